This design comes from an exercise in tuning for small area and a short achievable clock period on the open sky130 flow, not from production work. At most, simulation tests tie the RTL to the original design; equivalence was not proved. Order is by start time. A run may have started before the one above it ended, and the first run may already hold edits. Not every run is shown, and edits may drop behaviour that the tests do not exercise. Function not checked in runs 2 to 4, 6 and 7: the RTL went through the layout flow alone.

==> design.v <==
module zsc_lpm (
    input  wire         clk,
    input  wire         rst,         
    input  wire         reg_we,
    input  wire [10:0]  reg_addr,
    input  wire [15:0]  reg_wdata,
    input  wire         in_valid,
    input  wire [127:0] in_color,
    input  wire [127:0] in_attr,
    input  wire [15:0]  bg_color,
    input  wire [15:0]  bg_attr,
    output reg          out_valid,
    output reg  [15:0]  fr_color,
    output reg  [15:0]  fr_attr,
    output reg  [15:0]  bk_color,
    output reg  [15:0]  bk_attr
);
    reg        mix_pinv;
    reg [9:0]  shd_ctrl [0:2];
    reg [15:0] lyr_pri  [0:7];
    reg [8:0]  lyr_ovr  [0:7];
    reg [12:0] lyr_col  [0:7];
    reg [9:0]  lyr_mask [0:7];
    integer i;
    always @(posedge clk) begin
        if (rst) begin
            mix_pinv <= 1'b0;
            for (i = 0; i < 3; i = i + 1)
                shd_ctrl[i] <= 10'd0;
            for (i = 0; i < 8; i = i + 1) begin
                lyr_pri[i]  <= 16'd0;
                lyr_ovr[i]  <= 9'd0;
                lyr_col[i]  <= 13'd0;
                lyr_mask[i] <= 10'd0;
            end
        end else if (reg_we) begin
            if (reg_addr == 11'h020)
                mix_pinv <= reg_wdata[0];
            for (i = 0; i < 3; i = i + 1)
                if (reg_addr == 11'h021 + i)
                    shd_ctrl[i] <= reg_wdata[9:0];
            for (i = 0; i < 8; i = i + 1) begin
                if (reg_addr == 11'h028 + 4 * i)
                    lyr_pri[i] <= (i < 2) ? reg_wdata : {8'h00, reg_wdata[7:0]};
                if (reg_addr == 11'h029 + 4 * i)
                    lyr_ovr[i] <= reg_wdata[8:0];
                if (reg_addr == 11'h02A + 4 * i)
                    lyr_col[i] <= reg_wdata[12:0];
                if (reg_addr == 11'h02B + 4 * i)
                    lyr_mask[i] <= reg_wdata[9:0];
            end
        end
    end
    function shadow_bit;
        input [9:0] ctrl;
        input [7:0] idx;
        begin
            case (ctrl[9:8])
                2'd0: shadow_bit = 1'b0;
                2'd1: shadow_bit = (idx >= ctrl[7:0]);
                2'd2: shadow_bit = (idx == ctrl[7:0]);
                default: shadow_bit = (idx <= ctrl[7:0]);
            endcase
        end
    endfunction
    reg [15:0] c, a;
    reg [3:0]  bpp;
    reg [7:0]  pen_mask;
    reg [7:0]  cmp_val;
    reg        vis;
    reg [7:0]  eff;
    reg [11:0] key;
    reg [15:0] cand_color, cand_attr;
    reg [15:0] f_color, f_attr, b_color, b_attr;
    reg [11:0] f_key, b_key;
    reg        f_lyr_v, b_lyr_v;
    reg [2:0]  f_lyr, b_lyr;
    reg [7:0]  f_pri, b_pri;
    reg [1:0]  g;
    integer L;
    always @* begin
        f_color = bg_color;  f_attr = bg_attr;  f_key = 12'd2048;
        f_lyr_v = 1'b0;      f_lyr = 3'd0;      f_pri = 8'd0;
        b_color = bg_color;  b_attr = bg_attr;  b_key = 12'd2048;
        b_lyr_v = 1'b0;      b_lyr = 3'd0;      b_pri = 8'd0;
        c = 16'd0; a = 16'd0; bpp = 4'd0; pen_mask = 8'd0; cmp_val = 8'd0;
        vis = 1'b0; eff = 8'd0; key = 12'd0; cand_color = 16'd0; cand_attr = 16'd0;
        g = 2'd0;
        for (L = 0; L < 8; L = L + 1) begin
            c = in_color[16*L +: 16];
            a = in_attr[16*L +: 16];
            bpp      = (lyr_col[L][10:8] > 3'd4) ? 4'd8 : {1'b0, lyr_col[L][10:8]} + 4'd4;
            pen_mask = 8'hFF >> (4'd8 - bpp);
            cmp_val  = c >> bpp;
            vis = lyr_col[L][12] && (((c[7:0] & pen_mask) != 8'd0) || a[12]);
            if (L < 2 && lyr_ovr[L][8] && (cmp_val > lyr_ovr[L][7:0]))
                eff = lyr_pri[L][15:8];
            else
                eff = lyr_pri[L][7:0];
            key        = {1'b0, eff ^ {8{mix_pinv}}, L[2:0]};
            cand_color = c + {lyr_col[L][7:0], 8'h00};
            cand_attr  = {a[15:10], a[9:8] & lyr_mask[L][9:8], a[7:0] & lyr_mask[L][7:0]};
            if (vis) begin
                if (key < f_key) begin
                    b_color = f_color; b_attr = f_attr; b_key = f_key;
                    b_lyr_v = f_lyr_v; b_lyr  = f_lyr;  b_pri = f_pri;
                    f_color = cand_color; f_attr = cand_attr; f_key = key;
                    f_lyr_v = 1'b1;       f_lyr  = L[2:0];    f_pri = eff;
                end else if (key < b_key) begin
                    b_color = cand_color; b_attr = cand_attr; b_key = key;
                    b_lyr_v = 1'b1;       b_lyr  = L[2:0];    b_pri = eff;
                end
            end
        end
        g = f_attr[14:13];
        if (f_lyr_v && lyr_col[f_lyr][11] && f_attr[15] && g != 2'd3)
            f_attr[12] = f_attr[12] ^ shadow_bit(shd_ctrl[g], f_pri);
        g = b_attr[14:13];
        if (b_lyr_v && lyr_col[b_lyr][11] && b_attr[15] && g != 2'd3)
            b_attr[12] = b_attr[12] ^ shadow_bit(shd_ctrl[g], b_pri);
    end
    always @(posedge clk) begin
        if (rst)
            out_valid <= 1'b0;
        else
            out_valid <= in_valid;
        fr_color <= f_color;
        fr_attr  <= f_attr;
        bk_color <= b_color;
        bk_attr  <= b_attr;
    end
endmodule
==> run.sh <==
#!/bin/bash
# synth_recipe.tcl (not shown) runs the flow's synth.tcl, then flattens the netlist and writes it again
# the make line also repeats each setting of config.mk as NAME=value (left out here)
make -C /OpenROAD-flow-scripts/flow DESIGN_CONFIG=/design/flow/config.mk WORK_HOME=/design/flow/orfs CLKGATE_MAP_FILE= SYNTH_SCRIPT=/design/flow/synth_recipe.tcl finish
==> config.mk <==
export PLATFORM = sky130hd
export DESIGN_NAME = zsc_lpm
export DESIGN_NICKNAME = zsc_lpm
export VERILOG_FILES = /design/flow/design.v
export SDC_FILE = /design/flow/constraint.sdc
export NUM_CORES = 4
export LEC_CHECK = 0
export CAP_MARGIN = 20
export CORE_MARGIN = 2
export CORE_UTILIZATION = 40
export PLACE_DENSITY = 0.6
export SLEW_MARGIN = 20
==> constraint.sdc <==
create_clock -name core_clock -period 32.0 [get_ports {clk}]
set_input_delay 6.4000 -clock core_clock [delete_from_list [all_inputs] [get_ports {clk}]]
set_output_delay 6.4000 -clock core_clock [all_outputs]
set_load 0.01 [all_outputs]
==> results of run 1 <==
-- worst max-delay path: cells and delay by family --
family / cells / cell delay, ns
compound gates: 59 / 12.14
xor+xnor: 3 / 0.38
fa+ha+maj: 10 / 3.18
buf+inv: 8 / 2.29
mux: 2 / 0.83
simple gates: 40 / 5.31
-- per-layer routing --
metal,up-vias,share of wire,GRT usage
met5,-,0.00018,0
met1,16300,0.42,0.474
met4,4,0.048,0.151
met2,1819,0.44,0.561
met3,336,0.092,0.0633
li1,15800,-,-
-- per-stage QoR --
stage | std cells | setup WS, ns
CTS | 5579 | 2.25
global route | 5583 | 0.0931
detailed placement | 5492 | 1.77
floorplan | 4304 | 2.48
global placement | 5492 | 2.03
finish | 5583 | 1.95
-- final timing paths --
check,from,endpoint
max reg2reg,lyr_col[1][8]$_SDFFE_PP0P_,bk_attr[12]$_DFF_P_
min reg2reg,lyr_pri[0][14]$_SDFFE_PP0P_,lyr_pri[0][14]$_SDFFE_PP0P_
min,lyr_pri[0][14]$_SDFFE_PP0P_,lyr_pri[0][14]$_SDFFE_PP0P_
max,in_color[4],bk_attr[12]$_DFF_P_
-- layout make-up --
class | count | area, um^2
well taps | 1040 | 1300
fillers | 7777 | 39800
multi-input cells | 3477 | 22200
repair buffers | 479 | 4550
clock inverters | 17 | 178
flip-flops and latches | 378 | 7570
diodes | 3 | 7.51
clock buffers | 70 | 1360
inverters | 119 | 447
-- cells in the final DEF, fill, tap and decap left out, types with 96 or more instances in the layout --
cell type / n
mux2i_1: 334
dfxtp_1: 377
buf_4: 96
nand2_1: 536
ha_1: 209
inv_1: 119
a21oi_1: 479
o22ai_1: 112
nor2_1: 584
o21ai_0: 257
clkdlybuf4s50_1: 381
-- what timing repair did --
item	in CTS	in global routing
hold buffers	0	0
setup endpoints to repair	0	1
resized for setup	0	1
-- kinds of logic after synthesis --
kind of cell               Yosys count
DFF                                378
and+or+nand+nor                   1423
adders and majority gates          217
muxes                              355
AOI/OAI and AO/OA                 1355
buffers and inverters              450
xor gates and xnor gates           126
-- state kept, by name (all words and copies together) (netlist names) --
| signal | flops |
|---|---|
| bk_attr | 16 |
| bk_color | 16 |
| fr_attr | 16 |
| fr_color | 16 |
| lyr_col | 104 |
| lyr_mask | 80 |
| lyr_ovr | 18 |
| lyr_pri | 80 |
| mix_pinv | 1 |
| out_valid | 1 |
| shd_ctrl | 30 |
==> impl_metrics.json, run 1 <==
{
  "status": "complete, no violations",
  "synth.area.top_cells": "dfxtp_1 24%, mux2i_1 11%, ha_1 8.4%, a21oi_1 7.7%, nor2_1 7.1%",
  "tritoncts": "built",
  "hp-class": "reg -> reg",
  "postSynth.asyncResetShare": 0,
  "synth_comb_area_leader": "compound AO/OA/AOI/OAI gates",
  "grt_pass1_vias": 31900,
  "synth_commonest_cells": "590 x nor2_1, 538 x nand2_1, 480 x a21oi_1",
  "synthCells": 4304,
  "layout-drive-gt1-share": 0.0564,
  "dr.first_iter.drc_count": 4075,
  "synth-compound-area-share": 0.273,
  "synth-edff-count": 0,
  "finalCriticalPeriod_ns": 30.05,
  "num_vias": 34300,
  "insertion_delay_ns": 0.64,
  "final_nets": 5039,
  "cts-root-buf": "clkbuf_16",
  "area_growth_syn_to_layout_pct": 20.3,
  "dieArea_um2": 80500,
  "initial_core_util": 0.404,
  "yosysWarnings": 6,
  "post_cts_buffers": 0,
  "muxShareOfSynthArea": 0.115,
  "tns_ns": 0,
  "routed_via_density": 6.15,
  "hpwl_um": 112000,
  "drt-pass1-iter-count": 6,
  "hold_violations": 0,
  "post-synth-top-count-cell": "nor2_1",
  "grt_overflow": 0,
  "dpl-instance-area_um2": 36100,
  "min_period_over_period": 0.939,
  "startpoint_type": "primary input",
  "antenna_found_initial": 6,
  "criticalPathCategory": "in -> reg",
  "syn_nets": 4840,
  "holdPathStages": 2,
  "clk_pin_slew_worst_paths_ns": 0.06,
  "htree_levels": 2,
  "crit_path_max_incr_delay_ns": 0.63,
  "end_kind": "flip-flop",
  "cts.sinks": 378,
  "reg2reg_setup_slack_ns": 6.71,
  "final_core_util": 0.486,
  "wirelength_um": 149000,
  "track_usage": 0.355,
  "drv_cap": 0,
  "rsz0062_at_grt": "no",
  "drtAntennaViolNets": 0,
  "yosysSeqAreaShare": 0.242,
  "crit_arrival_ns": 30.60,
  "die_x_um": 284,
  "cp.required_ns": 32.55,
  "die_h_um": 284,
  "synth-simple-area-share": 0.192,
  "tightest_slew_ns": 1.25,
  "numCtsBuffers": 48,
  "yosysTopAreaCellShare": 0.242,
  "routedWlPerCell_um": 26.6,
  "maxSlewViolCount": 0,
  "crit_fanout": 48,
  "synth_xor_area_frac": 0.0353,
  "fin_hold_ws_ns": 0.454,
  "rows": 102,
  "synth-seq-cells": 378,
  "ys_types": 95,
  "drc": 0,
  "synth_ff_type": "dfxtp_1",
  "io_buffers": 383,
  "stdcell_area_um2": 37600,
  "core_um2": 77500,
  "io_pins": 384,
  "crit_top_cell": "a21oi_1",
  "max_freq_mhz": 33.3,
  "gp_congestion": 0.995,
  "slew_headroom": 0.165,
  "worstRegToRegCells": 119,
  "slowest_stage": "clkdlybuf4s50_1",
  "fin_skew_ns": 0.0542,
  "cts_buffer_depth": 3,
  "synthAdderAreaFrac": 0.0887,
  "syn_avg_cell_area_um2": 7.27,
  "grt_max_degree": 90,
  "yosysTopAreaCell": "dfxtp_1",
  "finalSetupViolations": 0,
  "syn-cell-area_um2": 31300,
  "grt_pass1_wl_um": 216000
}
Power of run 1 is not shown: the default activity estimate is doubtful for this run.
==> inputs of run 2 (changes only) <==
==> design.v (replaced) <==
module zsc_lpm (
    input  wire         clk,
    input  wire         rst,         
    input  wire         reg_we,
    input  wire [10:0]  reg_addr,
    input  wire [15:0]  reg_wdata,
    input  wire         in_valid,
    input  wire [127:0] in_color,
    input  wire [127:0] in_attr,
    input  wire [15:0]  bg_color,
    input  wire [15:0]  bg_attr,
    output reg          out_valid,
    output reg  [15:0]  fr_color,
    output reg  [15:0]  fr_attr,
    output reg  [15:0]  bk_color,
    output reg  [15:0]  bk_attr
);
    reg        mix_pinv;
    reg [9:0]  shd_ctrl [0:2];
    reg [15:0] lyr_pri  [0:7];
    reg [8:0]  lyr_ovr  [0:1];
    reg [12:0] lyr_col  [0:7];
    reg [9:0]  lyr_mask [0:7];
    wire [15:0] wd = reg_wdata & {16{~rst}};
    wire        wa = reg_we;
    integer i;
    always @(posedge clk) begin
        if (rst | (wa & (reg_addr == 11'h20)))
            mix_pinv <= wd[0];
        for (i = 0; i < 3; i = i + 1)
            if (rst | (wa & (reg_addr == 11'h21 + i)))
                shd_ctrl[i] <= wd[9:0];
        for (i = 0; i < 8; i = i + 1) begin
            if (rst | (wa & (reg_addr == 11'h28 + 4 * i)))
                lyr_pri[i] <= (i < 2) ? wd : {8'h00, wd[7:0]};
            if (rst | (wa & (reg_addr == 11'h2A + 4 * i)))
                lyr_col[i] <= wd[12:0];
            if (rst | (wa & (reg_addr == 11'h2B + 4 * i)))
                lyr_mask[i] <= wd[9:0];
        end
        for (i = 0; i < 2; i = i + 1)
            if (rst | (wa & (reg_addr == 11'h29 + 4 * i)))
                lyr_ovr[i] <= wd[8:0];
    end
    reg         p_valid;
    reg [127:0] p_color, p_attr;
    reg [15:0]  p_bgc, p_bga;
    always @(posedge clk) begin
        p_valid <= in_valid & ~rst;
        p_color <= in_color;
        p_attr  <= in_attr;
        p_bgc   <= bg_color;
        p_bga   <= bg_attr;
    end
    reg [7:0]  vis;
    reg [7:0]  eff [0:7];
    reg [7:0]  key [0:7];
    reg [15:0] c, a;
    reg [2:0]  bpp;
    reg [7:0]  cmpv;
    integer L;
    always @* begin
        for (L = 0; L < 8; L = L + 1) begin
            c   = p_color[16*L +: 16];
            a   = p_attr[16*L +: 16];
            bpp = lyr_col[L][10:8];
            vis[L] = lyr_col[L][12] &
                     (a[12] | (c[3:0] != 4'd0) |
                      (c[4] & (bpp != 3'd0)) | (c[5] & (bpp >= 3'd2)) |
                      (c[6] & (bpp >= 3'd3)) | (c[7] & (bpp >= 3'd4)));
            eff[L] = lyr_pri[L][7:0];
            if (L < 2) begin
                case (bpp)
                    3'd0: cmpv = c[11:4];
                    3'd1: cmpv = c[12:5];
                    3'd2: cmpv = c[13:6];
                    3'd3: cmpv = c[14:7];
                    default: cmpv = c[15:8];
                endcase
                if (lyr_ovr[L][8] && ~le8(cmpv, lyr_ovr[L][7:0]))
                    eff[L] = lyr_pri[L][15:8];
            end
            key[L] = eff[L] ^ {8{mix_pinv}};
        end
    end
    function le8;             
        input [7:0] a, b;
        integer n;
        reg [7:0] g, p;
        reg [3:0] g1, p1;
        reg [1:0] g2, p2;
        begin
            g = b & ~a;
            p = b | ~a;
            for (n = 0; n < 4; n = n + 1) begin
                g1[n] = g[2*n+1] | (p[2*n+1] & g[2*n]);
                p1[n] = p[2*n+1] & p[2*n];
            end
            for (n = 0; n < 2; n = n + 1) begin
                g2[n] = g1[2*n+1] | (p1[2*n+1] & g1[2*n]);
                p2[n] = p1[2*n+1] & p1[2*n];
            end
            le8 = g2[1] | (p2[1] & (g2[0] | p2[0]));
        end
    endfunction
    reg [7:0] ah [0:7];
    reg [7:0] bt [0:7];
    reg [7:0] fsel, bsel;
    integer j, K;
    function one_hot7;        
        input [7:0] v;
        integer n;
        reg any, two;
        begin
            any = 1'b0; two = 1'b0;
            for (n = 0; n < 8; n = n + 1) begin
                two = two | (any & v[n]);
                any = any | v[n];
            end
            one_hot7 = any & ~two;
        end
    endfunction
    always @* begin
        for (K = 0; K < 8; K = K + 1)
            for (j = 0; j < 8; j = j + 1)
                ah[K][j] = (K < j) ? le8(key[K], key[j]) : 1'b0;
        for (K = 0; K < 8; K = K + 1) begin
            for (j = 0; j < 8; j = j + 1) begin
                if (j < K)
                    bt[K][j] = vis[j] & ah[j][K];
                else if (j > K)
                    bt[K][j] = vis[j] & ~ah[K][j];
                else
                    bt[K][j] = 1'b0;
            end
            fsel[K] = vis[K] & (bt[K] == 8'd0);
            bsel[K] = vis[K] & one_hot7(bt[K]);
        end
    end
    reg [15:0] f_c, f_a, b_c, b_a;
    reg [7:0]  f_bank, b_bank, f_eff, b_eff;
    reg        f_shen, b_shen;
    reg [15:0] cm, cc;
    integer M;
    always @* begin
        f_c = {16{~|fsel}} & p_bgc;
        f_a = {16{~|fsel}} & p_bga;
        b_c = {16{~|bsel}} & p_bgc;
        b_a = {16{~|bsel}} & p_bga;
        f_bank = 8'd0; b_bank = 8'd0; f_eff = 8'd0; b_eff = 8'd0;
        f_shen = 1'b0; b_shen = 1'b0;
        for (M = 0; M < 8; M = M + 1) begin
            cc = p_color[16*M +: 16];
            cm = {p_attr[16*M+10 +: 6], p_attr[16*M +: 10] & lyr_mask[M]};
            f_c    = f_c    | ({16{fsel[M]}} & cc);
            f_a    = f_a    | ({16{fsel[M]}} & cm);
            f_bank = f_bank | ({8{fsel[M]}} & lyr_col[M][7:0]);
            f_eff  = f_eff  | ({8{fsel[M]}} & eff[M]);
            f_shen = f_shen | (fsel[M] & lyr_col[M][11]);
            b_c    = b_c    | ({16{bsel[M]}} & cc);
            b_a    = b_a    | ({16{bsel[M]}} & cm);
            b_bank = b_bank | ({8{bsel[M]}} & lyr_col[M][7:0]);
            b_eff  = b_eff  | ({8{bsel[M]}} & eff[M]);
            b_shen = b_shen | (bsel[M] & lyr_col[M][11]);
        end
    end
    function shadow_bit;
        input [9:0] ctrl;
        input [7:0] idx;
        begin
            case (ctrl[9:8])
                2'd0: shadow_bit = 1'b0;
                2'd1: shadow_bit = le8(ctrl[7:0], idx);
                2'd2: shadow_bit = (idx == ctrl[7:0]);
                default: shadow_bit = le8(idx, ctrl[7:0]);
            endcase
        end
    endfunction
    function [9:0] shd_pick;
        input [1:0] g;
        input [9:0] s0, s1, s2;
        begin
            case (g)
                2'd0: shd_pick = s0;
                2'd1: shd_pick = s1;
                default: shd_pick = s2;
            endcase
        end
    endfunction
    wire f_sh = f_shen & f_a[15] & (f_a[14:13] != 2'd3) &
                shadow_bit(shd_pick(f_a[14:13], shd_ctrl[0], shd_ctrl[1], shd_ctrl[2]), f_eff);
    wire b_sh = b_shen & b_a[15] & (b_a[14:13] != 2'd3) &
                shadow_bit(shd_pick(b_a[14:13], shd_ctrl[0], shd_ctrl[1], shd_ctrl[2]), b_eff);
    always @(posedge clk) begin
        out_valid <= p_valid & ~rst;
        fr_color  <= {f_c[15:8] + f_bank, f_c[7:0]};
        fr_attr   <= {f_a[15:13], f_a[12] ^ f_sh, f_a[11:0]};
        bk_color  <= {b_c[15:8] + b_bank, b_c[7:0]};
        bk_attr   <= {b_a[15:13], b_a[12] ^ b_sh, b_a[11:0]};
    end
endmodule
--- a/config.mk
+++ b/config.mk
@@ -7,2 +7,3 @@
 export LEC_CHECK = 0
+export ABC_AREA = 1
 export CAP_MARGIN = 20
==> run 2 against run 1 <==
Final area up 4.4%; non-clock buffer count down 28; via count down 14%; die area up 1.3%; highest routed layer is now met4; setup slack better by 21 ns; synthesized cell count down 16%.
==> impl_metrics.json, run 2 <==
{
  "status": "complete, no violations",
  "die_x_um": 285,
  "hold_violations": 0,
  "syn_nets": 3994,
  "cts.sinks": 667,
  "initial_core_util": 0.403,
  "post_cts_resize_count": 0,
  "post-synth-top-count-cell": "nand2_1",
  "synth-seq-cells": 667,
  "tns_ns": 0,
  "numCtsBuffers": 72,
  "num-fill-cells": 7379,
  "grt_pass1_wl_um": 192000,
  "max_freq_mhz": 114,
  "die_h_um": 285,
  "slew_headroom": 0.259,
  "dr.first_iter.drc_count": 3910,
  "antenna_found_initial": 3,
  "path_depth": 6,
  "tightest_slew_ns": 1.10,
  "place_inst": 5000,
  "criticalPathCategory": "in -> reg",
  "grt_pass1_vias": 28100,
  "syn_avg_cell_area_um2": 8.74,
  "maxSlewViolCount": 0,
  "grt_max_degree": 46,
  "routed_via_density": 5.79,
  "worstRegToRegCells": 42,
  "track_usage": 0.323,
  "ys_types": 64,
  "end_kind": "flip-flop",
  "insertion_delay_ns": 0.64,
  "crit_arrival_ns": 9.01,
  "io_pins": 384,
  "reg2reg_setup_slack_ns": 23.61,
  "insertedDiodeCount": 0,
  "clk_pin_slew_worst_paths_ns": 0.06,
  "synth.area.top_cells": "edfxtp_1 30%, dfxtp_1 22%, nand2_1 9.3%, nand3_1 5.1%, inv_1 4.8%",
  "fin_skew_ns": 0.0497,
  "holdPathStages": 2,
  "finalSetupViolations": 0,
  "crit_path_max_incr_delay_ns": 0.92,
  "htree_levels": 3,
  "drc": 0,
  "layout-drive-gt1-share": 0.0871,
  "routedWlPerCell_um": 26.2,
  "crit_path_start": "reg_addr[9]",
  "yosysTopAreaCell": "edfxtp_1",
  "layout_commonest_cell": "nand2_1",
  "synthCells": 3627,
  "yosysSeqAreaShare": 0.520,
  "cp.buffers_inverters": 2,
  "crit_top_cell": "nand2_1",
  "dieArea_um2": 81500,
  "num_vias": 29700,
  "hpwl_um": 94900,
  "grt.met1_usage": 0.422,
  "yosysWarnings": 10,
  "postSynth.asyncResetShare": 0,
  "syn-cell-area_um2": 31700,
  "reg2reg_from": "lyr_col[1][10]$_DFFE_PP_",
  "postCtsHoldBufs": 0,
  "final_cell_mix": "788 x nand2_1, 406 x inv_1, 383 x clkdlybuf4s50_1",
  "startpoint_type": "primary input",
  "yosysTopAreaCellShare": 0.297,
  "crit_family": "simple AND/OR/NAND/NOR gates",
  "grt_overflow": 0,
  "area_growth_syn_to_layout_pct": 24.0,
  "crit_fanout": 10,
  "wirelength_um": 134000,
  "finalCriticalPeriod_ns": 8.77,
  "busiest_layer": "met2",
  "largestRegisters": "p_attr (128), p_color (128), lyr_col (104)",
  "rsz0062_at_grt": "no",
  "drtAntennaViolNets": 0,
  "cts_buffer_depth": 3,
  "synth_ff_type": "dfxtp_1",
  "r2r_end": "fr_color[15]$_DFF_P_",
  "cts-root-buf": "clkbuf_16",
  "synth_commonest_cells": "789 x nand2_1, 409 x inv_1, 354 x dfxtp_1",
  "core_um2": 78700,
  "min_period_over_period": 0.274,
  "path_cells": "clkdlybuf4s50_1 -> nor3_1 -> nand2_1 -> inv_1 -> nand2_1 -> o21ai_1",
  "tritoncts": "built",
  "drt-pass1-iter-count": 8,
  "rows": 103,
  "cp.required_ns": 32.24,
  "grt_util_met2": 0.517,
  "slowest_stage": "o21ai_1",
  "gp_congestion": 0.964,
  "drv_cap": 0,
  "hp-start": "p_valid$_DFF_P_",
  "grt_use_met3": 0.0718,
  "post_cts_buffers": 0,
  "io_buffers": 383,
  "endpoint": "lyr_mask[3][6]$_DFFE_PP_",
  "final_cells": 5128,
  "hp-class": "reg -> reg",
  "final_nets": 4392,
  "synth-edff-count": 313
}
==> run 2: cell types whose count changed in the layout (fill, tap and decap cells not counted), sizes merged, moves of 302 or more <==
cell    delta
mux2i    -334
inv      +316
nand2    +302
edfxtp   +313
nor2     -309
a21oi    -343
==> run 2: worst min path at each step <==
stage,end
finish,out_valid$_DFF_P_
detailed placement,out_valid$_DFF_P_
global route,out_valid$_DFF_P_
CTS,out_valid$_DFF_P_
global placement,out_valid$_DFF_P_
floorplan,out_valid$_DFF_P_
==> run 2: routing by layer <==
layer,part of all wire,wire length (um)
met1,0.39,52100
met2,0.45,60700
met3,0.11,15300
met4,0.046,6230
met5,0,0
==> run 2: layout make-up <==
| cell class | instances | area, um^2 | share of cell area |
|---|---|---|---|
| Inverter | 445 | 1680 | 0.0426 |
| Sequential cell | 667 | 16500 | 0.420 |
| Clock inverter | 30 | 387 | 0.00984 |
| Clock buffer | 97 | 2070 | 0.0528 |
| Multi-Input combinational cell | 2388 | 13000 | 0.331 |
| Timing Repair Buffer | 451 | 4340 | 0.111 |
| Tap cell | 1050 | 1310 | 0.0334 |
==> run 2: kinds of logic (layout without fill, tap and decap cells) <==
group / count (synthesis) / in the layout / share of synthesized area
AND/OR/NAND/NOR: 1625 / 1625 / 0.231
flip-flops: 667 / 667 / 0.520
AO/OA/AOI/OAI: 653 / 653 / 0.138
buffers and inverters: 572 / 1023 / 0.0741
XOR/XNOR: 62 / 62 / 0.0174
adder cells (fa/ha/maj): 48 / 48 / 0.0194
==> run 2: through the flow <==
step	utilization	hold slack [ns]	setup slack (ns)	cell area (um^2)
3_3_place_gp	0.467	0.395	22.65	36800
3_5_place_dp	0.467	0.407	22.64	36800
5_1_grt	0.499	0.453	23.07	39300
4_1_cts	0.499	0.432	23.28	39300
6_report	0.499	0.429	23.23	39300
2_1_floorplan	-	0.388	23.40	31700
==> run 2: worst reg2reg max path: cells and delay by family, from the launching register on <==
family          cells  cell delay [ns]
fa+ha+maj           1             0.25
simple gates       29             4.37
compound gates      6             1.26
buf+inv             4             1.33
flops               1             0.69
xor+xnor            2             0.33
Power of run 2 is not shown: the default activity estimate is doubtful for this run.
==> inputs of run 3 (changes only) <==
--- a/design.v
+++ b/design.v
@@ -24,16 +24,15 @@
     wire [15:0] wd = reg_wdata & {16{~rst}};
-    wire        wa = reg_we;
     integer i;
     always @(posedge clk) begin
-        if (rst | (wa & (reg_addr == 11'h20)))
+        if (rst | (reg_we & (reg_addr == 11'h20)))
             mix_pinv <= wd[0];
         for (i = 0; i < 3; i = i + 1)
-            if (rst | (wa & (reg_addr == 11'h21 + i)))
+            if (rst | (reg_we & (reg_addr == 11'h21 + i)))
                 shd_ctrl[i] <= wd[9:0];
         for (i = 0; i < 8; i = i + 1) begin
-            if (rst | (wa & (reg_addr == 11'h28 + 4 * i)))
+            if (rst | (reg_we & (reg_addr == 11'h28 + 4 * i)))
                 lyr_pri[i] <= (i < 2) ? wd : {8'h00, wd[7:0]};
-            if (rst | (wa & (reg_addr == 11'h2A + 4 * i)))
+            if (rst | (reg_we & (reg_addr == 11'h2A + 4 * i)))
                 lyr_col[i] <= wd[12:0];
-            if (rst | (wa & (reg_addr == 11'h2B + 4 * i)))
+            if (rst | (reg_we & (reg_addr == 11'h2B + 4 * i)))
                 lyr_mask[i] <= wd[9:0];
@@ -41,4 +40,48 @@
         for (i = 0; i < 2; i = i + 1)
-            if (rst | (wa & (reg_addr == 11'h29 + 4 * i)))
+            if (rst | (reg_we & (reg_addr == 11'h29 + 4 * i)))
                 lyr_ovr[i] <= wd[8:0];
+    end
+    function le8;             
+        input [7:0] a, b;
+        integer n;
+        reg [7:0] g, p;
+        reg [3:0] g1, p1;
+        reg [1:0] g2, p2;
+        begin
+            g = b & ~a;
+            p = b | ~a;
+            for (n = 0; n < 4; n = n + 1) begin
+                g1[n] = g[2*n+1] | (p[2*n+1] & g[2*n]);
+                p1[n] = p[2*n+1] & p[2*n];
+            end
+            for (n = 0; n < 2; n = n + 1) begin
+                g2[n] = g1[2*n+1] | (p1[2*n+1] & g1[2*n]);
+                p2[n] = p1[2*n+1] & p1[2*n];
+            end
+            le8 = g2[1] | (p2[1] & (g2[0] | p2[0]));
+        end
+    endfunction
+    reg [7:0] kp [0:7];
+    reg [7:0] ka [0:1];
+    reg [7:0] rel_pp [0:7];
+    reg [7:0] rel_ap [0:1];
+    reg [3:0] rel_01;
+    integer j;
+    always @* begin
+        for (i = 0; i < 8; i = i + 1)
+            kp[i] = lyr_pri[i][7:0] ^ {8{mix_pinv}};
+        for (i = 0; i < 2; i = i + 1)
+            ka[i] = lyr_pri[i][15:8] ^ {8{mix_pinv}};
+    end
+    always @(posedge clk) begin
+        for (i = 0; i < 8; i = i + 1)
+            for (j = 0; j < 8; j = j + 1)
+                rel_pp[i][j] <= (i < j) ? le8(kp[i], kp[j]) : 1'b0;
+        for (i = 0; i < 2; i = i + 1)
+            for (j = 0; j < 8; j = j + 1)
+                rel_ap[i][j] <= (j >= 2) ? le8(ka[i], kp[j]) : 1'b0;
+        rel_01[0] <= le8(kp[0], kp[1]);
+        rel_01[1] <= le8(ka[0], kp[1]);
+        rel_01[2] <= le8(kp[0], ka[1]);
+        rel_01[3] <= le8(ka[0], ka[1]);
     end
@@ -55,4 +98,4 @@
     reg [7:0]  vis;
+    reg [1:0]  hit;
     reg [7:0]  eff [0:7];
-    reg [7:0]  key [0:7];
     reg [15:0] c, a;
@@ -79,28 +122,8 @@
                 endcase
-                if (lyr_ovr[L][8] && ~le8(cmpv, lyr_ovr[L][7:0]))
+                hit[L] = lyr_ovr[L][8] & ~le8(cmpv, lyr_ovr[L][7:0]);
+                if (hit[L])
                     eff[L] = lyr_pri[L][15:8];
             end
-            key[L] = eff[L] ^ {8{mix_pinv}};
-        end
-    end
-    function le8;             
-        input [7:0] a, b;
-        integer n;
-        reg [7:0] g, p;
-        reg [3:0] g1, p1;
-        reg [1:0] g2, p2;
-        begin
-            g = b & ~a;
-            p = b | ~a;
-            for (n = 0; n < 4; n = n + 1) begin
-                g1[n] = g[2*n+1] | (p[2*n+1] & g[2*n]);
-                p1[n] = p[2*n+1] & p[2*n];
-            end
-            for (n = 0; n < 2; n = n + 1) begin
-                g2[n] = g1[2*n+1] | (p1[2*n+1] & g1[2*n]);
-                p2[n] = p1[2*n+1] & p1[2*n];
-            end
-            le8 = g2[1] | (p2[1] & (g2[0] | p2[0]));
-        end
-    endfunction
+        end
+    end
     reg [7:0] ah [0:7];
@@ -108,3 +131,3 @@
     reg [7:0] fsel, bsel;
-    integer j, K;
+    integer K;
     function one_hot7;        
@@ -125,3 +148,7 @@
             for (j = 0; j < 8; j = j + 1)
-                ah[K][j] = (K < j) ? le8(key[K], key[j]) : 1'b0;
+                if (K < 2 && j >= 2)
+                    ah[K][j] = hit[K] ? rel_ap[K][j] : rel_pp[K][j];
+                else
+                    ah[K][j] = rel_pp[K][j];
+        ah[0][1] = rel_01[{hit[1], hit[0]}];
         for (K = 0; K < 8; K = K + 1) begin
==> flow/run.sh (new file) <==
#!/bin/bash
# Standard ORFS layout (standard.sh, unchanged SDC), asking the
# resizer for extra setup slack so that it optimises the logic paths even
# though the 32 ns clock leaves them far from violating.
set -euo pipefail
bash standard.sh finish SETUP_SLACK_MARGIN=24.3 > flow_make.log 2>&1
==> standard.sh (new file) <==
#!/bin/bash
# synth_recipe.tcl (not shown) runs the flow's synth.tcl, then flattens the netlist and writes it again
# the make line also repeats each setting of config.mk as NAME=value (left out here)
make -C /OpenROAD-flow-scripts/flow DESIGN_CONFIG=/design/flow/config.mk WORK_HOME=/design/flow/orfs CLKGATE_MAP_FILE= SYNTH_SCRIPT=/design/flow/synth_recipe.tcl "${@:-finish}"
removed: run.sh
==> run 3 against run 2 <==
Critical endpoint is now bk_attr[0]; non-clock buffer count rose by 39; fmax up 15%; critical path type is now reg -> out; final area rose by 6.2%; utilization is 0.98 points higher; sequential cell count rose by 43; setup slack improved by 1.1 ns; routed wire length rose by 1.1%; die area increased by 4.2%; global-route usage fell by 1.4 points; synthesized cell count decreased by 0.33%; first-iteration DRC count grew 6.7%; area after synthesis grew 4.3%.
==> impl_metrics.json, run 3 <==
{
  "synthCells": 3615,
  "die_h_um": 291,
  "synth-seq-cells": 710,
  "initial_core_util": 0.403,
  "finalSetupViolations": 0,
  "synth.area.top_cells": "edfxtp_1 28%, dfxtp_1 24%, nand2_1 7.3%, inv_1 4.8%, o22ai_1 4.1%",
  "syn-cell-area_um2": 33100,
  "crit_arrival_ns": 1.24,
  "dieArea_um2": 84900,
  "tightest_slew_ns": 1.13,
  "final_nets": 4382,
  "reg2reg_from": "lyr_col[0][10]$_DFFE_PP_",
  "cts.sinks": 710,
  "hold_end": "out_valid$_DFF_P_",
  "criticalPathCategory": "reg -> out",
  "cp.required_ns": 25.60,
  "cp.buffers_inverters": 1,
  "cts-root-buf": "clkbuf_16",
  "insertion_delay_ns": 0.65,
  "crit_fanout": 1,
  "gp_congestion": 0.949,
  "synth_commonest_cells": "639 x nand2_1, 426 x inv_1, 397 x dfxtp_1",
  "hpwl_um": 96300,
  "hp-start": "p_valid$_DFF_P_",
  "synth_ff_type": "dfxtp_1",
  "yosysTopAreaCell": "edfxtp_1",
  "grt_pass1_vias": 28400,
  "end_kind": "output pin",
  "slowest_stage": "dfxtp_1",
  "crit_path_max_incr_delay_ns": 0.32,
  "hp-class": "reg -> reg",
  "syn_nets": 3982,
  "wirelength_um": 136000,
  "post-synth-top-count-cell": "nand2_1",
  "syn_avg_cell_area_um2": 9.14,
  "final_cell_mix": "634 x nand2_1, 423 x inv_1, 397 x dfxtp_1",
  "layout_commonest_cell": "nand2_1",
  "slew_headroom": 0.243,
  "status": "complete, no violations",
  "largestRegisters": "p_attr (128), p_color (128), lyr_col (104)",
  "startpoint_type": "flip-flop",
  "io_buffers": 383,
  "htree_levels": 3,
  "crit_family": "flip-flops",
  "ys_types": 67,
  "grt_overflow": 0,
  "num_vias": 30300,
  "finalCriticalPeriod_ns": 7.64,
  "rsz0062_at_grt": "no",
  "tritoncts": "built",
  "yosysSeqAreaShare": 0.525,
  "path_cells": "dlygate4sd2_1",
  "postSynth.asyncResetShare": 0,
  "io_pins": 384,
  "path_depth": 1,
  "r2r_end": "bk_color[15]$_DFF_P_",
  "grt_pass1_wl_um": 193000,
  "reg2reg_setup_slack_ns": 24.68,
  "numCtsBuffers": 76,
  "core_um2": 82000,
  "stdcell_area_um2": 41700,
  "hold_violations": 0,
  "antenna_found_initial": 10,
  "rows": 105,
  "track_usage": 0.309,
  "drt-pass1-iter-count": 9,
  "drtAntennaViolNets": 0,
  "dr.first_iter.drc_count": 4171,
  "dpl-instance-area_um2": 38500,
  "routedWlPerCell_um": 26.4,
  "drv_cap": 0,
  "synth-edff-count": 313,
  "tns_ns": 0,
  "drc": 0,
  "routed_via_density": 5.89,
  "cts_buffer_depth": 3,
  "worstRegToRegCells": 30,
  "die_x_um": 291,
  "holdPathStages": 2,
  "grt_max_degree": 63,
  "layout-drive-gt1-share": 0.112,
  "area_growth_syn_to_layout_pct": 26.2,
  "min_period_over_period": 0.239,
  "yosysTopAreaCellShare": 0.284,
  "yosysWarnings": 13,
  "clk_pin_slew_worst_paths_ns": 0.06,
  "fin_skew_ns": 0.0501,
  "max_freq_mhz": 131,
  "maxSlewViolCount": 0
}
[run 3: changes by cell type after synthesis, sizes merged, moves of 15 or more]
cell,before,now
nor2,284,231
clkbuf,56,103
nor3,45,30
nand2,840,660
o22ai,105,215
o221a,2,38
dfxtp,354,397
xnor2,53,81
nand3,338,256
[run 3: worst max path at each step]
stage | startpoint | endpoint | slack, ns
after floorplan | rst | lyr_col[0][5]$_DFFE_PP_ | 24.13
after global placement | reg_addr[6] | lyr_col[6][10]$_DFFE_PP_ | 23.21
after CTS | reg_addr[6] | lyr_col[6][4]$_DFFE_PP_ | 24.28
after detailed placement | reg_addr[6] | lyr_col[6][10]$_DFFE_PP_ | 23.19
after global routing | lyr_col[0][10]$_DFFE_PP_ | fr_attr[12]$_DFF_P_ | 24.30
final | bk_attr[0]$_DFF_P_ | bk_attr[0] | 24.36
[run 3: metrics by stage]
step                      worst slack [ns]  std cells  hold slack [ns]   util
after floorplan                      24.13       3615            0.388      -
after global placement               23.21       4979            0.401  0.470
after detailed placement             23.19       4979            0.400  0.470
after CTS                            24.28       5140            0.412  0.507
after global routing                 24.30       5154            0.443  0.509
final                                24.36       5155            0.412  0.509
[run 3: kinds of logic (layout without fill, tap and decap cells)]
family	after synthesis	count (layout)	synth area share
compound gates	848	848	0.176
xor+xnor	94	94	0.0249
fa+ha+maj	48	48	0.0186
buf+inv	618	1079	0.0744
flops	710	710	0.525
mux	8	8	0.00273
other cells	0	9	0
simple gates	1289	1289	0.178
[run 3: timing repair]
action                                 CTS  global route
endpoints found under the hold margin    0             0
setup buffers                           22             6
hold buffers                             0             0
pin swaps                               22             7
setup endpoints to repair              386           196
resized for setup                       74             4
[run 3: layout make-up]
class | count | area (um^2)
Clock buffer | 97 | 2140
Timing Repair Buffer | 490 | 4850
Clock inverter | 42 | 517
Sequential cell | 710 | 17300
Antenna cell | 9 | 22.5
Fill cell | 7592 | 40300
Inverter | 450 | 1700
Tap cell | 1070 | 1340
Multi-Input combinational cell | 2287 | 13800
[run 3: per-layer routing]
metal  track usage  wire length, um
met5             0               25
met1         0.418            55200
met2         0.472            59400
met4         0.130             6010
met3        0.0751            15300
Power of run 3 is not shown: the default activity estimate is doubtful for this run.
==> inputs of run 4 (changes only) <==
==> design.v: back to that of run 2 <==
==> flow/run.sh (replaced) <==
#!/bin/bash
# Standard ORFS layout (standard.sh, unchanged SDC and scripts), with
# the resizer asked for extra setup slack so that it optimises the logic
# paths even though the 32 ns clock leaves them far from violating; ports are
# buffered with plain buffers, and sizing may change a cell's footprint.
set -euo pipefail
bash standard.sh finish \
  SETUP_SLACK_MARGIN=24.5 \
  MATCH_CELL_FOOTPRINT=0 \
  "BUFFER_PORTS_ARGS=-buffer_cell sky130_fd_sc_hd__buf_2" \
  > flow_make.log 2>&1
==> run 4 against run 3 <==
Still clean on timing, DRC and antenna; non-clock buffer count up 13; clock-buffer cell count grew 1; clock skew grew 0.0024 ns; worst hold slack lost 0.0084 ns; utilization is 1.6 points lower; sequential share of layout area increased by 1.0 points; final area is 7.0% lower; sequential cell count fell by 43; critical path depth unchanged; synthesized cell count increased by 0.33%; first-iteration DRC count is 8.0% lower; area after synthesis is 4.1% lower.
==> impl_metrics.json, run 4 <==
{
  "status": "complete, no violations",
  "io_pins": 384,
  "synth-seq-cells": 667,
  "grt_pass1_wl_um": 190000,
  "yosysTopAreaCellShare": 0.297,
  "synth_commonest_cells": "789 x nand2_1, 409 x inv_1, 354 x dfxtp_1",
  "initial_core_util": 0.403,
  "cts-root-buf": "clkbuf_16",
  "max_freq_mhz": 133,
  "post-synth-top-count-cell": "nand2_1",
  "worst_slack_ns": 24.50,
  "tns_ns": 0,
  "num_vias": 29900,
  "yosysSeqAreaShare": 0.520,
  "dr.first_iter.drc_count": 3837,
  "rows": 103,
  "startpoint_type": "flip-flop",
  "cts_buffer_depth": 3,
  "maxSlewViolCount": 0,
  "synthCells": 3627,
  "synth-edff-count": 313,
  "die_x_um": 285,
  "core_um2": 78700,
  "dieArea_um2": 81500,
  "num-fill-cells": 7400,
  "fin_hold_ws_ns": 0.404,
  "drv_cap": 0,
  "place_ws_ns": 23.71,
  "tritoncts": "built",
  "grt_max_degree": 42,
  "cts.sinks": 667,
  "path_cells": "buf_6",
  "hold_violations": 0,
  "largestRegisters": "p_attr (128), p_color (128), lyr_col (104)",
  "drtAntennaViolNets": 0,
  "end_kind": "output pin",
  "criticalPathCategory": "reg -> out",
  "finalCriticalPeriod_ns": 7.50,
  "insertion_delay_ns": 0.64,
  "track_usage": 0.320,
  "crit_arrival_ns": 1.10,
  "drc": 0,
  "hp-class": "reg -> reg",
  "routedWlPerCell_um": 25.9,
  "htree_levels": 3,
  "die_h_um": 285,
  "ys_types": 64,
  "gp_congestion": 0.978,
  "crit_fanout": 1,
  "crit_path_max_incr_delay_ns": 0.36,
  "layout_commonest_cell": "nand2_1",
  "postSynth.asyncResetShare": 0,
  "min_period_over_period": 0.234,
  "fin_skew_ns": 0.0524,
  "rsz0062_at_grt": "yes",
  "yosysTopAreaCell": "edfxtp_1",
  "area_growth_syn_to_layout_pct": 22.4,
  "io_buffers": 383,
  "crit_family": "flip-flops",
  "syn_nets": 3994,
  "cp.required_ns": 25.60,
  "tightest_slew_ns": 1.13,
  "numCtsBuffers": 72,
  "final_nets": 4445,
  "synth.area.top_cells": "edfxtp_1 30%, dfxtp_1 22%, nand2_1 9.3%, nand3_1 5.1%, inv_1 4.8%",
  "postCtsHoldBufs": 0,
  "grt_pass1_vias": 28400,
  "drt-pass1-iter-count": 9,
  "synth_ff_type": "dfxtp_1",
  "clk_pin_slew_worst_paths_ns": 0.07,
  "hpwl_um": 96000,
  "grt_overflow": 0,
  "final_cell_mix": "783 x nand2_1, 401 x inv_1, 366 x buf_2",
  "slew_headroom": 0.242,
  "layout-drive-gt1-share": 0.210,
  "syn_avg_cell_area_um2": 8.74,
  "finalSetupViolations": 0,
  "routed_via_density": 5.78,
  "cp.buffers_inverters": 1,
  "slowest_stage": "dfxtp_4",
  "yosysWarnings": 10,
  "wirelength_um": 134000,
  "antenna_found_initial": 3,
  "syn-cell-area_um2": 31700
}
[run 4: changes by cell type in the layout (fill, tap and decap cells not counted), moves of 26 or more]
cell             delta
nand2_1           +149
dlygate4sd2_1      -65
clkdlybuf4s50_1   -318
o22ai_1           -110
buf_2             +366
o221a_2            -36
nand3_1            +84
nor2_1             +54
xnor2_1            -26
dfxtp_1            -65
[run 4: per-stage QoR]
step	cell area, um^2	instances	utilization
after floorplan	32300	3627	-
after global routing	38800	5184	0.493
after global placement	35300	4990	0.448
after CTS	38200	5151	0.485
after detailed placement	35300	4990	0.448
final	38800	5185	0.493
[run 4: cell families (layout without fill, tap and decap cells)]
logic type | after synthesis | after routing | synth area share
and+or+nand+nor | 1625 | 1626 | 0.231
DFF | 667 | 667 | 0.520
AOI/OAI and AO/OA | 653 | 653 | 0.138
buffers and inverters | 572 | 1078 | 0.0741
xor gates and xnor gates | 62 | 62 | 0.0174
adders and majority gates | 48 | 48 | 0.0194
other | 0 | 1 | 0
[run 4: what timing repair did]
item / in CTS / in global routing
hold endpoints to repair: 0 / 0
pin swaps: 12 / 14
cloned: 0 / 1
gates resized for setup: 42 / 71
setup buffers: 31 / 32
setup endpoints to repair: 154 / 140
[run 4: layer usage]
layer | vias to the layer above | GRT usage | share of wire
li1 | 13500 | - | -
met1 | 14000 | 0.410 | 0.39
met2 | 2036 | 0.512 | 0.45
met3 | 409 | 0.0701 | 0.11
met4 | 4 | 0.157 | 0.056
met5 | - | 0 | 0.00026
[run 4: final timing paths]
check / slack, ns / endpoint / depth (start not counted) / startpoint
max: 24.50 / bk_color[14] / 1 / bk_color[14]$_DFF_P_
min reg2reg: 0.40 / out_valid$_DFF_P_ / 2 / p_valid$_DFF_P_
min: 0.40 / out_valid$_DFF_P_ / 2 / p_valid$_DFF_P_
max reg2reg: 24.77 / fr_color[15]$_DFF_P_ / 43 / lyr_col[1][10]$_DFFE_PP_
[run 4: layout make-up]
class	instances	area [um^2]	share of cell area
well taps	1050	1310	0.0339
inverters	445	1720	0.0444
clock inverters	32	345	0.00890
multi-input cells	2389	13600	0.350
repair buffers	503	3260	0.0840
clock buffers	98	2060	0.0530
flip-flops and latches	667	16500	0.426
diodes	1	2.50	0.0000645
[run 4: worst min-delay path, cell delays in order, from the launching register on]
cell and delay (ns):
dfxtp_1 0.30, inv_1 0.04, nor2_1 0.03
Power of run 4 is not shown: the default activity estimate is doubtful for this run.
==> inputs of run 5 (changes only) <==
==> design.v (replaced) <==
module lpm_front (
    input  wire [127:0] color,
    input  wire [127:0] attr,
    input  wire [103:0] col,       
    input  wire [31:0]  pri01,     
    input  wire [47:0]  pri27,     
    input  wire [17:0]  ovr,       
    input  wire         pinv,
    output reg  [7:0]   vis,
    output reg  [63:0]  eff,
    output reg  [63:0]  key
);
    function le8;             
        input [7:0] a, b;
        integer n;
        reg [7:0] g, p;
        reg [3:0] g1, p1;
        reg [1:0] g2, p2;
        begin
            g = b & ~a;
            p = b | ~a;
            for (n = 0; n < 4; n = n + 1) begin
                g1[n] = g[2*n+1] | (p[2*n+1] & g[2*n]);
                p1[n] = p[2*n+1] & p[2*n];
            end
            for (n = 0; n < 2; n = n + 1) begin
                g2[n] = g1[2*n+1] | (p1[2*n+1] & g1[2*n]);
                p2[n] = p1[2*n+1] & p1[2*n];
            end
            le8 = g2[1] | (p2[1] & (g2[0] | p2[0]));
        end
    endfunction
    reg [15:0] c, a;
    reg [2:0]  bpp;
    reg [7:0]  cmpv;
    reg [15:0] pr;
    reg [8:0]  ov;
    integer L;
    always @* begin
        for (L = 0; L < 8; L = L + 1) begin
            c   = color[16*L +: 16];
            a   = attr[16*L +: 16];
            bpp = col[13*L+8 +: 3];
            vis[L] = col[13*L+12] &
                     (a[12] | (c[3:0] != 4'd0) |
                      (c[4] & (bpp != 3'd0)) | (c[5] & (bpp >= 3'd2)) |
                      (c[6] & (bpp >= 3'd3)) | (c[7] & (bpp >= 3'd4)));
            if (L < 2) begin
                pr = pri01[16*L +: 16];
                ov = ovr[9*L +: 9];
                case (bpp)
                    3'd0: cmpv = c[11:4];
                    3'd1: cmpv = c[12:5];
                    3'd2: cmpv = c[13:6];
                    3'd3: cmpv = c[14:7];
                    default: cmpv = c[15:8];
                endcase
                eff[8*L +: 8] = (ov[8] & ~le8(cmpv, ov[7:0])) ? pr[15:8] : pr[7:0];
            end else begin
                eff[8*L +: 8] = pri27[8*(L-2) +: 8];
            end
            key[8*L +: 8] = eff[8*L +: 8] ^ {8{pinv}};
        end
    end
endmodule
module lpm_rank (
    input  wire [63:0] key,
    input  wire [7:0]  vis,
    output reg  [7:0]  fsel,
    output reg  [7:0]  bsel
);
    function le8;             
        input [7:0] a, b;
        integer n;
        reg [7:0] g, p;
        reg [3:0] g1, p1;
        reg [1:0] g2, p2;
        begin
            g = b & ~a;
            p = b | ~a;
            for (n = 0; n < 4; n = n + 1) begin
                g1[n] = g[2*n+1] | (p[2*n+1] & g[2*n]);
                p1[n] = p[2*n+1] & p[2*n];
            end
            for (n = 0; n < 2; n = n + 1) begin
                g2[n] = g1[2*n+1] | (p1[2*n+1] & g1[2*n]);
                p2[n] = p1[2*n+1] & p1[2*n];
            end
            le8 = g2[1] | (p2[1] & (g2[0] | p2[0]));
        end
    endfunction
    function one_hot;         
        input [7:0] v;
        integer n;
        reg any, two;
        begin
            any = 1'b0; two = 1'b0;
            for (n = 0; n < 8; n = n + 1) begin
                two = two | (any & v[n]);
                any = any | v[n];
            end
            one_hot = any & ~two;
        end
    endfunction
    reg [7:0] ah [0:7];       
    reg [7:0] bt [0:7];       
    integer i, j;
    always @* begin
        for (i = 0; i < 8; i = i + 1)
            for (j = 0; j < 8; j = j + 1)
                ah[i][j] = (i < j) ? le8(key[8*i +: 8], key[8*j +: 8]) : 1'b0;
        for (i = 0; i < 8; i = i + 1) begin
            for (j = 0; j < 8; j = j + 1) begin
                if (j < i)
                    bt[i][j] = vis[j] & ah[j][i];
                else if (j > i)
                    bt[i][j] = vis[j] & ~ah[i][j];
                else
                    bt[i][j] = 1'b0;
            end
            fsel[i] = vis[i] & (bt[i] == 8'd0);
            bsel[i] = vis[i] & one_hot(bt[i]);
        end
    end
endmodule
module lpm_slot (
    input  wire [7:0]   sel,
    input  wire [127:0] color,
    input  wire [127:0] attr,
    input  wire [15:0]  bgc,
    input  wire [15:0]  bga,
    input  wire [79:0]  mask,      
    input  wire [103:0] col,       
    input  wire [63:0]  eff,
    input  wire [29:0]  shd,       
    output wire [15:0]  o_color,
    output wire [15:0]  o_attr
);
    function le8;             
        input [7:0] a, b;
        integer n;
        reg [7:0] g, p;
        reg [3:0] g1, p1;
        reg [1:0] g2, p2;
        begin
            g = b & ~a;
            p = b | ~a;
            for (n = 0; n < 4; n = n + 1) begin
                g1[n] = g[2*n+1] | (p[2*n+1] & g[2*n]);
                p1[n] = p[2*n+1] & p[2*n];
            end
            for (n = 0; n < 2; n = n + 1) begin
                g2[n] = g1[2*n+1] | (p1[2*n+1] & g1[2*n]);
                p2[n] = p1[2*n+1] & p1[2*n];
            end
            le8 = g2[1] | (p2[1] & (g2[0] | p2[0]));
        end
    endfunction
    reg [15:0] c, a;
    reg [7:0]  bank, e;
    reg        shen;
    integer M;
    always @* begin
        c = {16{~|sel}} & bgc;
        a = {16{~|sel}} & bga;
        bank = 8'd0; e = 8'd0; shen = 1'b0;
        for (M = 0; M < 8; M = M + 1) begin
            c    = c    | ({16{sel[M]}} & color[16*M +: 16]);
            a    = a    | ({16{sel[M]}} & {attr[16*M+10 +: 6], attr[16*M +: 10] & mask[10*M +: 10]});
            bank = bank | ({8{sel[M]}} & col[13*M +: 8]);
            e    = e    | ({8{sel[M]}} & eff[8*M +: 8]);
            shen = shen | (sel[M] & col[13*M+11]);
        end
    end
    wire [9:0] s  = (a[14:13] == 2'd0) ? shd[9:0] :
                    (a[14:13] == 2'd1) ? shd[19:10] : shd[29:20];
    wire       ge = le8(s[7:0], e);
    wire       le = le8(e, s[7:0]);
    wire       sb = (s[9:8] == 2'd1) ? ge :
                    (s[9:8] == 2'd2) ? (ge & le) :
                    (s[9:8] == 2'd3) ? le : 1'b0;
    wire       sh = shen & a[15] & (a[14:13] != 2'd3) & sb;
    assign o_color = {c[15:8] + bank, c[7:0]};
    assign o_attr  = {a[15:13], a[12] ^ sh, a[11:0]};
endmodule
module zsc_lpm (
    input  wire         clk,
    input  wire         rst,         
    input  wire         reg_we,
    input  wire [10:0]  reg_addr,
    input  wire [15:0]  reg_wdata,
    input  wire         in_valid,
    input  wire [127:0] in_color,
    input  wire [127:0] in_attr,
    input  wire [15:0]  bg_color,
    input  wire [15:0]  bg_attr,
    output reg          out_valid,
    output reg  [15:0]  fr_color,
    output reg  [15:0]  fr_attr,
    output reg  [15:0]  bk_color,
    output reg  [15:0]  bk_attr
);
    reg         mix_pinv;
    reg [29:0]  shd_ctrl;            
    reg [31:0]  pri01;               
    reg [47:0]  pri27;               
    reg [17:0]  lyr_ovr;             
    reg [103:0] lyr_col;             
    reg [79:0]  lyr_mask;            
    wire [15:0] wd = reg_wdata & {16{~rst}};
    integer i;
    always @(posedge clk) begin
        if (rst | (reg_we & (reg_addr == 11'h20)))
            mix_pinv <= wd[0];
        for (i = 0; i < 3; i = i + 1)
            if (rst | (reg_we & (reg_addr == 11'h21 + i)))
                shd_ctrl[10*i +: 10] <= wd[9:0];
        for (i = 0; i < 8; i = i + 1) begin
            if (rst | (reg_we & (reg_addr == 11'h28 + 4 * i))) begin
                if (i < 2)
                    pri01[16*i +: 16] <= wd;
                else
                    pri27[8*(i-2) +: 8] <= wd[7:0];
            end
            if (rst | (reg_we & (reg_addr == 11'h2A + 4 * i)))
                lyr_col[13*i +: 13] <= wd[12:0];
            if (rst | (reg_we & (reg_addr == 11'h2B + 4 * i)))
                lyr_mask[10*i +: 10] <= wd[9:0];
        end
        for (i = 0; i < 2; i = i + 1)
            if (rst | (reg_we & (reg_addr == 11'h29 + 4 * i)))
                lyr_ovr[9*i +: 9] <= wd[8:0];
    end
    reg         p_valid;
    reg [127:0] p_color, p_attr;
    reg [15:0]  p_bgc, p_bga;
    always @(posedge clk) begin
        p_valid <= in_valid & ~rst;
        p_color <= in_color;
        p_attr  <= in_attr;
        p_bgc   <= bg_color;
        p_bga   <= bg_attr;
    end
    wire [7:0]  vis, fsel, bsel;
    wire [63:0] eff, key;
    wire [15:0] f_color, f_attr, b_color, b_attr;
    lpm_front u_front (
        .color(p_color), .attr(p_attr), .col(lyr_col), .pri01(pri01), .pri27(pri27),
        .ovr(lyr_ovr), .pinv(mix_pinv), .vis(vis), .eff(eff), .key(key)
    );
    lpm_rank u_rank (.key(key), .vis(vis), .fsel(fsel), .bsel(bsel));
    lpm_slot u_fr (
        .sel(fsel), .color(p_color), .attr(p_attr), .bgc(p_bgc), .bga(p_bga),
        .mask(lyr_mask), .col(lyr_col), .eff(eff), .shd(shd_ctrl),
        .o_color(f_color), .o_attr(f_attr)
    );
    lpm_slot u_bk (
        .sel(bsel), .color(p_color), .attr(p_attr), .bgc(p_bgc), .bga(p_bga),
        .mask(lyr_mask), .col(lyr_col), .eff(eff), .shd(shd_ctrl),
        .o_color(b_color), .o_attr(b_attr)
    );
    always @(posedge clk) begin
        out_valid <= p_valid & ~rst;
        fr_color  <= f_color;
        fr_attr   <= f_attr;
        bk_color  <= b_color;
        bk_attr   <= b_attr;
    end
endmodule
==> flow/run.sh (replaced) <==
#!/bin/bash
set -euo pipefail
bash standard.sh finish \
  SETUP_SLACK_MARGIN=24.6 \
  MATCH_CELL_FOOTPRINT=0 \
  "BUFFER_PORTS_ARGS=-buffer_cell sky130_fd_sc_hd__buf_1" \
  > flow_make.log 2>&1
--- a/config.mk
+++ b/config.mk
@@ -11,2 +11,4 @@
 export CORE_UTILIZATION = 40
+export CTS_CLUSTER_DIAMETER = 150
+export CTS_CLUSTER_SIZE = 28
 export PLACE_DENSITY = 0.6
==> run 5 against run 4 <==
Setup slack got worse by 0.11 ns; routed wire length decreased by 1.3%; synthesized cell count increased by 0.28%; register-to-register slack improved by 0.08 ns; clock skew increased by 0.039 ns; critical path type unchanged; largest cell class unchanged.
==> impl_metrics.json, run 5 <==
{
  "layout-drive-gt1-share": 0.124,
  "syn_avg_cell_area_um2": 8.60,
  "io_buffers": 383,
  "insertion_delay_ns": 0.71,
  "crit_arrival_ns": 1.21,
  "min_period_over_period": 0.238,
  "core_um2": 77500,
  "end_kind": "output pin",
  "hpwl_um": 92900,
  "yosysTopAreaCell": "edfxtp_1",
  "die_x_um": 284,
  "num_vias": 29800,
  "tightest_slew_ns": 1.03,
  "criticalPathCategory": "reg -> out",
  "yosysWarnings": 6,
  "crit_fanout": 1,
  "cp.buffers_inverters": 1,
  "r2r_end": "bk_color[15]$_DFF_P_",
  "cts-root-buf": "clkbuf_16",
  "maxSlewViolCount": 0,
  "rsz0062_at_grt": "yes",
  "grt_max_degree": 53,
  "synthCells": 3637,
  "yosysSeqAreaShare": 0.527,
  "ys_types": 66,
  "max_freq_mhz": 131,
  "tns_ns": 0,
  "clk_pin_slew_worst_paths_ns": 0.11,
  "postSynth.asyncResetShare": 0,
  "routedWlPerCell_um": 25.9,
  "crit_path_max_incr_delay_ns": 0.38,
  "finalCriticalPeriod_ns": 7.61,
  "yosysTopAreaCellShare": 0.301,
  "post-synth-top-count-cell": "nand2_1",
  "numCtsBuffers": 28,
  "tritoncts": "built",
  "track_usage": 0.318,
  "final_cell_mix": "824 x nand2_1, 386 x inv_1, 336 x nand3_1",
  "hold_violations": 0,
  "drt-pass1-iter-count": 9,
  "synth.area.top_cells": "edfxtp_1 30%, dfxtp_1 23%, nand2_1 10%, nand3_1 5.5%, inv_1 4.8%",
  "grt_overflow": 0,
  "wirelength_um": 132000,
  "path_cells": "buf_6",
  "layout_commonest_cell": "nand2_1",
  "routed_via_density": 5.83,
  "synth_commonest_cells": "837 x nand2_1, 397 x inv_1, 354 x dfxtp_1",
  "slew_headroom": 0.306,
  "io_pins": 384,
  "endpoint": "bk_color[1]",
  "grt_pass1_vias": 28100,
  "crit_path_start": "bk_color[1]$_DFF_P_",
  "syn-cell-area_um2": 31300,
  "largestRegisters": "p_attr (128), p_color (128), lyr_col (104)",
  "reg2reg_setup_slack_ns": 24.85,
  "hp-class": "reg -> reg",
  "final_nets": 4387,
  "area_growth_syn_to_layout_pct": 17.6,
  "startpoint_type": "flip-flop",
  "drtAntennaViolNets": 0,
  "htree_levels": 1,
  "insertedDiodeCount": 0,
  "syn_nets": 3972,
  "gp_congestion": 0.980,
  "dieArea_um2": 80400,
  "grt_pass1_wl_um": 189000,
  "drc": 0,
  "drv_cap": 0,
  "fin_skew_ns": 0.0914,
  "path_depth": 1,
  "synth-seq-cells": 667,
  "finalSetupViolations": 0,
  "antenna_found_initial": 4,
  "cp.required_ns": 25.60,
  "crit_family": "flip-flops",
  "synth-edff-count": 313,
  "rows": 102,
  "cts_buffer_depth": 3,
  "status": "complete, no violations",
  "slowest_stage": "dfxtp_4",
  "dr.first_iter.drc_count": 4134,
  "cts.sinks": 667,
  "worstRegToRegCells": 45,
  "reg2reg_from": "lyr_col[9]$_DFFE_PP_",
  "synth_ff_type": "dfxtp_1",
  "initial_core_util": 0.404,
  "die_h_um": 284
}
run 5: how the worst min path moves through the flow:
stage | end | slack, ns | startpoint | depth (start not counted)
after CTS | out_valid$_DFF_P_ | 0.42 | p_valid$_DFF_P_ | 2
after detailed placement | out_valid$_DFF_P_ | 0.40 | p_valid$_DFF_P_ | 2
after global placement | out_valid$_DFF_P_ | 0.40 | p_valid$_DFF_P_ | 2
after floorplan | out_valid$_DFF_P_ | 0.39 | p_valid$_DFF_P_ | 2
after global routing | out_valid$_DFF_P_ | 0.46 | p_valid$_DFF_P_ | 2
final | out_valid$_DFF_P_ | 0.41 | p_valid$_DFF_P_ | 2
run 5: stage by stage:
stage | cells | hold WS [ns] | util | area, um^2 | worst slack (ns)
finish | 5110 | 0.414 | 0.475 | 36800 | 24.39
global route | 5110 | 0.456 | 0.475 | 36800 | 24.28
CTS | 5081 | 0.417 | 0.467 | 36200 | 24.38
detailed placement | 4985 | 0.401 | 0.442 | 34300 | 23.38
global placement | 4985 | 0.402 | 0.442 | 34300 | 23.39
floorplan | 3637 | 0.388 | - | 31800 | 24.20
run 5: layout make-up:
cell class | count | area (um^2)
Clock buffer | 44 | 761
Clock inverter | 4 | 65.1
Fill cell | 7541 | 40700
Inverter | 434 | 1660
Multi-Input combinational cell | 2408 | 13200
Sequential cell | 667 | 16600
Tap cell | 1040 | 1300
Timing Repair Buffer | 513 | 3180
run 5: metal layers:
layer	global-route usage	part of all wire
met1	0.410	0.38
met2	0.507	0.45
met3	0.0566	0.11
met4	0.174	0.063
met5	0	0.00018
run 5: logic make-up (layout without fill, tap and decap cells):
group,count (synthesis),count (layout),share of synthesized area
AOI/OAI and AO/OA,620,620,0.129
xor gates and xnor gates,62,62,0.0174
adders and majority gates,16,16,0.00688
buffers and inverters,566,995,0.0745
DFF,667,667,0.527
and+or+nand+nor,1706,1710,0.245
run 5: repair_timing:
action / CTS / global route
setup buffers: 48 / 25
cloned: 0 / 4
hold buffers: 0 / 0
endpoints found under the setup margin: 346 / 288
gates resized for setup: 243 / 75
pin swaps: 24 / 24
Power of run 5 is not shown: the default activity estimate is doubtful for this run.
==> inputs of run 6 (changes only) <==
--- a/design.v
+++ b/design.v
@@ -65,7 +65,9 @@
 endmodule
-module lpm_rank (
-    input  wire [63:0] key,
-    input  wire [7:0]  vis,
-    output reg  [7:0]  fsel,
-    output reg  [7:0]  bsel
+module lpm_merge #(parameter W = 1) (
+    input  wire         lfv, lsv, rfv, rsv,
+    input  wire [7:0]   lfk, lsk, rfk, rsk,
+    input  wire [W-1:0] lfi, lsi, rfi, rsi,
+    output wire         fv, sv,
+    output wire [7:0]   fk, sk,
+    output wire [W:0]   fi, si
 );
@@ -91,48 +93,21 @@
     endfunction
-    function one_hot;         
-        input [7:0] v;
-        integer n;
-        reg any, two;
-        begin
-            any = 1'b0; two = 1'b0;
-            for (n = 0; n < 8; n = n + 1) begin
-                two = two | (any & v[n]);
-                any = any | v[n];
-            end
-            one_hot = any & ~two;
-        end
-    endfunction
-    reg [7:0] ah [0:7];       
-    reg [7:0] bt [0:7];       
-    integer i, j;
-    always @* begin
-        for (i = 0; i < 8; i = i + 1)
-            for (j = 0; j < 8; j = j + 1)
-                ah[i][j] = (i < j) ? le8(key[8*i +: 8], key[8*j +: 8]) : 1'b0;
-        for (i = 0; i < 8; i = i + 1) begin
-            for (j = 0; j < 8; j = j + 1) begin
-                if (j < i)
-                    bt[i][j] = vis[j] & ah[j][i];
-                else if (j > i)
-                    bt[i][j] = vis[j] & ~ah[i][j];
-                else
-                    bt[i][j] = 1'b0;
-            end
-            fsel[i] = vis[i] & (bt[i] == 8'd0);
-            bsel[i] = vis[i] & one_hot(bt[i]);
-        end
-    end
-endmodule
-module lpm_slot (
-    input  wire [7:0]   sel,
-    input  wire [127:0] color,
-    input  wire [127:0] attr,
-    input  wire [15:0]  bgc,
-    input  wire [15:0]  bga,
-    input  wire [79:0]  mask,      
-    input  wire [103:0] col,       
-    input  wire [63:0]  eff,
-    input  wire [29:0]  shd,       
-    output wire [15:0]  o_color,
-    output wire [15:0]  o_attr
+    wire x = lfv & (~rfv | le8(lfk, rfk));
+    wire y = lsv & (~rfv | le8(lsk, rfk));
+    wire z = lfv & (~rsv | le8(lfk, rsk));
+    assign fv = lfv | rfv;
+    assign sv = lsv | rsv | (lfv & rfv);
+    assign fk = x ? lfk : rfk;
+    assign fi = x ? {1'b0, lfi} : {1'b1, rfi};
+    assign sk = x ? (y ? lsk : rfk) : (z ? lfk : rsk);
+    assign si = x ? (y ? {1'b0, lsi} : {1'b1, rfi}) : (z ? {1'b0, lfi} : {1'b1, rsi});
+endmodule
+module lpm_rank (
+    input  wire [63:0] key,
+    input  wire [7:0]  vis,
+    output wire        fv,
+    output wire        sv,
+    output wire [7:0]  fk,
+    output wire [7:0]  sk,
+    output wire [2:0]  fi,
+    output wire [2:0]  si
 );
@@ -158,4 +133,76 @@
     endfunction
+    wire [3:0]  pfv, psv;
+    wire [31:0] pfk, psk;
+    wire [3:0]  pfi, psi;
+    genvar m;
+    generate
+        for (m = 0; m < 4; m = m + 1) begin : g_pair
+            wire [7:0] ka = key[16*m +: 8];
+            wire [7:0] kb = key[16*m+8 +: 8];
+            wire x = vis[2*m] & (~vis[2*m+1] | le8(ka, kb));
+            assign pfv[m] = vis[2*m] | vis[2*m+1];
+            assign psv[m] = vis[2*m] & vis[2*m+1];
+            assign pfk[8*m +: 8] = x ? ka : kb;
+            assign psk[8*m +: 8] = x ? kb : ka;
+            assign pfi[m] = ~x;
+            assign psi[m] = x;
+        end
+    endgenerate
+    wire [1:0]  qfv, qsv;
+    wire [15:0] qfk, qsk;
+    wire [3:0]  qfi, qsi;
+    generate
+        for (m = 0; m < 2; m = m + 1) begin : g_quad
+            lpm_merge #(.W(1)) u_m (
+                .lfv(pfv[2*m]), .lsv(psv[2*m]), .rfv(pfv[2*m+1]), .rsv(psv[2*m+1]),
+                .lfk(pfk[16*m +: 8]), .lsk(psk[16*m +: 8]),
+                .rfk(pfk[16*m+8 +: 8]), .rsk(psk[16*m+8 +: 8]),
+                .lfi(pfi[2*m]), .lsi(psi[2*m]), .rfi(pfi[2*m+1]), .rsi(psi[2*m+1]),
+                .fv(qfv[m]), .sv(qsv[m]), .fk(qfk[8*m +: 8]), .sk(qsk[8*m +: 8]),
+                .fi(qfi[2*m +: 2]), .si(qsi[2*m +: 2])
+            );
+        end
+    endgenerate
+    lpm_merge #(.W(2)) u_final (
+        .lfv(qfv[0]), .lsv(qsv[0]), .rfv(qfv[1]), .rsv(qsv[1]),
+        .lfk(qfk[7:0]), .lsk(qsk[7:0]), .rfk(qfk[15:8]), .rsk(qsk[15:8]),
+        .lfi(qfi[1:0]), .lsi(qsi[1:0]), .rfi(qfi[3:2]), .rsi(qsi[3:2]),
+        .fv(fv), .sv(sv), .fk(fk), .sk(sk), .fi(fi), .si(si)
+    );
+endmodule
+module lpm_slot (
+    input  wire [7:0]   sel,
+    input  wire [127:0] color,
+    input  wire [127:0] attr,
+    input  wire [15:0]  bgc,
+    input  wire [15:0]  bga,
+    input  wire [79:0]  mask,      
+    input  wire [103:0] col,       
+    input  wire [7:0]   e,         
+    input  wire [29:0]  shd,       
+    output wire [15:0]  o_color,
+    output wire [15:0]  o_attr
+);
+    function le8;             
+        input [7:0] a, b;
+        integer n;
+        reg [7:0] g, p;
+        reg [3:0] g1, p1;
+        reg [1:0] g2, p2;
+        begin
+            g = b & ~a;
+            p = b | ~a;
+            for (n = 0; n < 4; n = n + 1) begin
+                g1[n] = g[2*n+1] | (p[2*n+1] & g[2*n]);
+                p1[n] = p[2*n+1] & p[2*n];
+            end
+            for (n = 0; n < 2; n = n + 1) begin
+                g2[n] = g1[2*n+1] | (p1[2*n+1] & g1[2*n]);
+                p2[n] = p1[2*n+1] & p1[2*n];
+            end
+            le8 = g2[1] | (p2[1] & (g2[0] | p2[0]));
+        end
+    endfunction
     reg [15:0] c, a;
-    reg [7:0]  bank, e;
+    reg [7:0]  bank;
     reg        shen;
@@ -165,3 +212,3 @@
         a = {16{~|sel}} & bga;
-        bank = 8'd0; e = 8'd0; shen = 1'b0;
+        bank = 8'd0; shen = 1'b0;
         for (M = 0; M < 8; M = M + 1) begin
@@ -170,3 +217,2 @@
             bank = bank | ({8{sel[M]}} & col[13*M +: 8]);
-            e    = e    | ({8{sel[M]}} & eff[8*M +: 8]);
             shen = shen | (sel[M] & col[13*M+11]);
@@ -245,2 +291,5 @@
     wire [63:0] eff, key;
+    wire        fv, sv;
+    wire [7:0]  fk, sk;
+    wire [2:0]  fi, si;
     wire [15:0] f_color, f_attr, b_color, b_attr;
@@ -250,6 +299,10 @@
     );
-    lpm_rank u_rank (.key(key), .vis(vis), .fsel(fsel), .bsel(bsel));
+    lpm_rank u_rank (
+        .key(key), .vis(vis), .fv(fv), .sv(sv), .fk(fk), .sk(sk), .fi(fi), .si(si)
+    );
+    assign fsel = {8{fv}} & (8'd1 << fi);
+    assign bsel = {8{sv}} & (8'd1 << si);
     lpm_slot u_fr (
         .sel(fsel), .color(p_color), .attr(p_attr), .bgc(p_bgc), .bga(p_bga),
-        .mask(lyr_mask), .col(lyr_col), .eff(eff), .shd(shd_ctrl),
+        .mask(lyr_mask), .col(lyr_col), .e(fk ^ {8{mix_pinv}}), .shd(shd_ctrl),
         .o_color(f_color), .o_attr(f_attr)
@@ -258,3 +311,3 @@
         .sel(bsel), .color(p_color), .attr(p_attr), .bgc(p_bgc), .bga(p_bga),
-        .mask(lyr_mask), .col(lyr_col), .eff(eff), .shd(shd_ctrl),
+        .mask(lyr_mask), .col(lyr_col), .e(sk ^ {8{mix_pinv}}), .shd(shd_ctrl),
         .o_color(b_color), .o_attr(b_attr)
==> run 6 against run 5 <==
Still clean on timing, DRC and antenna; clock skew is 0.054 ns lower; global-route usage is 1.5 points lower; fmax is 2.8% lower; routed wire length is 3.3% lower; non-clock buffer count is 215 higher; clock-buffer cell count is 5 higher; sequential share of layout area is 3.5 points lower; setup slack worse by 0.22 ns; first-iteration DRC count is 9.3% lower; register-to-register slack worse by 0.68 ns; critical endpoint is now bk_color[15]$_DFF_P_.
==> impl_metrics.json, run 6 <==
{
  "slowest_stage": "edfxtp_1",
  "endpoint": "bk_color[15]$_DFF_P_",
  "initial_core_util": 0.405,
  "final_cell_mix": "602 x nand2_1, 398 x inv_1, 317 x buf_1",
  "grt_pass1_wl_um": 174000,
  "reg2reg_from": "lyr_col[22]$_DFFE_PP_",
  "final_nets": 4371,
  "synth-edff-count": 313,
  "cts.sinks": 667,
  "die_x_um": 279,
  "r2r_end": "bk_color[15]$_DFF_P_",
  "criticalPathCategory": "reg -> reg",
  "cp.required_ns": 32.52,
  "grt_pass1_vias": 26400,
  "route.met3.wl_um": 13400,
  "hpwl_um": 83700,
  "synthCells": 3389,
  "synth-seq-cells": 667,
  "wl_met2_um": 59000,
  "synth.area.top_cells": "edfxtp_1 31%, dfxtp_1 23%, nand2_1 8.7%, inv_1 5.2%, nand3_1 5.0%",
  "hp-class": "reg -> reg",
  "max_freq_mhz": 128,
  "maxSlewViolCount": 0,
  "synth_commonest_cells": "697 x nand2_1, 418 x inv_1, 354 x dfxtp_1",
  "die_h_um": 279,
  "core_um2": 74600,
  "wl_met1_um": 47100,
  "dr.first_iter.drc_count": 3749,
  "syn_nets": 3724,
  "tritoncts": "built",
  "grt_max_degree": 55,
  "insertion_delay_ns": 0.65,
  "reg2reg_setup_slack_ns": 24.17,
  "dieArea_um2": 77600,
  "largestRegisters": "p_attr (128), p_color (128), lyr_col (104)",
  "cts-root-buf": "clkbuf_16",
  "fin_skew_ns": 0.0378,
  "track_usage": 0.303,
  "yosysSeqAreaShare": 0.546,
  "drt-pass1-iter-count": 6,
  "cts_buffer_depth": 3,
  "syn-cell-area_um2": 30200,
  "crit_path_start": "lyr_col[22]$_DFFE_PP_",
  "drc": 0,
  "slew_headroom": 0.223,
  "yosysTopAreaCell": "edfxtp_1",
  "wirelength_um": 128000,
  "crit_arrival_ns": 8.35,
  "routed_via_density": 5.76,
  "tightest_slew_ns": 1.15,
  "crit_top_cell": "nand2_2",
  "finalSetupViolations": 0,
  "end_kind": "flip-flop",
  "area_growth_syn_to_layout_pct": 32.0,
  "rows": 100,
  "ys_types": 67,
  "postCtsHoldBufs": 0,
  "synth_ff_type": "dfxtp_1",
  "clk_pin_slew_worst_paths_ns": 0.11,
  "top_layer_used": "met5",
  "status": "complete, no violations",
  "grt_overflow": 0,
  "finalCriticalPeriod_ns": 7.83,
  "layout-drive-gt1-share": 0.235,
  "gp_congestion": 0.973,
  "htree_levels": 1,
  "drtAntennaViolNets": 0,
  "min_period_over_period": 0.245,
  "io_buffers": 383,
  "postSynth.asyncResetShare": 0,
  "io_pins": 384,
  "drv_cap": 0,
  "post-synth-top-count-cell": "nand2_1",
  "tns_ns": 0,
  "num_vias": 29000,
  "worstRegToRegCells": 56,
  "crit_path_max_incr_delay_ns": 0.44,
  "layout_commonest_cell": "nand2_1",
  "crit_fanout": 8,
  "numCtsBuffers": 28,
  "startpoint_type": "flip-flop",
  "hold_violations": 0,
  "yosysTopAreaCellShare": 0.312,
  "syn_avg_cell_area_um2": 8.90,
  "antenna_found_initial": 5,
  "yosysWarnings": 6,
  "routedWlPerCell_um": 25.5,
  "rsz0062_at_grt": "yes"
}
-- run 6: cell types whose count changed in the layout (fill, tap and decap cells not counted), sizes merged, moves of 21 or more --
cell and change:
a21oi -33, o22ai -31, nand3 -57, o211ai -25, nand4 -26, xor2 +29
o21ai +41, inv +28, buf +197, a22oi +24, nand2 -146, o221ai -21
clkbuf +23, nor2 -47
-- run 6: kinds of logic (layout without fill, tap and decap cells) --
group / Yosys count / count (layout) / share of synthesized area
other: 0 / 1 / 0
AOI/OAI and AO/OA: 598 / 598 / 0.132
DFF: 667 / 667 / 0.546
and+or+nand+nor: 1440 / 1453 / 0.211
buffers and inverters: 590 / 1246 / 0.0801
xor gates and xnor gates: 78 / 78 / 0.0226
adders and majority gates: 16 / 16 / 0.00713
-- run 6: how the worst min path moves through the flow --
stage                     cells after the start           endpoint  slack, ns       startpoint
final                                         2  out_valid$_DFF_P_       0.41  p_valid$_DFF_P_
after global routing                          2  out_valid$_DFF_P_       0.44  p_valid$_DFF_P_
after CTS                                     2  out_valid$_DFF_P_       0.41  p_valid$_DFF_P_
after detailed placement                      2  out_valid$_DFF_P_       0.40  p_valid$_DFF_P_
after global placement                        2  out_valid$_DFF_P_       0.40  p_valid$_DFF_P_
after floorplan                               2  out_valid$_DFF_P_       0.39  p_valid$_DFF_P_
-- run 6: what timing repair did --
| item | CTS | global route |
|---|---|---|
| setup endpoints to repair | 425 | 250 |
| setup buffers | 138 | 147 |
| pin swaps | 83 | 158 |
| gates resized for setup | 444 | 352 |
| gates cloned | 16 | 17 |
-- run 6: critical path: cells and delay by family, from the launching register on --
| kind | cells | cell delay [ns] |
|---|---|---|
| and+or+nand+nor | 33 | 3.93 |
| AOI/OAI and AO/OA | 10 | 1.51 |
| buffers and inverters | 10 | 1.20 |
| DFF | 1 | 0.44 |
| xor gates and xnor gates | 2 | 0.29 |
| adders and majority gates | 1 | 0.27 |
-- run 6: per-layer routing --
| layer | vias up | track usage |
|---|---|---|
| li1 | 12900 | - |
| met1 | 13600 | 0.384 |
| met2 | 1950 | 0.504 |
| met3 | 448 | 0.0459 |
| met4 | 4 | 0.153 |
| met5 | - | 0 |
-- run 6: final cells by class --
cell class | count | area (um^2)
clock buffers | 49 | 779
well taps | 969 | 1210
flip-flops and latches | 667 | 16600
fillers | 6703 | 34700
repair buffers | 728 | 5630
clock inverters | 3 | 52.6
diodes | 1 | 2.50
inverters | 462 | 1890
multi-input cells | 2145 | 13700
repair inverters | 4 | 36.3
-- run 6: stage by stage --
stage / util / instances / setup WS, ns / hold slack (ns) / area [um^2]
after detailed placement: 0.442 / 4657 / 21.36 / 0.398 / 33000
after global placement: 0.442 / 4655 / 21.59 / 0.397 / 33000
after global routing: 0.534 / 5027 / 23.75 / 0.437 / 39800
after CTS: 0.493 / 4863 / 24.34 / 0.413 / 36800
after floorplan: - / 3389 / 24.20 / 0.388 / 30700
final: 0.534 / 5028 / 24.17 / 0.413 / 39800
Power of run 6 is not shown: the default activity estimate is doubtful for this run.
==> inputs of run 7 (changes only) <==
--- a/design.v
+++ b/design.v
@@ -65,9 +65,11 @@
 endmodule
-module lpm_merge #(parameter W = 1) (
-    input  wire         lfv, lsv, rfv, rsv,
-    input  wire [7:0]   lfk, lsk, rfk, rsk,
-    input  wire [W-1:0] lfi, lsi, rfi, rsi,
-    output wire         fv, sv,
-    output wire [7:0]   fk, sk,
-    output wire [W:0]   fi, si
+module lpm_rank4 (
+    input  wire [31:0] key,
+    input  wire [3:0]  vis,
+    output reg  [3:0]  f,         
+    output reg  [3:0]  s,         
+    output wire        fv,
+    output wire        sv,
+    output reg  [7:0]  fk,
+    output reg  [7:0]  sk
 );
@@ -93,11 +95,28 @@
     endfunction
-    wire x = lfv & (~rfv | le8(lfk, rfk));
-    wire y = lsv & (~rfv | le8(lsk, rfk));
-    wire z = lfv & (~rsv | le8(lfk, rsk));
-    assign fv = lfv | rfv;
-    assign sv = lsv | rsv | (lfv & rfv);
-    assign fk = x ? lfk : rfk;
-    assign fi = x ? {1'b0, lfi} : {1'b1, rfi};
-    assign sk = x ? (y ? lsk : rfk) : (z ? lfk : rsk);
-    assign si = x ? (y ? {1'b0, lsi} : {1'b1, rfi}) : (z ? {1'b0, lfi} : {1'b1, rsi});
+    reg [3:0] ah [0:3];       
+    reg [3:0] bt;             
+    integer i, j;
+    always @* begin
+        for (i = 0; i < 4; i = i + 1)
+            for (j = 0; j < 4; j = j + 1)
+                ah[i][j] = (i < j) ? le8(key[8*i +: 8], key[8*j +: 8]) : 1'b0;
+        fk = 8'd0; sk = 8'd0;
+        for (i = 0; i < 4; i = i + 1) begin
+            for (j = 0; j < 4; j = j + 1) begin
+                if (j < i)
+                    bt[j] = vis[j] & ah[j][i];
+                else if (j > i)
+                    bt[j] = vis[j] & ~ah[i][j];
+                else
+                    bt[j] = 1'b0;
+            end
+            f[i] = vis[i] & (bt == 4'd0);
+            s[i] = vis[i] & (bt != 4'd0) & ((bt & (bt - 4'd1)) == 4'd0);
+            fk = fk | ({8{f[i]}} & key[8*i +: 8]);
+            sk = sk | ({8{s[i]}} & key[8*i +: 8]);
+        end
+    end
+    assign fv = |vis;
+    assign sv = (vis[0] & vis[1]) | (vis[0] & vis[2]) | (vis[0] & vis[3]) |
+                (vis[1] & vis[2]) | (vis[1] & vis[3]) | (vis[2] & vis[3]);
 endmodule
@@ -106,8 +125,6 @@
     input  wire [7:0]  vis,
-    output wire        fv,
-    output wire        sv,
+    output wire [7:0]  fsel,
+    output wire [7:0]  bsel,
     output wire [7:0]  fk,
-    output wire [7:0]  sk,
-    output wire [2:0]  fi,
-    output wire [2:0]  si
+    output wire [7:0]  sk
 );
@@ -133,40 +150,16 @@
     endfunction
-    wire [3:0]  pfv, psv;
-    wire [31:0] pfk, psk;
-    wire [3:0]  pfi, psi;
-    genvar m;
-    generate
-        for (m = 0; m < 4; m = m + 1) begin : g_pair
-            wire [7:0] ka = key[16*m +: 8];
-            wire [7:0] kb = key[16*m+8 +: 8];
-            wire x = vis[2*m] & (~vis[2*m+1] | le8(ka, kb));
-            assign pfv[m] = vis[2*m] | vis[2*m+1];
-            assign psv[m] = vis[2*m] & vis[2*m+1];
-            assign pfk[8*m +: 8] = x ? ka : kb;
-            assign psk[8*m +: 8] = x ? kb : ka;
-            assign pfi[m] = ~x;
-            assign psi[m] = x;
-        end
-    endgenerate
-    wire [1:0]  qfv, qsv;
-    wire [15:0] qfk, qsk;
-    wire [3:0]  qfi, qsi;
-    generate
-        for (m = 0; m < 2; m = m + 1) begin : g_quad
-            lpm_merge #(.W(1)) u_m (
-                .lfv(pfv[2*m]), .lsv(psv[2*m]), .rfv(pfv[2*m+1]), .rsv(psv[2*m+1]),
-                .lfk(pfk[16*m +: 8]), .lsk(psk[16*m +: 8]),
-                .rfk(pfk[16*m+8 +: 8]), .rsk(psk[16*m+8 +: 8]),
-                .lfi(pfi[2*m]), .lsi(psi[2*m]), .rfi(pfi[2*m+1]), .rsi(psi[2*m+1]),
-                .fv(qfv[m]), .sv(qsv[m]), .fk(qfk[8*m +: 8]), .sk(qsk[8*m +: 8]),
-                .fi(qfi[2*m +: 2]), .si(qsi[2*m +: 2])
-            );
-        end
-    endgenerate
-    lpm_merge #(.W(2)) u_final (
-        .lfv(qfv[0]), .lsv(qsv[0]), .rfv(qfv[1]), .rsv(qsv[1]),
-        .lfk(qfk[7:0]), .lsk(qsk[7:0]), .rfk(qfk[15:8]), .rsk(qsk[15:8]),
-        .lfi(qfi[1:0]), .lsi(qsi[1:0]), .rfi(qfi[3:2]), .rsi(qsi[3:2]),
-        .fv(fv), .sv(sv), .fk(fk), .sk(sk), .fi(fi), .si(si)
-    );
+    wire [3:0] fa, sa, fb, sb;
+    wire       fva, sva, fvb, svb;
+    wire [7:0] fka, ska, fkb, skb;
+    lpm_rank4 u_a (.key(key[31:0]), .vis(vis[3:0]), .f(fa), .s(sa), .fv(fva), .sv(sva),
+                   .fk(fka), .sk(ska));
+    lpm_rank4 u_b (.key(key[63:32]), .vis(vis[7:4]), .f(fb), .s(sb), .fv(fvb), .sv(svb),
+                   .fk(fkb), .sk(skb));
+    wire x = fva & (~fvb | le8(fka, fkb));
+    wire y = sva & (~fvb | le8(ska, fkb));
+    wire z = fva & (~svb | le8(fka, skb));
+    assign fsel = x ? {4'd0, fa} : {fb, 4'd0};
+    assign bsel = x ? (y ? {4'd0, sa} : {fb, 4'd0}) : (z ? {4'd0, fa} : {sb, 4'd0});
+    assign fk   = x ? fka : fkb;
+    assign sk   = x ? (y ? ska : fkb) : (z ? fka : skb);
 endmodule
@@ -291,5 +284,3 @@
     wire [63:0] eff, key;
-    wire        fv, sv;
     wire [7:0]  fk, sk;
-    wire [2:0]  fi, si;
     wire [15:0] f_color, f_attr, b_color, b_attr;
@@ -299,7 +290,3 @@
     );
-    lpm_rank u_rank (
-        .key(key), .vis(vis), .fv(fv), .sv(sv), .fk(fk), .sk(sk), .fi(fi), .si(si)
-    );
-    assign fsel = {8{fv}} & (8'd1 << fi);
-    assign bsel = {8{sv}} & (8'd1 << si);
+    lpm_rank u_rank (.key(key), .vis(vis), .fsel(fsel), .bsel(bsel), .fk(fk), .sk(sk));
     lpm_slot u_fr (
--- a/flow/run.sh
+++ b/flow/run.sh
@@ -3,3 +3,3 @@
 bash standard.sh finish \
-  SETUP_SLACK_MARGIN=24.6 \
+  SETUP_SLACK_MARGIN=24.4 \
   MATCH_CELL_FOOTPRINT=0 \
==> run 7 against run 6 <==
Via count fell by 2.6%; global-route usage increased by 0.54 points; final cell count down 3.2%; routed wire length is 0.66% lower; final area is 8.0% lower; sequential share of layout area increased by 3.4 points; critical path type is now reg -> out; area after synthesis decreased by 0.54%; clock skew fell by 0.0022 ns; register-to-register slack better by 0.53 ns; utilization down 4.1 points; sequential cell count unchanged.
==> impl_metrics.json, run 7 <==
{
  "status": "complete, no violations",
  "holdPathStages": 2,
  "tritoncts": "built",
  "crit_family": "flip-flops",
  "r2r_end": "bk_color[15]$_DFF_P_",
  "yosysTopAreaCell": "edfxtp_1",
  "crit_path_max_incr_delay_ns": 0.38,
  "grt_pass1_vias": 26400,
  "rsz0062_at_grt": "yes",
  "cts.sinks": 667,
  "num-fill-cells": 7152,
  "path_cells": "buf_2",
  "postCtsHoldBufs": 0,
  "place_ws_ns": 22.96,
  "layout_commonest_cell": "nand2_1",
  "syn_nets": 3704,
  "min_period_over_period": 0.236,
  "end_kind": "output pin",
  "cp.required_ns": 25.60,
  "path_depth": 1,
  "io_buffers": 383,
  "reg2reg_from": "mix_pinv$_DFFE_PP_",
  "drt-pass1-iter-count": 8,
  "drtAntennaViolNets": 0,
  "finalSetupViolations": 0,
  "cp.buffers_inverters": 1,
  "hold_violations": 0,
  "area_growth_syn_to_layout_pct": 22.1,
  "worst_slack_ns": 24.44,
  "grt_overflow": 0,
  "reg2reg_setup_slack_ns": 24.70,
  "synth.area.top_cells": "edfxtp_1 31%, dfxtp_1 24%, nand2_1 8.7%, inv_1 5.3%, nand3_1 5.1%",
  "cts-root-buf": "clkbuf_16",
  "hpwl_um": 87400,
  "synth_commonest_cells": "692 x nand2_1, 424 x inv_1, 354 x dfxtp_1",
  "yosysWarnings": 6,
  "crit_fanout": 1,
  "die_h_um": 278,
  "track_usage": 0.308,
  "dr.first_iter.drc_count": 3467,
  "initial_core_util": 0.404,
  "slowest_stage": "dfxtp_4",
  "htree_levels": 1,
  "largestRegisters": "p_attr (128), p_color (128), lyr_col (104)",
  "crit_arrival_ns": 1.16,
  "core_um2": 74300,
  "io_pins": 384,
  "post-synth-top-count-cell": "nand2_1",
  "dieArea_um2": 77200,
  "antenna_found_initial": 5,
  "multi_input_area_um2": 12700,
  "tns_ns": 0,
  "tightest_slew_ns": 1.11,
  "drv_cap": 0,
  "final_cell_mix": "657 x nand2_1, 410 x inv_1, 373 x buf_1",
  "numCtsBuffers": 28,
  "yosysSeqAreaShare": 0.549,
  "syn_avg_cell_area_um2": 8.91,
  "criticalPathCategory": "reg -> out",
  "routed_via_density": 5.80,
  "fin_skew_ns": 0.0356,
  "fin_hold_ws_ns": 0.412,
  "ys_types": 65,
  "hp-class": "reg -> reg",
  "wirelength_um": 127000,
  "final_nets": 4207,
  "layout-drive-gt1-share": 0.136,
  "synthCells": 3369,
  "num_vias": 28200,
  "startpoint_type": "flip-flop",
  "hold_end": "out_valid$_DFF_P_",
  "grt_pass1_wl_um": 176000,
  "regArea_um2": 16500,
  "yosysTopAreaCellShare": 0.313,
  "slew_headroom": 0.260,
  "finalCriticalPeriod_ns": 7.56,
  "routedWlPerCell_um": 26.1,
  "gp_congestion": 0.964,
  "synth-seq-cells": 667,
  "hp-start": "p_valid$_DFF_P_",
  "clk_pin_slew_worst_paths_ns": 0.11,
  "worstRegToRegCells": 37,
  "synth_ff_type": "dfxtp_1",
  "synth-edff-count": 313,
  "maxSlewViolCount": 0,
  "grt_max_degree": 43,
  "drc": 0,
  "rows": 100,
  "postSynth.asyncResetShare": 0,
  "max_freq_mhz": 132,
  "syn-cell-area_um2": 30000,
  "insertion_delay_ns": 0.65,
  "cts_buffer_depth": 3,
  "die_x_um": 278
}
run 7: worst register-to-register path, delay by kind of cell (launching register included):
family / cells / cell delay (ns)
AOI/OAI and AO/OA: 9 / 1.79
xor gates and xnor gates: 3 / 0.78
adders and majority gates: 1 / 0.40
buffers and inverters: 8 / 1.86
DFF: 1 / 0.46
and+or+nand+nor: 16 / 1.96
run 7: area by class of cell:
| cell class | instances | share of cell area |
|---|---|---|
| multi-input cells | 2148 | 0.347 |
| diodes | 2 | 0.000137 |
| clock inverters | 4 | 0.00157 |
| flip-flops and latches | 667 | 0.450 |
| well taps | 969 | 0.0331 |
| repair buffers | 572 | 0.0980 |
| inverters | 455 | 0.0486 |
| clock buffers | 48 | 0.0212 |
run 7: logic make-up (layout without fill, tap and decap cells):
family	after synthesis	count (layout)	synth area share
adders and majority gates	18	18	0.00784
DFF	667	667	0.549
buffers and inverters	561	1079	0.0750
and+or+nand+nor	1526	1533	0.229
AOI/OAI and AO/OA	519	519	0.116
xor gates and xnor gates	78	78	0.0230
other	0	2	0
run 7: metrics by stage:
step	instances	utilization	cell area [um^2]
CTS	4766	0.472	35100
global placement	4658	0.444	33000
global route	4864	0.493	36600
floorplan	3369	-	30500
finish	4865	0.493	36600
detailed placement	4658	0.444	33000
run 7: worst max-delay path by stage:
| stage | from | to | slack [ns] |
|---|---|---|---|
| finish | fr_color[15]$_DFF_P_ | fr_color[15] | 24.44 |
| global placement | lyr_col[10]$_DFFE_PP_ | fr_color[15]$_DFF_P_ | 22.97 |
| detailed placement | mix_pinv$_DFFE_PP_ | fr_color[14]$_DFF_P_ | 22.96 |
| floorplan | rst | lyr_col[18]$_DFFE_PP_ | 24.13 |
| global route | lyr_col[9]$_DFFE_PP_ | bk_color[15]$_DFF_P_ | 24.26 |
| CTS | lyr_col[23]$_DFFE_PP_ | fr_color[14]$_DFF_P_ | 24.38 |
run 7: timing repair:
| item | in CTS | in global routing |
|---|---|---|
| setup buffers | 53 | 85 |
| gates cloned | 3 | 12 |
| resized for setup | 123 | 162 |
| pin swaps | 24 | 43 |
| setup endpoints to repair | 329 | 140 |
run 7: layer usage:
| layer | GRT usage | share of wire | wire [um] | vias up |
|---|---|---|---|---|
| met4 | 0.125 | 0.053 | 6730 | 4 |
| met5 | 0 | 0.00020 | 26 | - |
| met3 | 0.0537 | 0.098 | 12500 | 362 |
| met1 | 0.403 | 0.39 | 49900 | 13500 |
| li1 | - | - | - | 12600 |
| met2 | 0.507 | 0.46 | 58000 | 1757 |
Power of run 7 is not shown: the default activity estimate is doubtful for this run.
==> inputs of run 8 (changes only) <==
==> design.v: back to that of run 5 <==
--- a/config.mk
+++ b/config.mk
@@ -10,6 +10,6 @@
 export CORE_MARGIN = 2
-export CORE_UTILIZATION = 40
+export CORE_UTILIZATION = 55
 export CTS_CLUSTER_DIAMETER = 150
 export CTS_CLUSTER_SIZE = 28
-export PLACE_DENSITY = 0.6
+export PLACE_DENSITY = 0.7
 export SLEW_MARGIN = 20
==> run 8 against run 7 <==
Area after synthesis rose by 4.2%; via count rose by 5.0%; global-route usage rose by 9.9 points; clock-buffer cell count fell by 2; die area decreased by 24%; worst hold slack worse by 0.00092 ns; largest cell class unchanged; register-to-register slack better by 0.13 ns; utilization rose by 14 points; critical path depth unchanged; sequential cell count is the same; final cell count is 1.4% lower; setup slack lost 0.033 ns.
==> impl_metrics.json, run 8 <==
{
  "status": "complete, no violations",
  "end_kind": "output pin",
  "startpoint_type": "flip-flop",
  "die_h_um": 242,
  "tns_ns": 0,
  "num-fill-cells": 4928,
  "yosysWarnings": 6,
  "layout_commonest_cell": "nand2_1",
  "yosysTopAreaCellShare": 0.301,
  "synthCells": 3637,
  "area_growth_syn_to_layout_pct": 14.0,
  "synth-seq-cells": 667,
  "crit_path_max_incr_delay_ns": 0.32,
  "hpwl_um": 87000,
  "cts.sinks": 667,
  "dr.first_iter.drc_count": 4132,
  "fin_skew_ns": 0.0252,
  "finalSetupViolations": 0,
  "initial_core_util": 0.556,
  "htree_levels": 1,
  "syn-cell-area_um2": 31300,
  "drv_cap": 0,
  "drc": 0,
  "io_pins": 384,
  "final_cell_mix": "830 x nand2_1, 386 x inv_1, 371 x buf_1",
  "synth_xor_area_frac": 0.0174,
  "antenna_found_initial": 9,
  "synth-compound-area-share": 0.129,
  "postCtsHoldBufs": 0,
  "final_nets": 4355,
  "path_depth": 1,
  "hp-class": "reg -> reg",
  "synth_commonest_cells": "837 x nand2_1, 397 x inv_1, 354 x dfxtp_1",
  "ys_types": 66,
  "cp.buffers_inverters": 1,
  "synthAdderAreaFrac": 0.00688,
  "dieArea_um2": 58800,
  "drtAntennaViolNets": 0,
  "layout-drive-gt1-share": 0.0909,
  "routed_via_density": 6.18,
  "tritoncts": "built",
  "grt_pass1_vias": 27600,
  "grt_max_degree": 40,
  "hold_violations": 0,
  "fin_hold_ws_ns": 0.411,
  "tightest_slew_ns": 1.08,
  "track_usage": 0.407,
  "yosysSeqAreaShare": 0.527,
  "rsz0062_at_grt": "yes",
  "min_period_over_period": 0.237,
  "dpl-instance-area_um2": 33900,
  "largestRegisters": "p_attr (128), p_color (128), lyr_col (104)",
  "slowest_stage": "dfxtp_1",
  "drt-pass1-iter-count": 6,
  "criticalPathCategory": "reg -> out",
  "synth_ff_type": "dfxtp_1",
  "syn_avg_cell_area_um2": 8.60,
  "slew_headroom": 0.275,
  "die_x_um": 242,
  "cts-root-buf": "clkbuf_16",
  "stdcell_area_um2": 35600,
  "synth-simple-area-share": 0.245,
  "crit_arrival_ns": 1.20,
  "grt_pass1_wl_um": 177000,
  "wirelength_um": 125000,
  "synth-edff-count": 313,
  "syn_nets": 3972,
  "crit_fanout": 1,
  "core_um2": 56300,
  "holdPathStages": 2,
  "routedWlPerCell_um": 25.9,
  "post-synth-top-count-cell": "nand2_1",
  "cts_buffer_depth": 3,
  "clk_pin_slew_worst_paths_ns": 0.11,
  "grt_overflow": 0,
  "path_cells": "buf_1",
  "finalCriticalPeriod_ns": 7.60,
  "numCtsBuffers": 29,
  "muxShareOfSynthArea": 0,
  "synth_comb_area_leader": "simple AND/OR/NAND/NOR gates",
  "worstRegToRegCells": 32,
  "postSynth.asyncResetShare": 0,
  "gp_congestion": 1.06,
  "yosysTopAreaCell": "edfxtp_1",
  "rows": 87,
  "io_buffers": 383,
  "maxSlewViolCount": 0,
  "cp.required_ns": 25.60,
  "num_vias": 29600,
  "crit_family": "flip-flops",
  "max_freq_mhz": 132,
  "final_core_util": 0.633,
  "synth.area.top_cells": "edfxtp_1 30%, dfxtp_1 23%, nand2_1 10%, nand3_1 5.5%, inv_1 4.8%",
  "insertion_delay_ns": 0.66
}
run 8: cell count changes after synthesis, sizes merged, moves of 10 or more:
cell,previous run,this run
nand2,721,874
nor3,84,42
a31oi,12,32
clkbuf,51,61
nand3,318,367
or2,4,15
nor2,272,283
a221oi,91,59
o221ai,12,28
buf,55,71
a21oi,77,127
inv,450,422
o211ai,16,42
xor2,26,10
run 8: what timing repair did:
item,CTS,global route
pin swaps,8,11
setup buffers,19,28
endpoints found under the setup margin,113,65
resized for setup,20,62
gates cloned,0,3
run 8: per-stage QoR:
| step | worst slack [ns] | std cells |
|---|---|---|
| 2_1_floorplan | 24.13 | 3637 |
| 3_3_place_gp | 23.47 | 4695 |
| 3_5_place_dp | 23.42 | 4695 |
| 4_1_cts | 24.39 | 4764 |
| 5_1_grt | 24.29 | 4798 |
| 6_report | 24.40 | 4799 |
run 8: logic make-up (layout without fill, tap and decap cells):
family | after synthesis | count (layout)
and+or+nand+nor | 1706 | 1707
DFF | 667 | 667
AOI/OAI and AO/OA | 620 | 620
buffers and inverters | 566 | 967
xor gates and xnor gates | 62 | 62
adders and majority gates | 16 | 16
other | 0 | 4
run 8: cell type report:
class                   count  area (um^2)  area share
flip-flops and latches    667        16500       0.463
multi-input cells        2405        13200       0.371
repair buffers            483         2430      0.0683
inverters                 434         1660      0.0465
diodes                      4         10.0    0.000281
clock inverters             4         90.1     0.00253
clock buffers              46          790      0.0222
well taps                 756          946      0.0266
run 8: final timing paths:
path,from,slack (ns),endpoint
hold reg to reg,p_valid$_DFF_P_,0.41,out_valid$_DFF_P_
setup reg to reg,mix_pinv$_DFFE_PP_,24.83,fr_color[14]$_DFF_P_
hold / removal,p_valid$_DFF_P_,0.41,out_valid$_DFF_P_
setup / recovery,fr_color[1]$_DFF_P_,24.40,fr_color[1]
run 8: routing by layer:
metal / global-route usage / part of all wire / vias up
met5: 0 / 0.00022 / -
met4: 0.268 / 0.080 / 4
met3: 0.0805 / 0.12 / 525
met2: 0.637 / 0.44 / 2227
met1: 0.516 / 0.36 / 13600
li1: - / - / 13300
Power of run 8 is not shown: the default activity estimate is doubtful for this run.
==> inputs of run 9 (changes only) <==
--- a/design.v
+++ b/design.v
@@ -65,7 +65,11 @@
 endmodule
-module lpm_rank (
-    input  wire [63:0] key,
-    input  wire [7:0]  vis,
-    output reg  [7:0]  fsel,
-    output reg  [7:0]  bsel
+module lpm_rank4 (
+    input  wire [31:0] key,
+    input  wire [3:0]  vis,
+    output reg  [3:0]  f,         
+    output reg  [3:0]  s,         
+    output wire        fv,
+    output wire        sv,
+    output reg  [7:0]  fk,
+    output reg  [7:0]  sk
 );
@@ -91,35 +95,71 @@
     endfunction
-    function one_hot;         
-        input [7:0] v;
-        integer n;
-        reg any, two;
-        begin
-            any = 1'b0; two = 1'b0;
-            for (n = 0; n < 8; n = n + 1) begin
-                two = two | (any & v[n]);
-                any = any | v[n];
-            end
-            one_hot = any & ~two;
-        end
-    endfunction
-    reg [7:0] ah [0:7];       
-    reg [7:0] bt [0:7];       
+    reg [3:0] ah [0:3];       
+    reg [3:0] bt;             
     integer i, j;
     always @* begin
-        for (i = 0; i < 8; i = i + 1)
-            for (j = 0; j < 8; j = j + 1)
+        for (i = 0; i < 4; i = i + 1)
+            for (j = 0; j < 4; j = j + 1)
                 ah[i][j] = (i < j) ? le8(key[8*i +: 8], key[8*j +: 8]) : 1'b0;
-        for (i = 0; i < 8; i = i + 1) begin
-            for (j = 0; j < 8; j = j + 1) begin
+        fk = 8'd0; sk = 8'd0;
+        for (i = 0; i < 4; i = i + 1) begin
+            for (j = 0; j < 4; j = j + 1) begin
                 if (j < i)
-                    bt[i][j] = vis[j] & ah[j][i];
+                    bt[j] = vis[j] & ah[j][i];
                 else if (j > i)
-                    bt[i][j] = vis[j] & ~ah[i][j];
+                    bt[j] = vis[j] & ~ah[i][j];
                 else
-                    bt[i][j] = 1'b0;
-            end
-            fsel[i] = vis[i] & (bt[i] == 8'd0);
-            bsel[i] = vis[i] & one_hot(bt[i]);
-        end
-    end
+                    bt[j] = 1'b0;
+            end
+            f[i] = vis[i] & (bt == 4'd0);
+            s[i] = vis[i] & (bt != 4'd0) & ((bt & (bt - 4'd1)) == 4'd0);
+            fk = fk | ({8{f[i]}} & key[8*i +: 8]);
+            sk = sk | ({8{s[i]}} & key[8*i +: 8]);
+        end
+    end
+    assign fv = |vis;
+    assign sv = (vis[0] & vis[1]) | (vis[0] & vis[2]) | (vis[0] & vis[3]) |
+                (vis[1] & vis[2]) | (vis[1] & vis[3]) | (vis[2] & vis[3]);
+endmodule
+module lpm_rank (
+    input  wire [63:0] key,
+    input  wire [7:0]  vis,
+    output wire [7:0]  fsel,
+    output wire [7:0]  bsel,
+    output wire [7:0]  fk,
+    output wire [7:0]  sk
+);
+    function le8;             
+        input [7:0] a, b;
+        integer n;
+        reg [7:0] g, p;
+        reg [3:0] g1, p1;
+        reg [1:0] g2, p2;
+        begin
+            g = b & ~a;
+            p = b | ~a;
+            for (n = 0; n < 4; n = n + 1) begin
+                g1[n] = g[2*n+1] | (p[2*n+1] & g[2*n]);
+                p1[n] = p[2*n+1] & p[2*n];
+            end
+            for (n = 0; n < 2; n = n + 1) begin
+                g2[n] = g1[2*n+1] | (p1[2*n+1] & g1[2*n]);
+                p2[n] = p1[2*n+1] & p1[2*n];
+            end
+            le8 = g2[1] | (p2[1] & (g2[0] | p2[0]));
+        end
+    endfunction
+    wire [3:0] fa, sa, fb, sb;
+    wire       fva, sva, fvb, svb;
+    wire [7:0] fka, ska, fkb, skb;
+    lpm_rank4 u_a (.key(key[31:0]), .vis(vis[3:0]), .f(fa), .s(sa), .fv(fva), .sv(sva),
+                   .fk(fka), .sk(ska));
+    lpm_rank4 u_b (.key(key[63:32]), .vis(vis[7:4]), .f(fb), .s(sb), .fv(fvb), .sv(svb),
+                   .fk(fkb), .sk(skb));
+    wire x = fva & (~fvb | le8(fka, fkb));
+    wire y = sva & (~fvb | le8(ska, fkb));
+    wire z = fva & (~svb | le8(fka, skb));
+    assign fsel = x ? {4'd0, fa} : {fb, 4'd0};
+    assign bsel = x ? (y ? {4'd0, sa} : {fb, 4'd0}) : (z ? {4'd0, fa} : {sb, 4'd0});
+    assign fk   = x ? fka : fkb;
+    assign sk   = x ? (y ? ska : fkb) : (z ? fka : skb);
 endmodule
@@ -133,3 +173,3 @@
     input  wire [103:0] col,       
-    input  wire [63:0]  eff,
+    input  wire [7:0]   e,         
     input  wire [29:0]  shd,       
@@ -158,4 +198,15 @@
     endfunction
+    function [7:0] add8;      
+        input [7:0] x, y;
+        integer n;
+        reg cy;
+        begin
+            cy = 1'b0;
+            for (n = 0; n < 8; n = n + 1) begin
+                add8[n] = x[n] ^ y[n] ^ cy;
+                cy = (x[n] & y[n]) | (cy & (x[n] | y[n]));
+            end
+        end
+    endfunction
     reg [15:0] c, a;
-    reg [7:0]  bank, e;
     reg        shen;
@@ -165,8 +216,6 @@
         a = {16{~|sel}} & bga;
-        bank = 8'd0; e = 8'd0; shen = 1'b0;
+        shen = 1'b0;
         for (M = 0; M < 8; M = M + 1) begin
-            c    = c    | ({16{sel[M]}} & color[16*M +: 16]);
+            c    = c    | ({16{sel[M]}} & {add8(color[16*M+8 +: 8], col[13*M +: 8]), color[16*M +: 8]});
             a    = a    | ({16{sel[M]}} & {attr[16*M+10 +: 6], attr[16*M +: 10] & mask[10*M +: 10]});
-            bank = bank | ({8{sel[M]}} & col[13*M +: 8]);
-            e    = e    | ({8{sel[M]}} & eff[8*M +: 8]);
             shen = shen | (sel[M] & col[13*M+11]);
@@ -182,3 +231,3 @@
     wire       sh = shen & a[15] & (a[14:13] != 2'd3) & sb;
-    assign o_color = {c[15:8] + bank, c[7:0]};
+    assign o_color = c;
     assign o_attr  = {a[15:13], a[12] ^ sh, a[11:0]};
@@ -245,2 +294,3 @@
     wire [63:0] eff, key;
+    wire [7:0]  fk, sk;
     wire [15:0] f_color, f_attr, b_color, b_attr;
@@ -250,6 +300,6 @@
     );
-    lpm_rank u_rank (.key(key), .vis(vis), .fsel(fsel), .bsel(bsel));
+    lpm_rank u_rank (.key(key), .vis(vis), .fsel(fsel), .bsel(bsel), .fk(fk), .sk(sk));
     lpm_slot u_fr (
         .sel(fsel), .color(p_color), .attr(p_attr), .bgc(p_bgc), .bga(p_bga),
-        .mask(lyr_mask), .col(lyr_col), .eff(eff), .shd(shd_ctrl),
+        .mask(lyr_mask), .col(lyr_col), .e(fk ^ {8{mix_pinv}}), .shd(shd_ctrl),
         .o_color(f_color), .o_attr(f_attr)
@@ -258,3 +308,3 @@
         .sel(bsel), .color(p_color), .attr(p_attr), .bgc(p_bgc), .bga(p_bga),
-        .mask(lyr_mask), .col(lyr_col), .eff(eff), .shd(shd_ctrl),
+        .mask(lyr_mask), .col(lyr_col), .e(sk ^ {8{mix_pinv}}), .shd(shd_ctrl),
         .o_color(b_color), .o_attr(b_attr)
--- a/flow/run.sh
+++ b/flow/run.sh
@@ -3,3 +3,3 @@
 bash standard.sh finish \
-  SETUP_SLACK_MARGIN=24.4 \
+  SETUP_SLACK_MARGIN=24.5 \
   MATCH_CELL_FOOTPRINT=0 \
==> run 9 against run 8 <==
Area after synthesis down 3.3%; die area down 3.3%; setup slack better by 0.040 ns; final cell count down 8.5%; sequential share of layout area up 0.93 points; register-to-register slack worse by 0.30 ns; global-route usage down 0.62 points; final area down 1.7%; largest cell class unchanged.
==> impl_metrics.json, run 9 <==
{
  "status": "complete, no violations",
  "grt_max_degree": 74,
  "synthCells": 3270,
  "antenna_found_initial": 8,
  "largestRegisters": "p_attr (128), p_color (128), lyr_col (104)",
  "yosysWarnings": 6,
  "syn_avg_cell_area_um2": 9.24,
  "tritoncts": "built",
  "path_cells": "buf_6",
  "core_um2": 54000,
  "synth-seq-cells": 667,
  "hp-class": "reg -> reg",
  "cp.required_ns": 25.60,
  "routedWlPerCell_um": 26.7,
  "initial_core_util": 0.559,
  "cts_buffer_depth": 3,
  "dieArea_um2": 56800,
  "crit_fanout": 1,
  "clk_pin_slew_worst_paths_ns": 0.12,
  "area_growth_syn_to_layout_pct": 15.9,
  "dpl-instance-area_um2": 32800,
  "postCtsHoldBufs": 0,
  "drtAntennaViolNets": 0,
  "wirelength_um": 117000,
  "ys_types": 69,
  "insertion_delay_ns": 0.63,
  "stdcell_area_um2": 35000,
  "die_x_um": 238,
  "maxSlewViolCount": 0,
  "startpoint_type": "flip-flop",
  "synth.area.top_cells": "edfxtp_1 31%, dfxtp_1 23%, nand2_1 8.7%, inv_1 5.3%, nand3_1 4.4%",
  "rsz0062_at_grt": "yes",
  "criticalPathCategory": "reg -> out",
  "numCtsBuffers": 28,
  "syn_nets": 3645,
  "crit_family": "flip-flops",
  "grt_pass1_wl_um": 168000,
  "layout_commonest_cell": "nand2_1",
  "routed_via_density": 6.30,
  "drc": 0,
  "htree_levels": 1,
  "reg2reg_setup_slack_ns": 24.53,
  "crit_arrival_ns": 1.16,
  "finalCriticalPeriod_ns": 7.56,
  "synth-edff-count": 313,
  "cts.sinks": 667,
  "yosysTopAreaCell": "edfxtp_1",
  "track_usage": 0.401,
  "max_freq_mhz": 132,
  "num_vias": 27700,
  "slowest_stage": "dfxtp_4",
  "min_period_over_period": 0.236,
  "postSynth.asyncResetShare": 0,
  "yosysSeqAreaShare": 0.545,
  "drt-pass1-iter-count": 10,
  "cp.buffers_inverters": 1,
  "cts-root-buf": "clkbuf_16",
  "grt_overflow": 0,
  "die_h_um": 238,
  "final_cell_mix": "688 x nand2_1, 421 x inv_1, 320 x buf_1",
  "tns_ns": 0,
  "final_core_util": 0.648,
  "syn-cell-area_um2": 30200,
  "hold_violations": 0,
  "slew_headroom": 0.116,
  "yosysTopAreaCellShare": 0.311,
  "tightest_slew_ns": 1.31,
  "io_buffers": 383,
  "drv_cap": 0,
  "io_pins": 384,
  "final_nets": 4047,
  "synth_commonest_cells": "697 x nand2_1, 427 x inv_1, 354 x dfxtp_1",
  "hpwl_um": 83500,
  "post-synth-top-count-cell": "nand2_1",
  "layout-drive-gt1-share": 0.115,
  "gp_congestion": 1.03,
  "finalSetupViolations": 0,
  "grt_pass1_vias": 26600,
  "fin_skew_ns": 0.0342,
  "rows": 85,
  "dr.first_iter.drc_count": 4031,
  "crit_path_max_incr_delay_ns": 0.41,
  "synth_ff_type": "dfxtp_1",
  "end_kind": "output pin"
}
-- run 9: logic make-up after synthesis --
kind of cell	Yosys count	share of synthesized area
AO/OA/AOI/OAI	474	0.104
AND/OR/NAND/NOR	1447	0.218
buffers and inverters	545	0.0731
adder cells (fa/ha/maj)	57	0.0354
flip-flops	667	0.545
XOR/XNOR	80	0.0237
-- run 9: final cells by class --
class | count | area, um^2
tap | 696 | 871
antenna | 3 | 7.51
sequential | 667 | 16500
inverter | 451 | 1770
clock inverter | 3 | 71.3
clock buffer | 48 | 797
timing repair buffer | 465 | 2590
fill | 4433 | 19000
multi-input combinational | 2059 | 12400
-- run 9: final timing paths --
check | from | endpoint | cells after the start
worst max register to register | lyr_col[9]$_DFFE_PP_ | bk_attr[12]$_DFF_P_ | 44
worst min register to register | p_valid$_DFF_P_ | out_valid$_DFF_P_ | 2
worst max-delay path | bk_color[7]$_DFF_P_ | bk_color[7] | 1
worst min-delay path | p_valid$_DFF_P_ | out_valid$_DFF_P_ | 2
-- run 9: through the flow --
step | hold slack [ns] | std cells | setup slack [ns]
2_1_floorplan | 0.388 | 3270 | 24.29
3_3_place_gp | 0.395 | 4282 | 23.64
3_5_place_dp | 0.407 | 4282 | 23.62
4_1_cts | 0.419 | 4358 | 24.38
5_1_grt | 0.457 | 4392 | 24.16
6_report | 0.422 | 4392 | 24.44
-- run 9: repair_timing --
action,4_1_cts,5_1_grt
resized for setup,122,113
pin swaps,19,10
setup buffers,25,28
cloned,0,1
endpoints found under the hold margin,0,0
setup endpoints to repair,311,190
-- run 9: metal layers --
layer	vias to the layer above	share of wire	GRT usage
li1	11900	-	-
met1	12900	0.35	0.496
met2	2183	0.45	0.653
met3	629	0.12	0.0909
met4	8	0.072	0.223
met5	-	0.00044	0
Power of run 9 is not shown: the default activity estimate is doubtful for this run.
==> inputs of run 10 (changes only) <==
--- a/flow/run.sh
+++ b/flow/run.sh
@@ -3,3 +3,3 @@
 bash standard.sh finish \
-  SETUP_SLACK_MARGIN=24.5 \
+  SETUP_SLACK_MARGIN=24.4 \
   MATCH_CELL_FOOTPRINT=0 \
==> run 10 against run 9 <==
Clock-buffer cell count decreased by 2; critical path depth unchanged; first-iteration DRC count decreased by 3.7%; non-clock buffer count decreased by 5; final area decreased by 1.1%; global-route usage increased by 0.35 points; via count decreased by 0.66%; final cell count decreased by 0.16%; largest cell class unchanged.
==> impl_metrics.json, run 10 <==
{
  "min_period_over_period": 0.237,
  "largestRegisters": "p_attr (128), p_color (128), lyr_col (104)",
  "synth_ff_type": "dfxtp_1",
  "syn_avg_cell_area_um2": 9.24,
  "synth_comb_area_leader": "simple AND/OR/NAND/NOR gates",
  "max_freq_mhz": 132,
  "grt_util_met2": 0.652,
  "hold_violations": 0,
  "tightest_slew_ns": 1.31,
  "status": "complete, no violations",
  "slowest_stage": "dfxtp_2",
  "grt_pass1_vias": 26500,
  "synth.area.top_cells": "edfxtp_1 31%, dfxtp_1 23%, nand2_1 8.7%, inv_1 5.3%, nand3_1 4.4%",
  "yosysSeqAreaShare": 0.545,
  "final_nets": 4041,
  "slew_headroom": 0.126,
  "finalSetupViolations": 0,
  "die_x_um": 238,
  "core_um2": 54000,
  "cts-root-buf": "clkbuf_16",
  "layout_commonest_cell": "nand2_1",
  "fin_skew_ns": 0.0617,
  "routedWlPerCell_um": 26.8,
  "numCtsBuffers": 28,
  "clk_pin_slew_worst_paths_ns": 0.11,
  "grt_max_degree": 74,
  "tns_ns": 0,
  "post-synth-top-count-cell": "nand2_1",
  "final_cell_mix": "689 x nand2_1, 420 x inv_1, 379 x buf_1",
  "end_kind": "output pin",
  "track_usage": 0.405,
  "grt.met1_usage": 0.511,
  "drc": 0,
  "tritoncts": "built",
  "yosysWarnings": 6,
  "yosysTopAreaCell": "edfxtp_1",
  "synth_commonest_cells": "697 x nand2_1, 427 x inv_1, 354 x dfxtp_1",
  "antenna_found_initial": 5,
  "ys_types": 69,
  "postSynth.asyncResetShare": 0,
  "synth-simple-area-share": 0.218,
  "finalCriticalPeriod_ns": 7.59,
  "insertion_delay_ns": 0.66,
  "io_pins": 384,
  "synth-seq-cells": 667,
  "routed_via_density": 6.27,
  "muxShareOfSynthArea": 0,
  "criticalPathCategory": "reg -> out",
  "gp_congestion": 1.00,
  "startpoint_type": "flip-flop",
  "regArea_um2": 16500,
  "cp.buffers_inverters": 1,
  "dr.first_iter.drc_count": 3882,
  "io_buffers": 383,
  "dieArea_um2": 56800,
  "multi_input_area_um2": 12400,
  "rows": 85,
  "area_growth_syn_to_layout_pct": 14.7,
  "crit_arrival_ns": 1.19,
  "crit_family": "flip-flops",
  "busiest_layer": "met2",
  "initial_core_util": 0.559,
  "maxSlewViolCount": 0,
  "num_vias": 27500,
  "grt_overflow": 0,
  "syn_nets": 3645,
  "hp-class": "reg -> reg",
  "cts_buffer_depth": 3,
  "cts.sinks": 667,
  "synthAdderAreaFrac": 0.0354,
  "num-fill-cells": 4401,
  "synth-edff-count": 313,
  "htree_levels": 1,
  "crit_path_max_incr_delay_ns": 0.38,
  "syn-cell-area_um2": 30200,
  "yosysTopAreaCellShare": 0.311,
  "synthCells": 3270,
  "drtAntennaViolNets": 0,
  "wirelength_um": 118000,
  "postCtsHoldBufs": 0,
  "layout-drive-gt1-share": 0.0890,
  "hpwl_um": 83300,
  "grt_pass1_wl_um": 169000,
  "drv_cap": 0,
  "drt-pass1-iter-count": 7,
  "rsz0062_at_grt": "yes",
  "crit_fanout": 1,
  "path_cells": "buf_1",
  "synth_xor_area_frac": 0.0237,
  "grt_use_met3": 0.0907,
  "cp.required_ns": 25.60,
  "die_h_um": 238,
  "synth-compound-area-share": 0.104
}
run 10: area by class of cell:
type	instances	area share
inverters	451	0.0499
flip-flops and latches	667	0.476
diodes	3	0.000217
clock inverters	4	0.00238
clock buffers	46	0.0222
repair buffers	460	0.0657
well taps	696	0.0251
multi-input cells	2058	0.359
run 10: kinds of logic (layout without fill, tap and decap cells):
family | after synthesis | in the layout
simple gates | 1447 | 1447
fa+ha+maj | 57 | 57
xor+xnor | 80 | 80
compound gates | 474 | 474
other cells | 0 | 3
buf+inv | 545 | 961
flops | 667 | 667
run 10: timing repair:
action | in CTS | in global routing
setup buffers | 16 | 30
pin swaps | 9 | 15
setup endpoints to repair | 179 | 117
cloned | 0 | 1
gates resized for setup | 28 | 69
run 10: final timing paths:
path                             start                   to  slack [ns]  cells after the start
setup / recovery    bk_attr[5]$_DFF_P_           bk_attr[5]       24.41                      1
hold / removal         p_valid$_DFF_P_    out_valid$_DFF_P_        0.41                      2
setup reg to reg  lyr_col[9]$_DFFE_PP_  bk_attr[12]$_DFF_P_       24.86                     43
hold reg to reg        p_valid$_DFF_P_    out_valid$_DFF_P_        0.41                      2
run 10: layer usage:
layer | wire, um | up-vias
li1 | - | 11900
met1 | 41400 | 12900
met2 | 54000 | 2132
met3 | 14500 | 514
met4 | 7720 | 4
met5 | 51 | -
run 10: metrics by stage:
step	cells	cell area [um^2]	setup WS (ns)	hold WS, ns	util
after floorplan	3270	30800	24.13	0.388	-
after global placement	4285	32800	23.43	0.395	0.607
after detailed placement	4285	32800	23.35	0.397	0.608
after CTS	4351	34000	24.23	0.412	0.629
after global routing	4384	34700	24.34	0.427	0.641
final	4385	34700	24.41	0.413	0.641
Power of run 10 is not shown: the default activity estimate is doubtful for this run.
==> inputs of run 11 (changes only) <==
--- a/flow/run.sh
+++ b/flow/run.sh
@@ -2,3 +2,7 @@
 set -euo pipefail
+mkdir -p scripts_mod
+cp -r "$FLOW_HOME/scripts/." scripts_mod/
+printf 'strash\ndch -f\nmap -D 4500\ntopo\nstime -c\nbuffer -c\nupsize -c\ndnsize -c\n' > scripts_mod/abc_area.script
 bash standard.sh finish \
+  SCRIPTS_DIR="$PWD/scripts_mod" \
   SETUP_SLACK_MARGIN=24.4 \
==> run 11 against run 10 <==
Still clean; sequential cell count unchanged; final area up 1.2%; first-iteration DRC count down 0.41%; global-route usage down 0.45 points; critical endpoint is now fr_attr[12]$_DFF_P_.
==> impl_metrics.json, run 11 <==
{
  "grt_pass1_vias": 25000,
  "tightest_slew_ns": 1.07,
  "fin_hold_ws_ns": 0.426,
  "yosysSeqAreaShare": 0.559,
  "antenna_found_initial": 5,
  "end_kind": "flip-flop",
  "routed_via_density": 6.45,
  "io_buffers": 383,
  "hold_violations": 0,
  "synth_commonest_cells": "427 x inv_1, 382 x nand2_1, 354 x dfxtp_1",
  "final_cells": 4161,
  "synthCells": 2961,
  "min_period_over_period": 0.241,
  "numCtsBuffers": 27,
  "rows": 84,
  "insertion_delay_ns": 0.64,
  "postSynth.asyncResetShare": 0,
  "reg2reg_setup_slack_ns": 24.30,
  "synth-edff-count": 313,
  "status": "complete, no violations",
  "largestRegisters": "p_attr (128), p_color (128), lyr_col (104)",
  "grt_overflow": 0,
  "post-synth-top-count-cell": "inv_1",
  "yosysWarnings": 6,
  "crit_fanout": 22,
  "syn_avg_cell_area_um2": 9.95,
  "num_vias": 26800,
  "fin_skew_ns": 0.0303,
  "synth_ff_type": "dfxtp_1",
  "cp.required_ns": 32.53,
  "tns_ns": 0,
  "routedWlPerCell_um": 28.2,
  "hp-class": "reg -> reg",
  "final_nets": 3822,
  "grt_max_degree": 96,
  "clk_pin_slew_worst_paths_ns": 0.11,
  "cp.buffers_inverters": 7,
  "die_h_um": 235,
  "tritoncts": "built",
  "track_usage": 0.400,
  "place_inst": 3985,
  "drtAntennaViolNets": 0,
  "syn_nets": 3336,
  "hpwl_um": 82600,
  "drc": 0,
  "crit_path_max_incr_delay_ns": 0.83,
  "num-fill-cells": 4185,
  "cts_buffer_depth": 3,
  "gp_congestion": 1.01,
  "wirelength_um": 117000,
  "dieArea_um2": 55400,
  "crit_family": "compound AO/OA/AOI/OAI gates",
  "layout_commonest_cell": "inv_1",
  "ys_types": 88,
  "yosysTopAreaCellShare": 0.319,
  "slew_headroom": 0.285,
  "drt-pass1-iter-count": 8,
  "core_um2": 52800,
  "finalCriticalPeriod_ns": 7.70,
  "max_freq_mhz": 130,
  "maxSlewViolCount": 0,
  "drv_cap": 0,
  "final_cell_mix": "421 x inv_1, 378 x buf_1, 370 x nand2_1",
  "layout-drive-gt1-share": 0.135,
  "cts-root-buf": "clkbuf_16",
  "synth-seq-cells": 667,
  "criticalPathCategory": "reg -> reg",
  "crit_top_cell": "nand2_1",
  "grt_pass1_wl_um": 163000,
  "synth.area.top_cells": "edfxtp_1 32%, dfxtp_1 24%, inv_1 5.4%, nand2_1 4.9%, fa_1 3.3%",
  "slowest_stage": "a2111oi_2",
  "finalSetupViolations": 0,
  "cts.sinks": 667,
  "htree_levels": 1,
  "io_pins": 384,
  "regArea_um2": 16500,
  "die_x_um": 235,
  "area_growth_syn_to_layout_pct": 19.1,
  "final_core_util": 0.665,
  "startpoint_type": "flip-flop",
  "syn-cell-area_um2": 29500,
  "initial_core_util": 0.559,
  "yosysTopAreaCell": "edfxtp_1",
  "crit_arrival_ns": 8.23,
  "rsz0062_at_grt": "yes",
  "dr.first_iter.drc_count": 3866,
  "multi_input_area_um2": 12100
}
==> run 11: changes by cell type in the layout (fill, tap and decap cells not counted), sizes merged, moves of 49 or more <==
cell	delta
nand2	-336
nand3	-133
nor2	-85
buf	+69
a22oi	+55
nor3	+52
o22ai	+49
==> run 11: area by class of cell <==
cell class / count / area share
inverters: 452 / 0.0494
repair buffers: 535 / 0.0882
flip-flops and latches: 667 / 0.470
multi-input cells: 1764 / 0.345
diodes: 5 / 0.000357
well taps: 688 / 0.0245
clock inverters: 2 / 0.000749
clock buffers: 48 / 0.0215
==> run 11: worst paths after layout <==
check | startpoint | to | cells past startpoint
max | lyr_col[22]$_DFFE_PP_ | fr_attr[12]$_DFF_P_ | 37
min | p_valid$_DFF_P_ | out_valid$_DFF_P_ | 2
max reg2reg | lyr_col[22]$_DFFE_PP_ | fr_attr[12]$_DFF_P_ | 37
min reg2reg | p_valid$_DFF_P_ | out_valid$_DFF_P_ | 2
==> run 11: layer usage <==
layer,up-vias,share of wire,global-route usage
li1,11500,-,-
met1,12700,0.36,0.518
met2,2159,0.45,0.631
met3,514,0.12,0.0704
met4,6,0.070,0.245
met5,-,0.00041,0
==> run 11: stage by stage <==
stage / worst slack [ns] / area (um^2)
6_report: 24.30 / 35100
5_1_grt: 24.07 / 35100
2_1_floorplan: 24.13 / 29900
4_1_cts: 24.25 / 33600
3_3_place_gp: 22.83 / 32200
3_5_place_dp: 23.07 / 32200
==> run 11: logic make-up (layout without fill, tap and decap cells) <==
kind of cell             after synthesis  after routing  share of synthesized area
AO/OA/AOI/OAI                        640            646                      0.154
XOR/XNOR                              65             65                     0.0206
adder cells (fa/ha/maj)               58             58                     0.0367
buffers and inverters                541           1037                     0.0718
flip-flops                           667            667                      0.559
other                                  0              5                          0
AND/OR/NAND/NOR                      990            995                      0.157
==> run 11: worst register-to-register path: cells and delay by family (launching register included) <==
family	cells	cell delay (ns)
and+or+nand+nor	15	2.18
AOI/OAI and AO/OA	14	3.27
DFF	1	0.55
xor gates and xnor gates	1	0.26
buffers and inverters	7	1.33
==> run 11: what timing repair did <==
| item | 4_1_cts | 5_1_grt |
|---|---|---|
| setup buffers | 32 | 74 |
| hold buffers | 0 | 0 |
| setup endpoints to repair | 346 | 133 |
| pin swaps | 16 | 48 |
| gates resized for setup | 35 | 156 |
| cloned | 6 | 9 |
Power of run 11 is not shown: the default activity estimate is doubtful for this run.
==> inputs of run 12 (changes only) <==
==> flow/run.sh (replaced) <==
#!/bin/bash
set -euo pipefail
bash standard.sh finish \
  SETUP_SLACK_MARGIN=24.4 \
  MATCH_CELL_FOOTPRINT=0 \
  "BUFFER_PORTS_ARGS=-buffer_cell sky130_fd_sc_hd__buf_1" \
  > flow_make.log 2>&1
--- a/config.mk
+++ b/config.mk
@@ -10,6 +10,6 @@
 export CORE_MARGIN = 2
-export CORE_UTILIZATION = 55
+export CORE_UTILIZATION = 60
 export CTS_CLUSTER_DIAMETER = 150
-export CTS_CLUSTER_SIZE = 28
-export PLACE_DENSITY = 0.7
+export CTS_CLUSTER_SIZE = 26
+export PLACE_DENSITY = 0.72
 export SLEW_MARGIN = 20
==> run 12 against run 11 <==
Setup slack better by 0.11 ns; synthesized cell count rose by 10%; largest cell class unchanged; first-iteration DRC count grew 12%; final area fell by 1.0%; die area fell by 5.9%; via count is 3.7% higher; clock skew down 0.0020 ns; clock-buffer cell count grew 2; critical path depth is 36 lower.
==> impl_metrics.json, run 12 <==
{
  "routedWlPerCell_um": 26.2,
  "core_um2": 50000,
  "drt-pass1-iter-count": 7,
  "grt_pass1_wl_um": 165000,
  "cts.sinks": 667,
  "insertion_delay_ns": 0.64,
  "layout_commonest_cell": "nand2_1",
  "die_h_um": 228,
  "die_x_um": 228,
  "yosysWarnings": 6,
  "max_freq_mhz": 132,
  "crit_arrival_ns": 1.19,
  "cp.buffers_inverters": 1,
  "synth_ff_type": "dfxtp_1",
  "path_cells": "buf_1",
  "antenna_found_initial": 8,
  "syn_avg_cell_area_um2": 9.24,
  "initial_core_util": 0.605,
  "dieArea_um2": 52200,
  "maxSlewViolCount": 0,
  "postCtsHoldBufs": 0,
  "dr.first_iter.drc_count": 4344,
  "hp-class": "reg -> reg",
  "end_kind": "output pin",
  "clk_pin_slew_worst_paths_ns": 0.11,
  "largestRegisters": "p_attr (128), p_color (128), lyr_col (104)",
  "num_vias": 27800,
  "wirelength_um": 114000,
  "drtAntennaViolNets": 0,
  "gp_congestion": 1.02,
  "slowest_stage": "dfxtp_1",
  "routed_via_density": 6.37,
  "grt_max_degree": 74,
  "cts-root-buf": "clkbuf_16",
  "final_cell_mix": "688 x nand2_1, 420 x inv_1, 381 x buf_1",
  "hpwl_um": 81200,
  "final_core_util": 0.695,
  "syn-cell-area_um2": 30200,
  "yosysSeqAreaShare": 0.545,
  "yosysTopAreaCell": "edfxtp_1",
  "num-fill-cells": 3744,
  "htree_levels": 1,
  "criticalPathCategory": "reg -> out",
  "fin_skew_ns": 0.0283,
  "crit_fanout": 1,
  "postSynth.asyncResetShare": 0,
  "ys_types": 69,
  "tritoncts": "built",
  "grt_pass1_vias": 26600,
  "min_period_over_period": 0.237,
  "startpoint_type": "flip-flop",
  "synth-seq-cells": 667,
  "finalSetupViolations": 0,
  "track_usage": 0.427,
  "tightest_slew_ns": 1.20,
  "synth-edff-count": 313,
  "rows": 82,
  "final_nets": 4047,
  "status": "complete, no violations",
  "layout-drive-gt1-share": 0.0888,
  "grt_overflow": 0,
  "rsz0062_at_grt": "yes",
  "synth_commonest_cells": "697 x nand2_1, 427 x inv_1, 354 x dfxtp_1",
  "cp.required_ns": 25.60,
  "drc": 0,
  "numCtsBuffers": 29,
  "synth.area.top_cells": "edfxtp_1 31%, dfxtp_1 23%, nand2_1 8.7%, inv_1 5.3%, nand3_1 4.4%",
  "io_buffers": 383,
  "crit_family": "flip-flops",
  "cts_buffer_depth": 3,
  "io_pins": 384,
  "syn_nets": 3645,
  "slew_headroom": 0.198,
  "tns_ns": 0,
  "drv_cap": 0,
  "post-synth-top-count-cell": "nand2_1",
  "area_growth_syn_to_layout_pct": 14.9,
  "crit_path_max_incr_delay_ns": 0.38,
  "synthCells": 3270,
  "finalCriticalPeriod_ns": 7.59,
  "yosysTopAreaCellShare": 0.311,
  "hold_violations": 0
}
[run 12: worst register-to-register path: cells and delay by family (launching register included)]
kind / cells / cell delay, ns
and+or+nand+nor: 15 / 1.97
xor gates and xnor gates: 1 / 0.29
AOI/OAI and AO/OA: 8 / 2.56
DFF: 1 / 0.39
buffers and inverters: 7 / 2.23
[run 12: path summary, 6_finish.rpt]
kind	startpoint	end	slack [ns]	depth (start not counted)
setup / recovery	fr_attr[4]$_DFF_P_	fr_attr[4]	24.41	1
hold reg to reg	p_valid$_DFF_P_	out_valid$_DFF_P_	0.43	2
hold / removal	p_valid$_DFF_P_	out_valid$_DFF_P_	0.43	2
setup reg to reg	mix_pinv$_DFFE_PP_	bk_attr[12]$_DFF_P_	24.53	31
[run 12: final cells by class]
cell class | count | area (um^2) | share of cell area
antenna | 5 | 12.5 | 0.000360
clock buffer | 50 | 805 | 0.0232
clock inverter | 2 | 20.0 | 0.000577
inverter | 451 | 1750 | 0.0504
multi-input combinational | 2059 | 12500 | 0.359
sequential | 667 | 16500 | 0.475
tap | 672 | 841 | 0.0242
timing repair buffer | 464 | 2340 | 0.0673
[run 12: what timing repair did]
action / in CTS / in global routing
pin swaps: 16 / 10
setup buffers: 23 / 31
resized for setup: 29 / 78
gates cloned: 0 / 1
endpoints found under the setup margin: 309 / 103
[run 12: stage by stage]
step                cell area, um^2  hold slack, ns  worst slack [ns]  std cells
CTS                           34100           0.424             24.24       4333
detailed placement            32800           0.423             23.39       4258
global placement              32800           0.414             23.49       4258
floorplan                     30800           0.388             24.13       3270
finish                        34700           0.430             24.41       4370
global route                  34700           0.454             24.23       4368
[run 12: cells by family (layout without fill, tap and decap cells)]
kind of cell	count (synthesis)	count (layout)	share of synthesized area
DFF	667	667	0.545
other	0	5	0
AOI/OAI and AO/OA	474	474	0.104
xor gates and xnor gates	80	80	0.0237
adders and majority gates	57	57	0.0354
buffers and inverters	545	967	0.0731
and+or+nand+nor	1447	1448	0.218
[run 12: routing by layer]
metal	wire, um	up-vias	share of wire	track usage
met5	67	-	0.00059	0
met4	10100	6	0.088	0.306
met3	14800	690	0.13	0.112
met2	50900	2408	0.44	0.675
met1	38500	12800	0.34	0.508
li1	-	11900	-	-
Power of run 12 is not shown: the default activity estimate is doubtful for this run.
==> inputs of run 13 (changes only) <==
--- a/config.mk
+++ b/config.mk
@@ -10,6 +10,6 @@
 export CORE_MARGIN = 2
-export CORE_UTILIZATION = 60
+export CORE_UTILIZATION = 55
 export CTS_CLUSTER_DIAMETER = 150
 export CTS_CLUSTER_SIZE = 26
-export PLACE_DENSITY = 0.72
+export PLACE_DENSITY = 0.65
 export SLEW_MARGIN = 20
==> run 13 against run 12 <==
Register-to-register slack better by 0.23 ns; fmax up 0.40%; clock-buffer cell count up 1; highest routed layer unchanged; setup slack better by 0.030 ns; area after synthesis unchanged; routed wire length about the same; final cell count up 0.71%; sequential cell count unchanged; critical path type is now in -> reg; still clean; first-iteration DRC count down 7.5%; global-route usage down 3.1 points.
==> impl_metrics.json, run 13 <==
{
  "track_usage": 0.396,
  "hpwl_um": 82000,
  "final_cell_mix": "689 x nand2_1, 420 x inv_1, 381 x buf_1",
  "die_h_um": 238,
  "finalSetupViolations": 0,
  "syn_avg_cell_area_um2": 9.24,
  "tns_ns": 0,
  "slew_headroom": 0.260,
  "stdcell_area_um2": 34700,
  "clk_pin_slew_worst_paths_ns": 0.10,
  "antenna_found_initial": 10,
  "rsz0062_at_grt": "yes",
  "syn-cell-area_um2": 30200,
  "final_nets": 4053,
  "dr.first_iter.drc_count": 4017,
  "maxSlewViolCount": 0,
  "cts_buffer_depth": 3,
  "syn_nets": 3645,
  "synth_commonest_cells": "697 x nand2_1, 427 x inv_1, 354 x dfxtp_1",
  "numCtsBuffers": 29,
  "core_um2": 54000,
  "tightest_slew_ns": 1.11,
  "synth-edff-count": 313,
  "grt_pass1_vias": 26400,
  "postSynth.asyncResetShare": 0,
  "drt-pass1-iter-count": 11,
  "startpoint_type": "primary input",
  "crit_path_max_incr_delay_ns": 0.52,
  "criticalPathCategory": "in -> reg",
  "hp-class": "reg -> reg",
  "yosysSeqAreaShare": 0.545,
  "routedWlPerCell_um": 26.0,
  "layout-drive-gt1-share": 0.0889,
  "fin_skew_ns": 0.0220,
  "wirelength_um": 115000,
  "cp.required_ns": 32.26,
  "num-fill-cells": 4486,
  "crit_path_start": "reg_addr[9]",
  "ys_types": 69,
  "grt_overflow": 0,
  "max_freq_mhz": 132,
  "path_cells": "buf_1 -> nor3_4 -> nand2_4 -> clkinv_8 -> nand2_8 -> o21ai_4",
  "largestRegisters": "p_attr (128), p_color (128), lyr_col (104)",
  "rows": 85,
  "synth_ff_type": "dfxtp_1",
  "htree_levels": 1,
  "gp_congestion": 1.00,
  "cts.sinks": 667,
  "initial_core_util": 0.559,
  "final_core_util": 0.642,
  "crit_arrival_ns": 7.82,
  "finalCriticalPeriod_ns": 7.56,
  "io_buffers": 383,
  "insertion_delay_ns": 0.63,
  "synth.area.top_cells": "edfxtp_1 31%, dfxtp_1 23%, nand2_1 8.7%, inv_1 5.3%, nand3_1 4.4%",
  "worstRegToRegCells": 39,
  "io_pins": 384,
  "hold_violations": 0,
  "crit_fanout": 10,
  "drtAntennaViolNets": 0,
  "status": "complete, no violations",
  "tritoncts": "built",
  "hp-start": "p_valid$_DFF_P_",
  "grt_pass1_wl_um": 165000,
  "postCtsHoldBufs": 0,
  "slowest_stage": "o21ai_4",
  "area_growth_syn_to_layout_pct": 14.8,
  "min_period_over_period": 0.236,
  "num_vias": 27400,
  "post-synth-top-count-cell": "nand2_1",
  "yosysTopAreaCell": "edfxtp_1",
  "dieArea_um2": 56800,
  "cts-root-buf": "clkbuf_16",
  "routed_via_density": 6.23,
  "grt_max_degree": 38,
  "drv_cap": 0,
  "synth-seq-cells": 667,
  "reg2reg_setup_slack_ns": 24.76,
  "yosysTopAreaCellShare": 0.311,
  "drc": 0,
  "dpl-instance-area_um2": 32800,
  "synthCells": 3270,
  "yosysWarnings": 6,
  "layout_commonest_cell": "nand2_1",
  "holdPathStages": 2,
  "reg2reg_from": "lyr_col[22]$_DFFE_PP_",
  "die_x_um": 238,
  "end_kind": "flip-flop"
}
==> run 13: cells by family (layout without fill, tap and decap cells) <==
| logic type | count (synthesis) | count (layout) | share of synthesized area |
|---|---|---|---|
| simple gates | 1447 | 1448 | 0.218 |
| other cells | 0 | 4 | 0 |
| fa+ha+maj | 57 | 57 | 0.0354 |
| buf+inv | 545 | 975 | 0.0731 |
| compound gates | 474 | 474 | 0.104 |
| flops | 667 | 667 | 0.545 |
| xor+xnor | 80 | 80 | 0.0237 |
==> run 13: area by class of cell <==
class	count	area, um^2	share of cell area
antenna	4	10.0	0.000288
multi-input combinational	2059	12300	0.356
tap	696	871	0.0251
timing repair buffer	470	2380	0.0687
sequential	667	16500	0.475
clock inverter	3	22.5	0.000649
inverter	451	1780	0.0513
clock buffer	51	808	0.0233
==> run 13: critical path, delay by kind of cell <==
| kind | cells | cell delay, ns |
|---|---|---|
| buffers and inverters | 2 | 0.25 |
| AND/OR/NAND/NOR | 3 | 0.63 |
| AO/OA/AOI/OAI | 1 | 0.52 |
==> run 13: timing repair <==
item / in CTS / in global routing
setup buffers: 23 / 34
hold endpoints to repair: 0 / 0
cloned: 0 / 1
pin swaps: 19 / 10
gates resized for setup: 17 / 74
endpoints found under the setup margin: 283 / 125
==> run 13: final timing paths <==
kind	endpoint
hold / removal	out_valid$_DFF_P_
hold reg to reg	out_valid$_DFF_P_
setup / recovery	lyr_mask[72]$_DFFE_PP_
setup reg to reg	fr_attr[12]$_DFF_P_
==> run 13: per-stage QoR <==
step                      setup slack [ns]  hold slack, ns  instances
after floorplan                      24.13           0.388       3270
after global placement               23.41           0.397       4285
after detailed placement             23.36           0.424       4285
after CTS                            24.29           0.433       4362
after global routing                 24.35           0.442       4398
final                                24.44           0.426       4401
==> run 13: layer usage <==
layer | global-route usage | share of wire | vias to the layer above
met5 | 0 | 0.00041 | -
met4 | 0.209 | 0.069 | 8
met3 | 0.0976 | 0.13 | 544
met2 | 0.632 | 0.45 | 2149
met1 | 0.499 | 0.36 | 12800
li1 | - | - | 11900
Power of run 13 is not shown: the default activity estimate is doubtful for this run.

==> re-timing with driven ports <==
The flow's constraints put no driver on any port. The routed layouts listed below were extracted and timed again, unchanged, in two steps.
Step 1: set_driving_cell puts a clkbuf_16 on clk and a buf_2 on each other input, an assumption about the parent block.
Step 2 times the ports against the registers' clock, not the clock port: input delays grow and output delays shrink by t, the midpoint of the rising clock arrivals with the driver on.
Three values: ideal ports, drivers, drivers and shift; two values: the first two.
| run | shift t [ns] | slack for setup (ns) | hold slack, ns | pins driven straight from the clock port |
|---|---|---|---|---|
| run 1 | 0.687 | 1.945 / 1.990 / 1.303 | 0.454 / 0.454 / 0.454 | 1 |
| run 2 | 0.686 | 23.234 / 23.276 / 22.590 | 0.429 / 0.429 / 0.429 | 1 |
| run 3 | 0.699 | 24.357 / 24.286 / 23.706 | 0.412 / 0.412 / 0.412 | 1 |
| run 4 | 0.688 | 24.497 / 24.426 / 23.883 | 0.404 / 0.404 / 0.404 | 1 |
| run 5 | 0.738 | 24.390 / 24.317 / 23.934 | 0.414 / 0.414 / 0.414 | 1 |
| run 6 | 0.694 | 24.170 / 24.170 / 23.996 | 0.413 / 0.413 / 0.413 | 1 |
| run 7 | 0.700 | 24.437 / 24.371 / 23.765 | 0.412 / 0.412 / 0.412 | 1 |
| run 8 | 0.714 | 24.403 / 24.335 / 23.803 | 0.411 / 0.411 / 0.411 | 1 |
| run 9 | 0.674 | 24.443 / 24.385 / 23.926 | 0.422 / 0.422 / 0.422 | 1 |
| run 10 | 0.690 | 24.413 / 24.352 / 23.795 | 0.413 / 0.413 / 0.413 | 1 |
| run 11 | 0.681 | 24.301 / 24.301 / 23.726 | 0.426 / 0.426 / 0.426 | 1 |
| run 12 | 0.683 | 24.409 / 24.350 / 23.791 | 0.430 / 0.430 / 0.430 | 1 |
| run 13 | 0.683 | 24.439 / 24.383 / 23.800 | 0.426 / 0.426 / 0.426 | 1 |
After both steps setup and hold are still met in every run listed. The setup slack of run 7, which loses most, moves by -0.066 ns with the drivers and by -0.672 ns with both steps.
